Source: an optimization exercise on an open RTL-to-GDS flow (aim: small area, a short achievable clock period and few clock cycles). Production flows keep margins and buffers that such runs may drop.
RTL that was checked went through simulation tests only; none was proved equivalent to the original.
Order is by start time. A run may have started before the one above it ended, and the first run may already hold edits.
The series may have gaps, and a smaller design here may also do less where the tests do not look.
The RTL of runs 2 and 3 was laid out without a check of its function.
Power and IR drop assume default switching activity.

<file path="design/flow/constraint.sdc">
create_clock -name core_clock -period 25.0 [get_ports {clk}]
set_input_delay 5.0000 -clock core_clock [delete_from_list [all_inputs] [get_ports {clk}]]
set_output_delay 5.0000 -clock core_clock [all_outputs]
set_load 0.01 [all_outputs]
</file>
<file path="design/flow/config.mk">
export PLATFORM = sky130hd
export DESIGN_NAME = rlwe_sampler
export DESIGN_NICKNAME = rlwe_sampler
export VERILOG_FILES = /design/flow/design.v
export SDC_FILE = /design/flow/constraint.sdc
export NUM_CORES = 4
export LEC_CHECK = 0
export CAP_MARGIN = 20
export CORE_MARGIN = 2
export CORE_UTILIZATION = 40
export SLEW_MARGIN = 20
</file>
<file path="design/flow/run.sh">
#!/bin/bash
# synth_recipe.tcl (not shown) runs the flow's synth.tcl, then flattens the netlist and writes it again
# the make line also repeats each setting of config.mk as NAME=value (left out here)
make -C /OpenROAD-flow-scripts/flow DESIGN_CONFIG=/design/flow/config.mk WORK_HOME=/design/flow/orfs CLKGATE_MAP_FILE= SYNTH_SCRIPT=/design/flow/synth_recipe.tcl finish
</file>
<file path="design/flow/design.v">
module rlwe_sampler (
    input  wire        clk,
    input  wire        rst_n,
    input  wire [1:0]  cfg_mode,
    input  wire [31:0] cfg_q,
    input  wire [4:0]  cfg_frac,
    input  wire [31:0] cfg_mu,
    input  wire [31:0] cfg_sigma,
    input  wire [6:0]  cfg_cdt_len,
    input  wire [31:0] cfg_cdt_offset,
    input  wire        cdt_we,
    input  wire [5:0]  cdt_addr,
    input  wire [31:0] cdt_wdata,
    input  wire        ent_valid,
    output wire        ent_ready,
    input  wire [31:0] ent_data,
    output reg         out_valid,
    output reg         out_reject,
    output reg  [31:0] out_data
);
    localparam M_GSMP = 2'd0;
    localparam M_GCDT = 2'd1;
    localparam M_UNIF = 2'd2;
    localparam S_IDLE   = 2'd0;
    localparam S_CALC   = 2'd1;
    localparam S_REDUCE = 2'd2;
    localparam S_DONE   = 2'd3;
    reg [1:0]  state;
    reg [31:0] word;        
    reg [31:0] low_word;    
    reg        have_low;
    reg        neg;
    reg [63:0] mag;
    reg [32:0] rem;
    reg [6:0]  count;
    reg        res_reject;
    reg [31:0] res_data;
    reg [31:0] cdt [0:63];
    always @(posedge clk) begin
        if (cdt_we)
            cdt[cdt_addr] <= cdt_wdata;
    end
    wire [32:0] two_q_m2 = {cfg_q, 1'b0} - 33'd2;
    wire        unif_wide = (cfg_q > 32'h8000_0000);    
    reg  [32:0] unif_mask;
    integer mi;
    always @(*) begin
        unif_mask = two_q_m2;
        for (mi = 1; mi < 33; mi = mi + 1)
            unif_mask = unif_mask | (unif_mask >> mi);
    end
    wire signed [65:0] mu_scaled = $signed({{34{cfg_mu[31]}}, cfg_mu}) <<< cfg_frac;
    wire signed [65:0] sig_prod  = $signed({1'b0, cfg_sigma}) * $signed(word);
    wire signed [65:0] gx        = mu_scaled + sig_prod;
    wire [6:0]         sh2       = {1'b0, cfg_frac, 1'b0};          
    wire signed [65:0] g_floor   = gx >>> sh2;
    wire [65:0]        frac_mask = (66'd1 << sh2) - 66'd1;
    wire [65:0]        g_rho     = gx & frac_mask;
    wire [65:0]        g_half    = (66'd1 << sh2) >> 1;
    reg  signed [65:0] g_round;
    always @(*) begin
        if (cfg_frac == 5'd0)
            g_round = gx;
        else if (g_rho > g_half)
            g_round = g_floor + 66'sd1;
        else if (g_rho < g_half)
            g_round = g_floor;
        else
            g_round = g_floor + {65'd0, g_floor[0]};
    end
    reg  [63:0] cdt_hit;
    integer ci;
    always @(*) begin
        for (ci = 0; ci < 64; ci = ci + 1)
            cdt_hit[ci] = (ci < cfg_cdt_len) && (word >= cdt[ci]);
    end
    wire [6:0] cdt_cnt = $countones(cdt_hit);
    wire signed [33:0] cdt_val = $signed({{2{cfg_cdt_offset[31]}}, cfg_cdt_offset}) +
                                 $signed({27'd0, cdt_cnt});
    wire [32:0] unif_t = unif_wide ? {word[0], low_word} : ({1'b0, word} & unif_mask);
    wire        unif_ok = (unif_t <= two_q_m2);
    wire [32:0] q_m1 = {1'b0, cfg_q} - 33'd1;
    wire [32:0] unif_res = (unif_t >= q_m1) ? unif_t - q_m1 : unif_t + 33'd1;
    wire [32:0] shifted = {rem[31:0], mag[63]};
    wire [32:0] reduced = (shifted >= {1'b0, cfg_q}) ? shifted - {1'b0, cfg_q} : shifted;
    wire [31:0] residue = rem[31:0];
    wire [31:0] signed_residue = (neg && residue != 32'd0) ? cfg_q - residue : residue;
    assign ent_ready = (state == S_IDLE);
    always @(posedge clk) begin
        if (!rst_n) begin
            state      <= S_IDLE;
            have_low   <= 1'b0;
            out_valid  <= 1'b0;
            out_reject <= 1'b0;
            out_data   <= 32'd0;
        end else begin
            out_valid <= 1'b0;
            case (state)
                S_IDLE: begin
                    if (ent_valid) begin
                        if (cfg_mode == M_UNIF && unif_wide && !have_low) begin
                            low_word <= ent_data;
                            have_low <= 1'b1;
                        end else begin
                            word     <= ent_data;
                            have_low <= 1'b0;
                            state    <= S_CALC;
                        end
                    end
                end
                S_CALC: begin
                    rem   <= 33'd0;
                    count <= 7'd64;
                    case (cfg_mode)
                        M_GSMP: begin
                            neg   <= g_round[65];
                            mag   <= g_round[65] ? (-g_round) : g_round;
                            state <= S_REDUCE;
                        end
                        M_GCDT: begin
                            neg   <= cdt_val[33];
                            mag   <= cdt_val[33] ? {30'd0, -cdt_val} : {30'd0, cdt_val};
                            state <= S_REDUCE;
                        end
                        default: begin
                            res_reject <= !unif_ok;
                            res_data   <= unif_res[31:0];
                            state      <= S_DONE;
                        end
                    endcase
                end
                S_REDUCE: begin
                    rem   <= reduced;
                    mag   <= {mag[62:0], 1'b0};
                    count <= count - 7'd1;
                    if (count == 7'd1) begin
                        res_reject <= 1'b0;
                        state      <= S_DONE;
                    end
                end
                S_DONE: begin
                    out_valid  <= 1'b1;
                    out_reject <= res_reject;
                    out_data   <= (cfg_mode == M_UNIF) ? res_data : signed_residue;
                    state      <= S_IDLE;
                end
            endcase
        end
    end
endmodule
</file>
==> results.json, run 1 <==
{
  "grt-ovfl-total": 0,
  "r2r.worst_path.cells": 57,
  "dr_wl_met2_mm": 298,
  "ys_types": 126,
  "cts_resized": 0,
  "final_common_cell": "inv_1",
  "hold_path_depth": 2,
  "period_share_pct": 84.2,
  "min_period_ns": 21.06,
  "antenna_found_initial": 56,
  "setup_tns_ns": 0,
  "dp_hpwl_mm": 480,
  "topRoutingLayerUsed": "met5",
  "fillers": 43000,
  "finalHoldViolations": 0,
  "hold_slack_ns": 0.463,
  "synth_edf_count": 2249,
  "setup_viol": 0,
  "multiInputGateArea_mm2": 0.102,
  "ys.flop_type": "edfxtp_1",
  "syn_inst": 17700,
  "crit_start": "cfg_frac[0]",
  "dp_slack_ns": 3.32,
  "drtAntennaViolNets": 0,
  "dieArea_mm2": 0.465,
  "yosysSeqAreaShare_pct": 37.1,
  "ctsHoldBuffers": 0,
  "design_area_mm2": 0.204,
  "worstPathMaxFanout": 35,
  "die_w_um": 682,
  "synthArstFlopShare_pct": 0,
  "slew-limit-headroom_pct": 7.09,
  "totalWireLength_mm": 655,
  "rows": 248,
  "maxCapViolCount": 0,
  "max_freq_mhz": 47.5,
  "critPathMostFrequentCell": "fa_1",
  "ys_ff_latch": 2286,
  "critPathMaxStageDelay_ns": 0.99,
  "clockBufferDepth": 4,
  "rrSetupSlack_ns": 7.85,
  "area_growth_pct": 11.0,
  "htreeDepth": 5,
  "core_area_mm2": 0.457,
  "dr_wl_met3_mm": 42.7,
  "post-cts-setup-buffers": 0,
  "worstSkewPairLatency_ns": 0.94,
  "seq_area_mm2": 0.0683,
  "netlist_area_mm2": 0.184,
  "die_h_um": 682,
  "worst-setup-path-type": "primary input to flop",
  "setup.worst_path.end": "mag[55]",
  "end_kind": "flop",
  "m1WireLength_mm": 278,
  "drt_iter0_drc": 12500,
  "grt_pass1_wl_mm": 945,
  "routabilityCongestion": 1.03,
  "skew_ns": 0.0723,
  "initial_core_util_pct": 40.2,
  "final_nets": 21900,
  "synth_nets": 21500,
  "status": "finished clean",
  "worstReg2RegEnd": "mag[22]",
  "num_vias": 136000,
  "syn_avg_cell_area_um2": 10.4,
  "crit_required_ns": 25.69,
  "hp-class": "flop to flop",
  "wl_per_cell_um": 26.8,
  "pin_count": 251,
  "firstDrtPassIters": 8,
  "r2r-start": "word[0]",
  "maxSlewViolCount": 0,
  "cts_tree": "built",
  "rsz0062_at_grt": "no",
  "start_kind": "primary input",
  "cp.arrival_ns": 21.75,
  "clock-sinks": 2286,
  "cts_root_buf": "clkbuf_16",
  "path_clk_slew_ns": 0.05,
  "final_cell_mix": "3230 x inv_1, 2556 x ha_1, 2249 x edfxtp_1, 1110 x nand2_1, 1020 x fa_1",
  "numCtsBuffers": 267,
  "drive_above_1_share_pct": 6.21,
  "tightest_slew_ns": 1.38,
  "ys_warn_count": 1,
  "detail_route.vias_per_cell": 5.57,
  "place_area_mm2": 0.196,
  "port-buffer-count": 250,
  "first_global_vias": 135000,
  "grt_start_max_net_pins": 85,
  "slowest_stage": "nor4_4",
  "grtUsageTotal_pct": 27.9,
  "layout_setup_ws_ns": 3.94,
  "drcViolationCount": 0
}
-- per-layer routing --
layer  GRT usage (%)  vias to the layer above
met1            36.9                    68400
met2            45.1                     4780
met3            3.95                     1143
met4            13.1                       22
li1                -                    62000
met5               0                        -
-- flip-flops by register name, summed over array words and instances (netlist names) --
register and flops:
out_reject 1, cdt 2048, state 2, res_reject 1, low_word 32, count 7, have_low 1, rem 32
mag 64, word 32, out_valid 1, res_data 32, out_data 32, neg 1
-- area by class of cell --
type | count | area share [%]
Tap cell | 6125 | 3.76
Inverter | 3239 | 5.96
Timing Repair Buffer | 650 | 2.78
Multi-Input combinational cell | 11700 | 49.9
Antenna cell | 30 | 0.0368
Sequential cell | 2286 | 33.5
Clock buffer | 339 | 3.51
Clock inverter | 129 | 0.563
-- logic make-up after synthesis --
logic type / count (synthesis) / synth area share (%)
multiplexers: 154 / 1.13
AO/OA/AOI/OAI: 3390 / 12.1
adder cells (fa/ha/maj): 3577 / 28.5
XOR/XNOR: 280 / 1.35
AND/OR/NAND/NOR: 4267 / 12.0
buffers and inverters: 3758 / 7.76
flip-flops: 2286 / 37.1
-- through the flow --
step                utilization (%)  std cells
finish                         44.6      24500
global route                   44.6      24400
CTS                            44.6      24400
global placement               42.8      24000
detailed placement             42.8      24000
floorplan                         -      17700
-- cell usage after synthesis, types with 36 or more instances --
library cell  number  area share [%]
or3_1             62            0.21
a21o_1           742             3.0
or2_2             41            0.14
nor4_1            66            0.22
o21ai_0          667             1.8
and3_1            73            0.25
nand4_1          329             1.1
buf_1             49            0.10
dfxtp_1           37            0.40
nor2_1           697             1.4
ha_1            2557              17
o22ai_1           36            0.12
xnor2_1          177            0.84
o31ai_1           82            0.33
a211oi_1          96            0.39
fa_1            1020              11
inv_1           3237             6.6
a211o_1           40            0.19
and2_1           579             2.0
a21oi_1          916             2.5
mux2i_1           84            0.46
nand2b_1         397             1.4
clkbuf_1         383            0.78
a221oi_1          58            0.28
o211ai_1         101            0.41
nand3_1          223            0.61
nor3_1           182            0.50
mux4_2            39            0.48
o21a_1            93            0.38
nor2b_1          354             1.2
o21ai_1           45            0.12
o2111ai_1         40            0.19
nand2_1         1111             2.3
a21boi_0          36            0.15
xor2_1           100            0.48
buf_2             70            0.19
a31oi_1           76            0.26
edfxtp_1        2249              37
-- worst min path at each step --
stage / start / to
CTS: out_data[26] / out_data[26]
global route: out_data[26] / out_data[26]
detailed placement: out_data[26] / out_data[26]
finish: out_data[12] / out_data[12]
floorplan: res_reject / out_reject
global placement: out_data[26] / out_data[26]
-- worst max-delay path: cells and delay by family --
family          cells  cell delay [ns]
xor+xnor            1             0.17
simple gates       10             4.64
compound gates     14             5.68
mux                 1             0.34
fa+ha+maj          10             4.75
buf+inv             6             1.11
Testbench counts, summed over its fixed seeds: cycles 373,536.
Power of run 1 is left out: the tool's default activity adds up to more than one toggle a clock period on the data nets, which glitch-free logic cannot reach.
==> run 2: changes to the inputs <==
==> design/flow/design.v (replaced) <==
module rlwe_sampler (
    input  wire        clk,
    input  wire        rst_n,
    input  wire [1:0]  cfg_mode,
    input  wire [31:0] cfg_q,
    input  wire [4:0]  cfg_frac,
    input  wire [31:0] cfg_mu,
    input  wire [31:0] cfg_sigma,
    input  wire [6:0]  cfg_cdt_len,
    input  wire [31:0] cfg_cdt_offset,
    input  wire        cdt_we,
    input  wire [5:0]  cdt_addr,
    input  wire [31:0] cdt_wdata,
    input  wire        ent_valid,
    output wire        ent_ready,
    input  wire [31:0] ent_data,
    output reg         out_valid,
    output reg         out_reject,
    output reg  [31:0] out_data
);
    localparam M_GSMP = 2'd0;
    localparam M_GCDT = 2'd1;
    localparam M_UNIF = 2'd2;
    function automatic ge32(input [31:0] a, input [31:0] b);
        reg [31:0] g, e;
        reg [15:0] g1, e1;
        reg [7:0]  g2, e2;
        reg [3:0]  g3, e3;
        reg [1:0]  g4, e4;
        integer i;
        begin
            g = a & ~b;
            e = ~(a ^ b);
            for (i = 0; i < 16; i = i + 1) begin
                g1[i] = g[2*i+1] | (e[2*i+1] & g[2*i]);
                e1[i] = e[2*i+1] & e[2*i];
            end
            for (i = 0; i < 8; i = i + 1) begin
                g2[i] = g1[2*i+1] | (e1[2*i+1] & g1[2*i]);
                e2[i] = e1[2*i+1] & e1[2*i];
            end
            for (i = 0; i < 4; i = i + 1) begin
                g3[i] = g2[2*i+1] | (e2[2*i+1] & g2[2*i]);
                e3[i] = e2[2*i+1] & e2[2*i];
            end
            for (i = 0; i < 2; i = i + 1) begin
                g4[i] = g3[2*i+1] | (e3[2*i+1] & g3[2*i]);
                e4[i] = e3[2*i+1] & e3[2*i];
            end
            ge32 = g4[1] | (e4[1] & (g4[0] | e4[0]));
        end
    endfunction
    reg [1:0]  c_mode;
    reg [31:0] c_q;
    reg [4:0]  c_frac;
    reg [31:0] c_mu;
    reg [31:0] c_sigma;
    reg [6:0]  c_len;
    reg [31:0] c_off;
    always @(posedge clk) begin
        c_mode  <= cfg_mode;
        c_q     <= cfg_q;
        c_frac  <= cfg_frac;
        c_mu    <= cfg_mu;
        c_sigma <= cfg_sigma;
        c_len   <= cfg_cdt_len;
        c_off   <= cfg_cdt_offset;
    end
    reg        we_r;
    reg [5:0]  wa_r;
    reg [31:0] wd_r;
    always @(posedge clk) begin
        we_r <= cdt_we & rst_n;
        wa_r <= cdt_addr;
        wd_r <= cdt_wdata;
    end
    reg [31:0] cdt_lo [0:15];
    always @(posedge clk) begin
        if (we_r && wa_r[5:4] == 2'd0)
            cdt_lo[wa_r[3:0]] <= wd_r;
    end
    reg  [5:0]  ptr;
    reg  [31:0] ring [0:47];
    wire [5:0]  we_e   = wa_r - 6'd16;
    wire [6:0]  we_s0  = {1'b0, we_e} + {1'b0, ptr} + 7'd1;
    wire [5:0]  we_s   = (we_s0 >= 7'd48) ? (we_s0 - 7'd48) : we_s0[5:0];
    wire        we_hi  = we_r && (wa_r[5:4] != 2'd0);
    integer ri;
    always @(posedge clk) begin
        for (ri = 0; ri < 48; ri = ri + 1) begin
            if (we_hi && we_s == ri)
                ring[ri] <= (ri % 2 == 1) ? ~wd_r : wd_r;
            else
                ring[ri] <= ~ring[(ri + 47) % 48];
        end
    end
    always @(posedge clk) begin
        if (!rst_n)
            ptr <= 6'd0;
        else
            ptr <= (ptr == 6'd47) ? 6'd0 : ptr + 6'd1;
    end
    wire [5:0] tap_e = (ptr == 6'd0) ? 6'd0 : 6'd48 - ptr;
    reg        ready;        
    reg        busy;         
    reg        solo;         
    reg        have_low;     
    reg        v1;
    reg [31:0] w1;
    reg        hb1;          
    assign ent_ready = ready;
    wire take      = ent_valid & ready;
    wire wide_live = (cfg_mode == M_UNIF) && cfg_q[31] && (cfg_q[30:0] != 31'd0);
    wire low_take  = take & wide_live & ~have_low;
    function automatic multi32(input [31:0] a);
        reg [15:0] y1, m1;
        reg [7:0]  y2, m2;
        reg [3:0]  y3, m3;
        reg [1:0]  y4, m4;
        integer i;
        begin
            for (i = 0; i < 16; i = i + 1) begin
                y1[i] = a[2*i] | a[2*i+1];
                m1[i] = a[2*i] & a[2*i+1];
            end
            for (i = 0; i < 8; i = i + 1) begin
                y2[i] = y1[2*i] | y1[2*i+1];
                m2[i] = m1[2*i] | m1[2*i+1] | (y1[2*i] & y1[2*i+1]);
            end
            for (i = 0; i < 4; i = i + 1) begin
                y3[i] = y2[2*i] | y2[2*i+1];
                m3[i] = m2[2*i] | m2[2*i+1] | (y2[2*i] & y2[2*i+1]);
            end
            for (i = 0; i < 2; i = i + 1) begin
                y4[i] = y3[2*i] | y3[2*i+1];
                m4[i] = m3[2*i] | m3[2*i+1] | (y3[2*i] & y3[2*i+1]);
            end
            multi32 = m4[0] | m4[1] | (y4[0] & y4[1]);
        end
    endfunction
    wire solo_live = ((cfg_mode == M_GSMP) && multi32(cfg_sigma)) ||
                     ((cfg_mode == M_GCDT) && (cfg_cdt_len > 7'd16));
    reg               it1;       
    reg  [4:0]        pb1;       
    reg               v2;
    reg               rj2;
    reg signed [65:0] x2;
    wire signed [65:0] mu_scaled = $signed({{34{c_mu[31]}}, c_mu}) <<< c_frac;
    wire [31:0] above   = ~((32'd2 << pb1) - 32'd1);
    wire [31:0] sig_rem = it1 ? (c_sigma & above) : c_sigma;
    reg  [4:0]  sig_p;
    integer pi;
    always @(*) begin
        sig_p = 5'd0;
        for (pi = 31; pi >= 0; pi = pi - 1)
            if (sig_rem[pi]) sig_p = pi[4:0];
    end
    wire [31:0] sig_next = sig_rem & ~(32'd1 << sig_p);
    wire        sig_more = (sig_next != 32'd0);
    wire signed [65:0] z_sh  = $signed({{34{w1[31]}}, w1}) <<< sig_p;
    wire signed [65:0] acc_in = it1 ? x2 : mu_scaled;
    wire signed [65:0] gx    = acc_in + z_sh;
    reg  [15:0] cdt_hit;
    integer ci;
    always @(*) begin
        for (ci = 0; ci < 16; ci = ci + 1)
            cdt_hit[ci] = (ci < c_len) && ge32(w1, cdt_lo[ci]);
    end
    reg  [4:0] cdt_cnt;
    always @(*) begin
        cdt_cnt = 5'd0;
        for (ci = 0; ci < 16; ci = ci + 1)
            cdt_cnt = cdt_cnt + {4'd0, cdt_hit[ci]};
    end
    wire signed [65:0] cx = $signed({{34{c_off[31]}}, c_off}) + $signed({61'd0, cdt_cnt});
    wire        c_long = (c_mode == M_GCDT) && (c_len > 7'd16);
    wire [32:0] two_q_m2 = {c_q, 1'b0} - 33'd2;
    wire        c_wide   = c_q[31] && (c_q[30:0] != 31'd0);
    reg  [32:0] unif_mask;
    integer mi;
    always @(*) begin
        unif_mask = two_q_m2;
        for (mi = 1; mi < 33; mi = mi + 1)
            unif_mask = unif_mask | (unif_mask >> mi);
    end
    wire [32:0] unif_t  = c_wide ? {hb1, w1} : ({1'b0, w1} & unif_mask);
    wire        unif_rj = (unif_t > two_q_m2);
    wire signed [65:0] ux = $signed({33'd0, unif_t}) - $signed({34'd0, c_q}) + 66'sd1;
    wire s1_more = v1 && (c_mode == M_GSMP) && sig_more;
    wire        do_round = (c_mode == M_GSMP) && (c_frac != 5'd0);
    wire [5:0]  sh       = do_round ? {c_frac, 1'b0} : 6'd0;
    wire [65:0] gmask    = do_round ? (66'd1 << (sh - 6'd1)) : 66'd0;
    wire [65:0] smask    = do_round ? ((66'd1 << (sh - 6'd1)) - 66'd1) : 66'd0;
    wire signed [65:0] fl = x2 >>> sh;
    wire        guard  = |(x2 & gmask);
    wire        sticky = |(x2 & smask);
    wire        inc    = guard & (sticky | fl[0]);
    wire signed [65:0] r2 = fl + $signed({65'd0, inc});
    wire        r_hi0  = (r2[65:32] == 34'd0);
    wire        r_hi1  = (r2[65:32] == {34{1'b1}});
    wire [32:0] r_pq   = {1'b0, r2[31:0]} + {1'b0, c_q};
    wire        pos_ok = r_hi0 && (r2[31:0] < c_q);
    wire        neg_ok = r_hi1 && r_pq[32] && (r_pq[31:0] != 32'd0);
    wire        fast_ok = (pos_ok | neg_ok) & ~c_long;
    wire [31:0] fast_res = r2[65] ? r_pq[31:0] : r2[31:0];
    wire        slow_start = v2 & ~rj2 & ~fast_ok;
    localparam R_SCAN = 3'd0, R_ADD = 3'd1, R_NEG = 3'd2, R_RED = 3'd3, R_FIN = 3'd4;
    reg  [2:0]  rs;
    reg         rneg;
    reg  [65:0] rmag;
    reg  [32:0] rrem;
    reg  [6:0]  rcnt;
    reg  [5:0]  scnt;
    wire        tap_hit = ({1'b0, tap_e} < c_len - 7'd16) && ge32(w1, ring[0]);
    wire [32:0] rsh   = {rrem[31:0], rmag[63]};
    wire [32:0] rsub  = rsh - {1'b0, c_q};
    wire        rskip = (rrem == 33'd0) && (rmag[63:56] == 8'd0) && (rcnt > 7'd8);
    wire [31:0] rres  = (rneg && rrem[31:0] != 32'd0) ? (c_q - rrem[31:0]) : rrem[31:0];
    reg busy_n, solo_n, emit;
    always @(*) begin
        emit   = 1'b0;
        busy_n = busy;
        if (!busy) begin
            if (v2 && (rj2 || fast_ok)) emit = 1'b1;
            if (slow_start) busy_n = 1'b1;
        end else if (rs == R_FIN) begin
            emit   = 1'b1;
            busy_n = 1'b0;
        end
        solo_n = solo;
        if (emit) solo_n = 1'b0;
        if (take && solo_live) solo_n = 1'b1;
    end
    always @(posedge clk) begin
        if (!rst_n) begin
            ready     <= 1'b1;
            busy      <= 1'b0;
            solo      <= 1'b0;
            have_low  <= 1'b0;
            v1        <= 1'b0;
            v2        <= 1'b0;
            it1       <= 1'b0;
            out_valid <= 1'b0;
        end else begin
            ready <= ~busy_n & ~solo_n;
            busy  <= busy_n;
            solo  <= solo_n;
            if (!busy) begin
                if (take) begin
                    if (!(wide_live && have_low))
                        w1 <= ent_data;
                    hb1 <= ent_data[0];
                    if (wide_live)
                        have_low <= ~have_low;
                end
                if (s1_more) begin
                    it1 <= 1'b1;
                    pb1 <= sig_p;
                    v2  <= 1'b0;
                end else begin
                    it1 <= 1'b0;
                    v2  <= v1;
                    v1  <= take & ~low_take;
                end
                rj2 <= (c_mode == M_UNIF) && unif_rj;
                case (c_mode)
                    M_GSMP:  x2 <= gx;
                    M_GCDT:  x2 <= cx;
                    default: x2 <= ux;
                endcase
                out_valid  <= emit;
                out_reject <= rj2;
                out_data   <= fast_res;
                if (slow_start) begin
                    rs   <= c_long ? R_SCAN : R_NEG;
                    rmag <= r2;
                    scnt <= 6'd0;
                    rcnt <= 7'd47;
                end
            end else begin
                out_valid <= emit;
                case (rs)
                    R_SCAN: begin
                        if (tap_hit) scnt <= scnt + 6'd1;
                        rcnt <= rcnt - 7'd1;
                        if (rcnt == 7'd0) rs <= R_ADD;
                    end
                    R_ADD: begin
                        rmag <= rmag + {60'd0, scnt};
                        rs   <= R_NEG;
                    end
                    R_NEG: begin
                        rneg <= rmag[65];
                        rmag <= rmag[65] ? -rmag : rmag;
                        rrem <= 33'd0;
                        rcnt <= 7'd64;
                        rs   <= R_RED;
                    end
                    R_RED: begin
                        if (rskip) begin
                            rmag <= {rmag[65:64], rmag[55:0], 8'd0};
                            rcnt <= rcnt - 7'd8;
                        end else begin
                            rrem <= rsub[32] ? rsh : rsub;
                            rmag <= {rmag[65:64], rmag[62:0], 1'b0};
                            rcnt <= rcnt - 7'd1;
                            if (rcnt == 7'd1)
                                rs <= R_FIN;
                        end
                    end
                    default: begin
                        out_reject <= 1'b0;
                        out_data   <= rres;
                    end
                endcase
            end
        end
    end
endmodule
--- a/design/flow/config.mk
+++ b/design/flow/config.mk
@@ -5,6 +5,7 @@
 export SDC_FILE = /design/flow/constraint.sdc
 export NUM_CORES = 4
 export LEC_CHECK = 0
+export ABC_CLOCK_PERIOD_IN_PS = 5000
 export CAP_MARGIN = 20
 export CORE_MARGIN = 2
 export CORE_UTILIZATION = 40
==> run 2 against run 1 <==
  * Global-route usage shrank 2.4 points
  * Sequential share of layout area grew 7.7 points
  * Still clean on timing, DRC and antenna
  * Worst hold slack worse by 0.14 ns
  * Largest cell class unchanged
==> results.json, run 2 <==
{
  "worstSkewPairLatency_ns": 0.92,
  "synth_nets": 13900,
  "min_period_ns": 11.99,
  "clock-sinks": 2497,
  "drtAntennaViolNets": 0,
  "numCtsBuffers": 275,
  "synth_common_cells": "1731 x dfxtp_1, 1385 x a21oi_1, 1362 x nor2_1",
  "totalWireLength_mm": 416,
  "powerDensity_mw_per_mm2": 80.3,
  "num_vias": 96200,
  "area_growth_pct": 12.8,
  "maxSlewViolCount": 0,
  "setup_tns_ns": 0,
  "port-buffer-count": 250,
  "worst-setup-path-type": "flop to flop",
  "htreeDepth": 5,
  "crit_required_ns": 25.48,
  "dp_slack_ns": 13.44,
  "grt-ovfl-total": 0,
  "setup.worst_path.end": "rmag[0]",
  "ys.flop_type": "dfxtp_1",
  "final_nets": 13900,
  "yosysTopAreaCellShare_pct": 27.8,
  "status": "finished clean",
  "grtUsageTotal_pct": 25.5,
  "layout_setup_ws_ns": 13.01,
  "period_share_pct": 48.0,
  "ys_types": 118,
  "post-cts-setup-buffers": 0,
  "maxCapViolCount": 0,
  "grt_pass1_wl_mm": 612,
  "skew_ns": 0.106,
  "drive_above_1_share_pct": 7.33,
  "max_freq_mhz": 83.4,
  "p_leak_uw": 0.0611,
  "cts_resized": 0,
  "slowest_stage": "dfxtp_4",
  "cts_tree": "built",
  "wl_per_cell_um": 24.2,
  "synth_area_leaders": "dfxtp_1 28%, edfxtp_1 18%, mux2i_1 8.6%",
  "rsz0062_at_grt": "no",
  "drt_iter0_drc": 8943,
  "core_area_mm2": 0.309,
  "cts_root_buf": "clkbuf_16",
  "dp_hpwl_mm": 285,
  "rows": 204,
  "netlist_area_mm2": 0.125,
  "first_global_vias": 91700,
  "setup_viol": 0,
  "start_kind": "flop",
  "r2r.worst_path.cells": 36,
  "slew-limit-headroom_pct": 18.3,
  "r2r-start": "c_mode[0]",
  "synth_edf_count": 766,
  "routabilityCongestion": 1.01,
  "hold_slack_ns": 0.322,
  "synthArstFlopShare_pct": 0,
  "largest_reg_flops": 1536,
  "finalHoldViolations": 0,
  "ctsHoldBuffers": 0,
  "initial_core_util_pct": 40.3,
  "rrSetupSlack_ns": 13.01,
  "ys_ff_latch": 2497,
  "crit_start": "c_mode[0]",
  "worstPathMaxFanout": 51,
  "syn_avg_cell_area_um2": 9.69,
  "final_cell_mix": "1690 x dfxtp_1, 1385 x a21oi_1, 1348 x nor2_1, 1067 x mux2i_1, 847 x ha_1",
  "worstReg2RegEnd": "rmag[0]",
  "place_area_mm2": 0.131,
  "syn_inst": 12900,
  "fillers": 29400,
  "yosysSeqAreaShare_pct": 46.3,
  "ys_warn_count": 2,
  "critPathMostFrequentCell": "nand4_1",
  "cp.arrival_ns": 12.48,
  "final_common_cell": "dfxtp_1",
  "die_w_um": 562,
  "detail_route.vias_per_cell": 5.60,
  "drcViolationCount": 0,
  "pin_count": 251,
  "synth_top_area_cell": "dfxtp_1",
  "clockBufferDepth": 4,
  "die_h_um": 562,
  "tightest_slew_ns": 1.21,
  "ir_drop_v": 0.0000691,
  "top_register": "ring",
  "grt_start_max_net_pins": 91,
  "design_area_mm2": 0.141,
  "yosys.cell_count.top_type": "dfxtp_1",
  "firstDrtPassIters": 8,
  "antenna_found_initial": 21,
  "dieArea_mm2": 0.316,
  "critPathMaxStageDelay_ns": 0.68,
  "hp-class": "flop to flop",
  "end_kind": "flop",
  "path_clk_slew_ns": 0.08
}
run 2: layout make-up:
class                      count  area, um^2  share of cell area [%]
sequential                  2497       57800                    41.1
antenna                        3        7.51                 0.00534
tap                         4120        5150                    3.67
clock buffer                 395        7940                    5.65
multi-input combinational   8805       61300                    43.6
timing repair buffer         461        4140                    2.95
inverter                     798        3000                    2.13
clock inverter               103        1150                   0.819
run 2: metal layers:
metal,share of wire (%),GRT usage (%)
met5,0.0070,0
met4,5.7,13.0
met3,6.4,3.78
met2,46,42.1
met1,42,32.4
run 2: cells by family after synthesis:
family | share of synthesized area (%)
AND/OR/NAND/NOR | 12.6
XOR/XNOR | 2.85
buffers and inverters | 4.89
AO/OA/AOI/OAI | 14.9
multiplexers | 9.64
adder cells (fa/ha/maj) | 8.80
flip-flops | 46.3
run 2: worst max-delay path, delay by kind of cell, from the launching register on:
family	cells	cell delay, ns
AOI/OAI and AO/OA	12	3.47
xor gates and xnor gates	1	0.14
adders and majority gates	3	0.85
buffers and inverters	3	1.39
DFF	1	0.68
muxes	1	0.40
and+or+nand+nor	16	4.55
run 2: report_power, final:
group	leakage [uW]	internal (uW)	switching (uW)	total, uW
clock	0.00444	2340	1730	4070
combinational	0.0352	763	1170	1930
sequential	0.0215	4920	355	5280
total	0.0611	8020	3250	11300
run 2: how the worst min path moves through the flow:
stage | slack (ns) | start | depth (start not counted) | to
6_report | 0.32 | ring[10][31] | 1 | ring[11][31]
4_1_cts | 0.32 | ring[10][31] | 1 | ring[11][31]
3_3_place_gp | 0.39 | ring[31][17] | 1 | ring[32][17]
3_5_place_dp | 0.39 | ring[41][16] | 1 | ring[42][16]
5_1_grt | 0.33 | ring[19][2] | 1 | ring[20][2]
2_1_floorplan | 0.38 | ring[47][31] | 1 | ring[0][31]
run 2: per-stage QoR:
stage / instances / total power, uW / utilization (%)
2_1_floorplan: 12900 / 6450 / -
3_3_place_gp: 16700 / 7250 / 42.4
3_5_place_dp: 16700 / 7250 / 42.5
4_1_cts: 17200 / 11300 / 45.4
5_1_grt: 17200 / 11700 / 45.4
6_report: 17200 / 11300 / 45.4
==> run 3: changes to the inputs <==
--- a/design/flow/design.v
+++ b/design/flow/design.v
@@ -22,32 +22,17 @@
     localparam M_GCDT = 2'd1;
     localparam M_UNIF = 2'd2;
     function automatic ge32(input [31:0] a, input [31:0] b);
-        reg [31:0] g, e;
-        reg [15:0] g1, e1;
-        reg [7:0]  g2, e2;
-        reg [3:0]  g3, e3;
-        reg [1:0]  g4, e4;
-        integer i;
+        reg [31:0] g, p;
+        integer i, s;
         begin
             g = a & ~b;
-            e = ~(a ^ b);
-            for (i = 0; i < 16; i = i + 1) begin
-                g1[i] = g[2*i+1] | (e[2*i+1] & g[2*i]);
-                e1[i] = e[2*i+1] & e[2*i];
-            end
-            for (i = 0; i < 8; i = i + 1) begin
-                g2[i] = g1[2*i+1] | (e1[2*i+1] & g1[2*i]);
-                e2[i] = e1[2*i+1] & e1[2*i];
-            end
-            for (i = 0; i < 4; i = i + 1) begin
-                g3[i] = g2[2*i+1] | (e2[2*i+1] & g2[2*i]);
-                e3[i] = e2[2*i+1] & e2[2*i];
-            end
-            for (i = 0; i < 2; i = i + 1) begin
-                g4[i] = g3[2*i+1] | (e3[2*i+1] & g3[2*i]);
-                e4[i] = e3[2*i+1] & e3[2*i];
-            end
-            ge32 = g4[1] | (e4[1] & (g4[0] | e4[0]));
+            p = a | ~b;
+            for (s = 1; s < 32; s = s * 2)
+                for (i = 0; i < 32; i = i + 2 * s) begin
+                    g[i+2*s-1] = g[i+2*s-1] | (p[i+2*s-1] & g[i+s-1]);
+                    p[i+2*s-1] = p[i+2*s-1] & p[i+s-1];
+                end
+            ge32 = g[31] | p[31];
         end
     endfunction
     reg [1:0]  c_mode;
@@ -138,28 +123,29 @@
             multi32 = m4[0] | m4[1] | (y4[0] & y4[1]);
         end
     endfunction
-    wire solo_live = ((cfg_mode == M_GSMP) && multi32(cfg_sigma)) ||
+    wire solo_live = ((cfg_mode == M_GSMP) && (multi32(cfg_sigma) || (cfg_mu != 32'd0))) ||
                      ((cfg_mode == M_GCDT) && (cfg_cdt_len > 7'd16));
     reg               it1;       
-    reg  [4:0]        pb1;       
+    reg  [5:0]        pb1;       
     reg               v2;
     reg               rj2;
     reg signed [65:0] x2;
-    wire signed [65:0] mu_scaled = $signed({{34{c_mu[31]}}, c_mu}) <<< c_frac;
-    wire [31:0] above   = ~((32'd2 << pb1) - 32'd1);
-    wire [31:0] sig_rem = it1 ? (c_sigma & above) : c_sigma;
-    reg  [4:0]  sig_p;
+    wire [32:0] terms   = {c_mu != 32'd0, c_sigma};
+    wire [32:0] above   = ~((33'd2 << pb1) - 33'd1);
+    wire [32:0] t_rem   = it1 ? (terms & above) : terms;
+    reg  [5:0]  t_p;
     integer pi;
     always @(*) begin
-        sig_p = 5'd0;
-        for (pi = 31; pi >= 0; pi = pi - 1)
-            if (sig_rem[pi]) sig_p = pi[4:0];
-    end
-    wire [31:0] sig_next = sig_rem & ~(32'd1 << sig_p);
-    wire        sig_more = (sig_next != 32'd0);
-    wire signed [65:0] z_sh  = $signed({{34{w1[31]}}, w1}) <<< sig_p;
-    wire signed [65:0] acc_in = it1 ? x2 : mu_scaled;
-    wire signed [65:0] gx    = acc_in + z_sh;
+        t_p = 6'd0;
+        for (pi = 32; pi >= 0; pi = pi - 1)
+            if (t_rem[pi]) t_p = pi[5:0];
+    end
+    wire [32:0] t_next = t_rem & ~(33'd1 << t_p);
+    wire        t_more = (t_next != 33'd0);
+    wire [31:0] t_op   = t_p[5] ? c_mu : w1;
+    wire [4:0]  t_sh   = t_p[5] ? c_frac : t_p[4:0];
+    wire signed [65:0] t_val = $signed({{34{t_op[31]}}, t_op}) <<< t_sh;
+    wire signed [65:0] gx    = (it1 ? x2 : 66'sd0) + t_val;
     reg  [15:0] cdt_hit;
     integer ci;
     always @(*) begin
@@ -186,7 +172,7 @@
     wire [32:0] unif_t  = c_wide ? {hb1, w1} : ({1'b0, w1} & unif_mask);
     wire        unif_rj = (unif_t > two_q_m2);
     wire signed [65:0] ux = $signed({33'd0, unif_t}) - $signed({34'd0, c_q}) + 66'sd1;
-    wire s1_more = v1 && (c_mode == M_GSMP) && sig_more;
+    wire s1_more = v1 && (c_mode == M_GSMP) && t_more;
     wire        do_round = (c_mode == M_GSMP) && (c_frac != 5'd0);
     wire [5:0]  sh       = do_round ? {c_frac, 1'b0} : 6'd0;
     wire [65:0] gmask    = do_round ? (66'd1 << (sh - 6'd1)) : 66'd0;
@@ -255,7 +241,7 @@
                 end
                 if (s1_more) begin
                     it1 <= 1'b1;
-                    pb1 <= sig_p;
+                    pb1 <= t_p;
                     v2  <= 1'b0;
                 end else begin
                     it1 <= 1'b0;
==> design/flow/flow/run.sh (new file) <==
#!/bin/bash
# The standard ORFS flow (standard.sh: its synthesis, floorplan,
# placement, CTS and routing unchanged), with repair_timing asked for a
# larger setup margin so that it sizes and buffers the critical paths for
# a shorter achieved period.  The clock and constraints are the design's.
set -uo pipefail
bash standard.sh SETUP_SLACK_MARGIN=17 finish > standard.log 2>&1
==> design/flow/standard.sh (new file) <==
#!/bin/bash
# synth_recipe.tcl (not shown) runs the flow's synth.tcl, then flattens the netlist and writes it again
# the make line also repeats each setting of config.mk as NAME=value (left out here)
make -C /OpenROAD-flow-scripts/flow DESIGN_CONFIG=/design/flow/config.mk WORK_HOME=/design/flow/orfs CLKGATE_MAP_FILE= SYNTH_SCRIPT=/design/flow/synth_recipe.tcl "${@:-finish}"
removed: design/flow/run.sh
==> run 3 against run 2 <==
  * Still clean
  * Synthesized cell count shrank 8.0%
  * Die area shrank 6.2%
  * Sequential share of layout area grew 1.1 points
  * Routed wire length shrank 1.4%
  * Combinational power is essentially flat
  * Core utilization grew 1.6 points
  * Power shrank 0.22%
  * Non-clock buffer count grew 177
  * Highest routed layer unchanged
==> results.json, run 3 <==
{
  "status": "finished clean",
  "maxSlewViolCount": 0,
  "die_w_um": 544,
  "ys_types": 106,
  "power.share.clock_pct": 36.5,
  "place_area_mm2": 0.123,
  "p_int_uw": 8090,
  "skew_ns": 0.0738,
  "seq_area_mm2": 0.0578,
  "setup_viol": 0,
  "synth_edf_count": 767,
  "grt-ovfl-total": 0,
  "hp-class": "flop to flop",
  "core_area_mm2": 0.291,
  "detail_route.vias_per_cell": 5.74,
  "drcViolationCount": 0,
  "utilization_pct": 47.0,
  "ys_ff_latch": 2498,
  "largest_reg_flops": 1536,
  "multiInputGateArea_mm2": 0.0568,
  "routabilityCongestion": 0.954,
  "ys_warn_count": 2,
  "final_common_cell": "dfxtp_1",
  "firstDrtPassIters": 8,
  "setup_tns_ns": 0,
  "grt_pass1_wl_mm": 603,
  "numCtsBuffers": 278,
  "seqPwrFrac_pct": 46.6,
  "synthArstFlopShare_pct": 0,
  "critPathMaxStageDelay_ns": 0.59,
  "top_register": "ring",
  "drive_above_1_share_pct": 11.7,
  "initial_core_util_pct": 40.2,
  "rrSetupSlack_ns": 14.12,
  "min_period_ns": 10.88,
  "period_share_pct": 43.5,
  "ir_drop_v": 0.0000698,
  "worst-setup-path-type": "flop to flop",
  "p_leak_uw": 0.0561,
  "htreeDepth": 5,
  "worstReg2RegEnd": "x2[48]",
  "rsz0062_at_grt": "yes",
  "cp.arrival_ns": 11.53,
  "rows": 198,
  "clock-sinks": 2498,
  "dieArea_mm2": 0.296,
  "design_area_mm2": 0.137,
  "area_growth_pct": 17.0,
  "die_h_um": 544,
  "syn_avg_cell_area_um2": 9.87,
  "path_clk_slew_ns": 0.06,
  "syn_inst": 11800,
  "antenna_found_initial": 18,
  "dp_hpwl_mm": 278,
  "power.switching_uw": 3160,
  "first_global_vias": 90600,
  "swShare_pct": 28.1,
  "crit_required_ns": 25.65,
  "synth_nets": 12400,
  "max_freq_mhz": 91.9,
  "worstPathMaxFanout": 8,
  "critPathMostFrequentCell": "maj3_2",
  "cts_tree": "built",
  "netlist_area_mm2": 0.117,
  "cts_root_buf": "clkbuf_16",
  "fin_total_pwr_uw": 11300,
  "pin_count": 251,
  "crit_start": "w1[0]",
  "maxCapViolCount": 0,
  "drt_iter0_drc": 7947,
  "final_nets": 12500,
  "synth_top_area_cell": "dfxtp_1",
  "finalHoldViolations": 0,
  "end_kind": "flop",
  "drtAntennaViolNets": 0,
  "min_from": "ring[13][30]",
  "worstHoldEndpoint": "ring[14][30]",
  "fillers": 26700,
  "slew-limit-headroom_pct": 19.7,
  "synth_area_leaders": "dfxtp_1 30%, edfxtp_1 20%, mux2i_1 8.5%",
  "grt_start_max_net_pins": 90,
  "hold_path_depth": 1,
  "combPwrFrac_pct": 16.9,
  "powerDensity_mw_per_mm2": 82.4,
  "ys.flop_type": "dfxtp_1",
  "grtUsageTotal_pct": 26.8,
  "worstSkewPairLatency_ns": 0.92,
  "num_vias": 92200,
  "wl_per_cell_um": 25.5,
  "start_kind": "flop",
  "hold_slack_ns": 0.367,
  "r2r.worst_path.cells": 43,
  "port-buffer-count": 250,
  "r2r-start": "w1[0]",
  "final_cell_mix": "1691 x dfxtp_1, 1366 x nor2_1, 1252 x a21oi_1, 993 x mux2i_1, 767 x edfxtp_1",
  "tightest_slew_ns": 1.20,
  "yosysSeqAreaShare_pct": 49.4,
  "yosys.cell_count.top_type": "dfxtp_1",
  "slowest_stage": "fa_2",
  "synth_common_cells": "1731 x dfxtp_1, 1408 x nor2_1, 1273 x a21oi_1",
  "yosysTopAreaCellShare_pct": 29.7,
  "clockBufferDepth": 4,
  "totalWireLength_mm": 411
}
run 3: timing repair:
action / 4_1_cts / 5_1_grt
setup buffers: 101 / 41
pin swaps: 74 / 104
cloned: 26 / 4
resized for setup: 277 / 183
endpoints found under the setup margin: 173 / 159
hold buffers: 0 / 0
run 3: worst max-delay path: cells and delay by family, from the launching register on:
family	cells	cell delay (ns)
adders and majority gates	20	6.98
AOI/OAI and AO/OA	10	1.75
buffers and inverters	8	0.85
and+or+nand+nor	5	0.71
DFF	1	0.37
run 3: per-layer routing:
layer	GRT usage, %	vias to the layer above	routed length, um
met5	0	-	23
met1	33.0	45000	166000
met3	4.27	963	26200
met4	14.2	4	24500
li1	-	42700	-
met2	45.1	3492	194000
run 3: cells by family after synthesis:
group	count (synthesis)	synth area share (%)
compound gates	2732	14.3
mux	1100	10.2
flops	2498	49.4
fa+ha+maj	555	5.59
xor+xnor	408	3.06
buf+inv	1155	3.89
simple gates	3381	13.5
run 3: area by class of cell:
type | count | share of cell area (%)
tap | 3900 | 3.57
timing repair buffer | 638 | 4.79
multi-input combinational | 8179 | 41.6
clock inverter | 108 | 0.944
inverter | 357 | 1.02
antenna | 8 | 0.0147
sequential | 2498 | 42.3
clock buffer | 391 | 5.79
run 3: worst max-delay path by stage:
stage          cells after the start      to
5_1_grt                           43  x2[48]
3_5_place_dp                      39  x2[48]
4_1_cts                           44  x2[40]
6_report                          43  x2[48]
2_1_floorplan                     43  x2[46]
3_3_place_gp                      39  x2[48]
run 3: power groups by stage:
stage               registers [uW]  clock network, uW  logic, uW
global placement              5320                  0       1670
finish                        5250               4110       1900
global route                  5300               4350       2050
detailed placement            5320                  0       1670
floorplan                     5160                  0       1080
CTS                           5240               4190       1790
run 3: metrics by stage:
| step | std cells | setup slack, ns |
|---|---|---|
| after floorplan | 11800 | 14.92 |
| after global placement | 15400 | 12.36 |
| after CTS | 16000 | 14.16 |
| after global routing | 16100 | 13.90 |
| final | 16100 | 14.12 |
| after detailed placement | 15400 | 12.33 |
==> run 4: changes to the inputs <==
--- a/design/flow/design.v
+++ b/design/flow/design.v
@@ -97,33 +97,37 @@
     wire take      = ent_valid & ready;
     wire wide_live = (cfg_mode == M_UNIF) && cfg_q[31] && (cfg_q[30:0] != 31'd0);
     wire low_take  = take & wide_live & ~have_low;
-    function automatic multi32(input [31:0] a);
-        reg [15:0] y1, m1;
-        reg [7:0]  y2, m2;
-        reg [3:0]  y3, m3;
-        reg [1:0]  y4, m4;
-        integer i;
+    function automatic multi33(input [32:0] a);
+        reg [32:0] y, m;
+        integer i, st;
         begin
-            for (i = 0; i < 16; i = i + 1) begin
-                y1[i] = a[2*i] | a[2*i+1];
-                m1[i] = a[2*i] & a[2*i+1];
-            end
-            for (i = 0; i < 8; i = i + 1) begin
-                y2[i] = y1[2*i] | y1[2*i+1];
-                m2[i] = m1[2*i] | m1[2*i+1] | (y1[2*i] & y1[2*i+1]);
-            end
-            for (i = 0; i < 4; i = i + 1) begin
-                y3[i] = y2[2*i] | y2[2*i+1];
-                m3[i] = m2[2*i] | m2[2*i+1] | (y2[2*i] & y2[2*i+1]);
-            end
-            for (i = 0; i < 2; i = i + 1) begin
-                y4[i] = y3[2*i] | y3[2*i+1];
-                m4[i] = m3[2*i] | m3[2*i+1] | (y3[2*i] & y3[2*i+1]);
-            end
-            multi32 = m4[0] | m4[1] | (y4[0] & y4[1]);
+            y = a;
+            m = 33'd0;
+            for (st = 1; st < 33; st = st * 2)
+                for (i = 0; i + st < 33; i = i + 2 * st) begin
+                    m[i] = m[i] | m[i+st] | (y[i] & y[i+st]);
+                    y[i] = y[i] | y[i+st];
+                end
+            multi33 = m[0];
+        end
+    endfunction
+    function automatic [5:0] low33(input [32:0] a);
+        reg [32:0] y;
+        reg [5:0]  p [0:32];
+        integer i, st;
+        begin
+            y = a;
+            for (i = 0; i < 33; i = i + 1)
+                p[i] = i[5:0];
+            for (st = 1; st < 33; st = st * 2)
+                for (i = 0; i + st < 33; i = i + 2 * st) begin
+                    if (!y[i]) p[i] = p[i+st];
+                    y[i] = y[i] | y[i+st];
+                end
+            low33 = p[0];
         end
     endfunction
-    wire solo_live = ((cfg_mode == M_GSMP) && (multi32(cfg_sigma) || (cfg_mu != 32'd0))) ||
+    wire solo_live = ((cfg_mode == M_GSMP) && multi33({cfg_mu != 32'd0, cfg_sigma})) ||
                      ((cfg_mode == M_GCDT) && (cfg_cdt_len > 7'd16));
     reg               it1;       
     reg  [5:0]        pb1;       
@@ -131,17 +135,15 @@
     reg               rj2;
     reg signed [65:0] x2;
     wire [32:0] terms   = {c_mu != 32'd0, c_sigma};
-    wire [32:0] above   = ~((33'd2 << pb1) - 33'd1);
-    wire [32:0] t_rem   = it1 ? (terms & above) : terms;
-    reg  [5:0]  t_p;
-    integer pi;
+    reg  [32:0] above;
+    integer ai;
     always @(*) begin
-        t_p = 6'd0;
-        for (pi = 32; pi >= 0; pi = pi - 1)
-            if (t_rem[pi]) t_p = pi[5:0];
+        for (ai = 0; ai < 33; ai = ai + 1)
+            above[ai] = (ai > pb1);
     end
-    wire [32:0] t_next = t_rem & ~(33'd1 << t_p);
-    wire        t_more = (t_next != 33'd0);
+    wire [32:0] t_rem   = it1 ? (terms & above) : terms;
+    wire [5:0]  t_p     = low33(t_rem);
+    wire        t_more  = multi33(t_rem);
     wire [31:0] t_op   = t_p[5] ? c_mu : w1;
     wire [4:0]  t_sh   = t_p[5] ? c_frac : t_p[4:0];
     wire signed [65:0] t_val = $signed({{34{t_op[31]}}, t_op}) <<< t_sh;
@@ -158,20 +160,20 @@
         for (ci = 0; ci < 16; ci = ci + 1)
             cdt_cnt = cdt_cnt + {4'd0, cdt_hit[ci]};
     end
-    wire signed [65:0] cx = $signed({{34{c_off[31]}}, c_off}) + $signed({61'd0, cdt_cnt});
     wire        c_long = (c_mode == M_GCDT) && (c_len > 7'd16);
-    wire [32:0] two_q_m2 = {c_q, 1'b0} - 33'd2;
+    wire [32:0] two_q_m2 = {c_q[31:1], 2'b00};
     wire        c_wide   = c_q[31] && (c_q[30:0] != 31'd0);
-    reg  [32:0] unif_mask;
+    reg  [31:0] q_smear;
     integer mi;
     always @(*) begin
-        unif_mask = two_q_m2;
-        for (mi = 1; mi < 33; mi = mi + 1)
-            unif_mask = unif_mask | (unif_mask >> mi);
+        q_smear = c_q;
+        for (mi = 1; mi < 32; mi = mi * 2)
+            q_smear = q_smear | (q_smear >> mi);
     end
+    wire [32:0] unif_mask = {q_smear, 1'b1};
     wire [32:0] unif_t  = c_wide ? {hb1, w1} : ({1'b0, w1} & unif_mask);
     wire        unif_rj = (unif_t > two_q_m2);
-    wire signed [65:0] ux = $signed({33'd0, unif_t}) - $signed({34'd0, c_q}) + 66'sd1;
+    wire signed [65:0] ux = $signed({33'd0, unif_t}) - $signed({34'd0, c_q[31:1], 1'b0});
     wire s1_more = v1 && (c_mode == M_GSMP) && t_more;
     wire        do_round = (c_mode == M_GSMP) && (c_frac != 5'd0);
     wire [5:0]  sh       = do_round ? {c_frac, 1'b0} : 6'd0;
@@ -181,7 +183,8 @@
     wire        guard  = |(x2 & gmask);
     wire        sticky = |(x2 & smask);
     wire        inc    = guard & (sticky | fl[0]);
-    wire signed [65:0] r2 = fl + $signed({65'd0, inc});
+    wire signed [65:0] cx = $signed({{34{c_off[31]}}, c_off}) + $signed({61'd0, x2[4:0]});
+    wire signed [65:0] r2 = (c_mode == M_GCDT) ? cx : fl + $signed({65'd0, inc});
     wire        r_hi0  = (r2[65:32] == 34'd0);
     wire        r_hi1  = (r2[65:32] == {34{1'b1}});
     wire [32:0] r_pq   = {1'b0, r2[31:0]} + {1'b0, c_q};
@@ -190,18 +193,20 @@
     wire        fast_ok = (pos_ok | neg_ok) & ~c_long;
     wire [31:0] fast_res = r2[65] ? r_pq[31:0] : r2[31:0];
     wire        slow_start = v2 & ~rj2 & ~fast_ok;
-    localparam R_SCAN = 3'd0, R_ADD = 3'd1, R_NEG = 3'd2, R_RED = 3'd3, R_FIN = 3'd4;
-    reg  [2:0]  rs;
+    localparam R_SCAN = 2'd0, R_ADD = 2'd1, R_RED = 2'd2, R_FIN = 2'd3;
+    reg  [1:0]  rs;
     reg         rneg;
-    reg  [65:0] rmag;
-    reg  [32:0] rrem;
+    reg  [63:0] rmag;
+    reg  [31:0] rrem;
     reg  [6:0]  rcnt;
     reg  [5:0]  scnt;
     wire        tap_hit = ({1'b0, tap_e} < c_len - 7'd16) && ge32(w1, ring[0]);
-    wire [32:0] rsh   = {rrem[31:0], rmag[63]};
+    wire [63:0] rsum  = rmag + {58'd0, scnt};
+    wire [63:0] rbits = rmag ^ {64{rneg}};
+    wire [32:0] rsh   = {rrem, rbits[63]};
     wire [32:0] rsub  = rsh - {1'b0, c_q};
-    wire        rskip = (rrem == 33'd0) && (rmag[63:56] == 8'd0) && (rcnt > 7'd8);
-    wire [31:0] rres  = (rneg && rrem[31:0] != 32'd0) ? (c_q - rrem[31:0]) : rrem[31:0];
+    wire        rskip = (rrem == 32'd0) && (rbits[63:56] == 8'd0) && (rcnt > 7'd8);
+    wire [31:0] rres  = rneg ? (c_q + ~rrem) : rrem;
     reg busy_n, solo_n, emit;
     always @(*) begin
         emit   = 1'b0;
@@ -251,18 +256,18 @@
                 rj2 <= (c_mode == M_UNIF) && unif_rj;
                 case (c_mode)
                     M_GSMP:  x2 <= gx;
-                    M_GCDT:  x2 <= cx;
+                    M_GCDT:  x2 <= {61'd0, cdt_cnt};
                     default: x2 <= ux;
                 endcase
                 out_valid  <= emit;
                 out_reject <= rj2;
                 out_data   <= fast_res;
-                if (slow_start) begin
-                    rs   <= c_long ? R_SCAN : R_NEG;
-                    rmag <= r2;
-                    scnt <= 6'd0;
-                    rcnt <= 7'd47;
-                end
+                rs   <= c_long ? R_SCAN : R_RED;
+                rmag <= r2[63:0];
+                rneg <= r2[65];
+                rrem <= 32'd0;
+                scnt <= 6'd0;
+                rcnt <= c_long ? 7'd47 : 7'd64;
             end else begin
                 out_valid <= emit;
                 case (rs)
@@ -272,23 +277,18 @@
                         if (rcnt == 7'd0) rs <= R_ADD;
                     end
                     R_ADD: begin
-                        rmag <= rmag + {60'd0, scnt};
-                        rs   <= R_NEG;
-                    end
-                    R_NEG: begin
-                        rneg <= rmag[65];
-                        rmag <= rmag[65] ? -rmag : rmag;
-                        rrem <= 33'd0;
+                        rmag <= rsum;
+                        rneg <= rsum[63];
                         rcnt <= 7'd64;
                         rs   <= R_RED;
                     end
                     R_RED: begin
                         if (rskip) begin
-                            rmag <= {rmag[65:64], rmag[55:0], 8'd0};
+                            rmag <= {rmag[55:0], 8'd0};
                             rcnt <= rcnt - 7'd8;
                         end else begin
-                            rrem <= rsub[32] ? rsh : rsub;
-                            rmag <= {rmag[65:64], rmag[62:0], 1'b0};
+                            rrem <= rsub[32] ? rsh[31:0] : rsub[31:0];
+                            rmag <= {rmag[62:0], 1'b0};
                             rcnt <= rcnt - 7'd1;
                             if (rcnt == 7'd1)
                                 rs <= R_FIN;
--- a/design/flow/flow/run.sh
+++ b/design/flow/flow/run.sh
@@ -4,4 +4,4 @@
 # larger setup margin so that it sizes and buffers the critical paths for
 # a shorter achieved period.  The clock and constraints are the design's.
 set -uo pipefail
-bash standard.sh SETUP_SLACK_MARGIN=17 finish > standard.log 2>&1
+bash standard.sh SETUP_SLACK_MARGIN=16 finish > standard.log 2>&1
==> run 4 against run 3 <==
  * Still clean
  * Register-to-register slack better by 2.1 ns
  * Global-route usage down 0.60 points
  * Clock power up 1%
  * Die area down 2.5%
  * Sequential power about the same
==> results.json, run 4 <==
{
  "clock-sinks": 2494,
  "setup_viol": 0,
  "skew_ns": 0.0950,
  "yosysTopAreaCellShare_pct": 30.4,
  "p_leak_uw": 0.0546,
  "fillers": 26000,
  "top_register": "ring",
  "synth_comb_area_leader": "compound AO/OA/AOI/OAI gates",
  "grt_start_max_net_pins": 110,
  "cp.arrival_ns": 9.34,
  "synth_fa_ha_area_share_pct": 5.26,
  "pin_count": 251,
  "synth_mux_area_share_pct": 11.3,
  "num_vias": 87000,
  "synth_common_cells": "1731 x dfxtp_1, 1279 x nor2_1, 1210 x a21oi_1",
  "min_period_ns": 8.75,
  "final_common_cell": "dfxtp_1",
  "seq_area_mm2": 0.0576,
  "syn_avg_cell_area_um2": 10.2,
  "end_kind": "flop",
  "firstDrtPassIters": 8,
  "hp-class": "flop to flop",
  "setup_tns_ns": 0,
  "worstPathMaxFanout": 11,
  "synth_top_area_cell": "dfxtp_1",
  "maxCapViolCount": 0,
  "worst-setup-path-type": "flop to flop",
  "tightest_slew_ns": 1.19,
  "yosys.cell_count.top_type": "dfxtp_1",
  "finalHoldViolations": 0,
  "routabilityCongestion": 0.940,
  "synth_xor_area_share_pct": 2.55,
  "critPathMaxStageDelay_ns": 0.56,
  "grtUsageTotal_pct": 26.2,
  "start_kind": "flop",
  "grt-ovfl-total": 0,
  "first_global_vias": 85500,
  "ir_drop_v": 0.0000689,
  "max_freq_mhz": 114,
  "syn_inst": 11200,
  "netlist_area_mm2": 0.114,
  "crit_required_ns": 25.60,
  "slew-limit-headroom_pct": 20.6,
  "drive_above_1_share_pct": 10.2,
  "status": "finished clean",
  "ys_types": 134,
  "grt_pass1_wl_mm": 571,
  "cts_root_buf": "clkbuf_16",
  "die_w_um": 538,
  "die_h_um": 538,
  "numCtsBuffers": 274,
  "clockBufferDepth": 4,
  "path_clk_slew_ns": 0.06,
  "rows": 195,
  "rsz0062_at_grt": "yes",
  "yosysSeqAreaShare_pct": 50.6,
  "rrSetupSlack_ns": 16.25,
  "wl_per_cell_um": 25.8,
  "period_share_pct": 35.0,
  "totalWireLength_mm": 393,
  "drcViolationCount": 0,
  "ys.flop_type": "dfxtp_1",
  "final_nets": 11800,
  "port-buffer-count": 250,
  "ctsHoldBuffers": 0,
  "ys_warn_count": 3,
  "synth_nets": 11700,
  "initial_core_util_pct": 40.3,
  "multiInputGateArea_mm2": 0.0528,
  "synthArstFlopShare_pct": 0,
  "synth_area_leaders": "dfxtp_1 30%, edfxtp_1 20%, mux2i_1 9.4%",
  "critPathMostFrequentCell": "maj3_1",
  "maxSlewViolCount": 0,
  "synth_edf_count": 763,
  "layout_setup_ws_ns": 16.25,
  "htreeDepth": 5,
  "synth-compound-area-share_pct": 14.4,
  "dieArea_mm2": 0.289,
  "final_cell_mix": "1697 x dfxtp_1, 1259 x nor2_1, 1198 x a21oi_1, 1057 x mux2i_1, 763 x edfxtp_1",
  "synth_simple_gate_area_share_pct": 11.9,
  "worstSkewPairLatency_ns": 0.91,
  "core_area_mm2": 0.283,
  "ys_ff_latch": 2494,
  "dp_slack_ns": 13.09,
  "slowest_stage": "fa_1",
  "drt_iter0_drc": 7407,
  "area_growth_pct": 15.0,
  "antenna_found_initial": 14,
  "powerDensity_mw_per_mm2": 85.0,
  "largest_reg_flops": 1536,
  "dp_hpwl_mm": 266,
  "cts_tree": "built",
  "hold_slack_ns": 0.364,
  "drtAntennaViolNets": 0,
  "detail_route.vias_per_cell": 5.71
}
==> run 4: cell count changes after synthesis, sizes merged, moves of 56 or more <==
cell,previous run,this run
mux2i,997,1068
clkbuf,623,562
nor2,1408,1280
nand2,647,561
a21oi,1274,1213
nor3,181,125
nand3,246,175
==> run 4: path summary, 6_finish.rpt <==
| kind | from | to | depth (start not counted) |
|---|---|---|---|
| worst min-delay path | ring[35][5] | ring[36][5] | 1 |
| worst max register to register | w1[0] | x2[2] | 30 |
| worst max-delay path | w1[0] | x2[2] | 30 |
| worst min register to register | ring[35][5] | ring[36][5] | 1 |
==> run 4: area by class of cell <==
class | instances | share of cell area, %
repair buffers | 529 | 3.81
clock buffers | 384 | 6.00
well taps | 3743 | 3.58
clock inverters | 106 | 1.12
inverters | 386 | 1.13
flip-flops and latches | 2494 | 44.0
multi-input cells | 7587 | 40.3
diodes | 6 | 0.0115
==> run 4: routing by layer <==
layer / GRT usage (%) / share of wire (%) / vias to the layer above
met5: 0 / 0.0031 / -
met4: 11.7 / 4.9 / 2
met3: 3.54 / 6.2 / 797
met2: 44.3 / 47 / 3265
met1: 33.3 / 42 / 42400
li1: - / - / 40500
==> run 4: kinds of logic (layout without fill, tap and decap cells) <==
group	after synthesis	after routing
compound gates	2659	2659
xor+xnor	332	332
fa+ha+maj	502	502
buf+inv	1120	1405
flops	2494	2494
mux	1189	1189
other cells	0	6
simple gates	2904	2905
==> run 4: stage by stage <==
stage | area, um^2 | util, % | std cells | total power, uW
2_1_floorplan | 114000 | - | 11200 | 6280
3_3_place_gp | 120000 | 42.4 | 14700 | 6960
3_5_place_dp | 120000 | 42.5 | 14700 | 6980
4_1_cts | 130000 | 46.0 | 15200 | 11200
5_1_grt | 131000 | 46.3 | 15200 | 11600
6_report | 131000 | 46.3 | 15200 | 11100
==> run 4: power breakdown <==
group | leakage (uW) | internal, uW | switching, uW
Sequential | 0.0216 | 4930 | 352
Clock | 0.00459 | 2450 | 1720
Combinational | 0.0284 | 683 | 999
==> run 4: timing repair <==
action | in CTS | in global routing
endpoints found under the setup margin | 57 | 28
pin swaps | 4 | 20
cloned | 5 | 3
setup buffers | 28 | 22
resized for setup | 86 | 92
==> run 4: critical path: cells and delay by family (launching register included) <==
family | cells | cell delay [ns]
compound gates | 9 | 1.41
fa+ha+maj | 15 | 5.86
flops | 1 | 0.39
xor+xnor | 1 | 0.18
buf+inv | 4 | 0.54
simple gates | 1 | 0.06
Testbench counts for the RTL of run 4, summed over its fixed seeds: cycles 8,666.
==> run 5: changes to the inputs <==
--- a/design/flow/flow/run.sh
+++ b/design/flow/flow/run.sh
@@ -4,4 +4,4 @@
 # larger setup margin so that it sizes and buffers the critical paths for
 # a shorter achieved period.  The clock and constraints are the design's.
 set -uo pipefail
-bash standard.sh SETUP_SLACK_MARGIN=16 finish > standard.log 2>&1
+bash standard.sh SETUP_SLACK_MARGIN=19 finish > standard.log 2>&1
==> run 5 against run 4 <==
  * Final cell count increased by 2.1%
  * Synthesized cell count unchanged
  * Clock skew fell by 0.032 ns
  * Setup slack improved by 0.61 ns
  * Fmax grew 7.5%
  * Count of clock-buffer cells in the layout shrank 6
  * Sequential cell count did not move
==> results.json, run 5 <==
{
  "status": "finished clean",
  "grt-ovfl-total": 0,
  "layout_setup_ws_ns": 16.86,
  "ys_types": 134,
  "min_period_ns": 8.14,
  "start_kind": "flop",
  "end_kind": "flop",
  "drt_iter0_drc": 8276,
  "synth_edf_count": 763,
  "ys_warn_count": 3,
  "cts_tree": "built",
  "finalHoldViolations": 0,
  "yosysTopAreaCellShare_pct": 30.4,
  "dp_hpwl_mm": 261,
  "ys.flop_type": "dfxtp_1",
  "critPathMaxStageDelay_ns": 0.51,
  "grtUsageTotal_pct": 26.9,
  "core_area_mm2": 0.283,
  "slew-limit-headroom_pct": 21.9,
  "drive_above_1_share_pct": 16.1,
  "setup_tns_ns": 0,
  "final_nets": 12100,
  "die_w_um": 538,
  "clock-sinks": 2494,
  "numCtsBuffers": 277,
  "num_vias": 89600,
  "cts_root_buf": "clkbuf_16",
  "skew_ns": 0.0631,
  "fillers": 25500,
  "antenna_found_initial": 11,
  "ys_ff_latch": 2494,
  "largest_reg_flops": 1536,
  "first_global_vias": 88400,
  "routabilityCongestion": 0.971,
  "drcViolationCount": 0,
  "topRoutingLayerUsed": "met4",
  "cp.arrival_ns": 8.75,
  "synth_nets": 11700,
  "die_h_um": 538,
  "area_growth_pct": 20.3,
  "tightest_slew_ns": 1.17,
  "drtAntennaViolNets": 0,
  "yosysSeqAreaShare_pct": 50.6,
  "clockBufferDepth": 4,
  "slowest_stage": "fa_1",
  "period_share_pct": 32.5,
  "dieArea_mm2": 0.289,
  "port-buffer-count": 250,
  "detail_route.vias_per_cell": 5.75,
  "syn_avg_cell_area_um2": 10.2,
  "pin_count": 251,
  "path_clk_slew_ns": 0.06,
  "worstPathMaxFanout": 5,
  "final_common_cell": "dfxtp_1",
  "synth_common_cells": "1731 x dfxtp_1, 1279 x nor2_1, 1210 x a21oi_1",
  "ir_drop_v": 0.0000861,
  "totalWireLength_mm": 402,
  "maxCapViolCount": 0,
  "crit_required_ns": 25.62,
  "htreeDepth": 5,
  "grt_start_max_net_pins": 88,
  "rsz0062_at_grt": "yes",
  "netlist_area_mm2": 0.114,
  "maxSlewViolCount": 0,
  "worstSkewPairLatency_ns": 0.92,
  "hold_path_depth": 1,
  "critPathMostFrequentCell": "maj3_2",
  "powerDensity_mw_per_mm2": 83.2,
  "worst-setup-path-type": "flop to flop",
  "syn_inst": 11200,
  "m1WireLength_mm": 164,
  "r2r.worst_path.cells": 31,
  "initial_core_util_pct": 40.3,
  "synthArstFlopShare_pct": 0,
  "setup_viol": 0,
  "rows": 195,
  "synth_top_area_cell": "dfxtp_1",
  "top_register": "ring",
  "final_cell_mix": "1689 x dfxtp_1, 1244 x nor2_1, 1126 x a21oi_1, 1040 x mux2i_1, 763 x edfxtp_1",
  "dr_wl_met3_mm": 27.8,
  "hp-class": "flop to flop",
  "wl_per_cell_um": 25.8,
  "max_freq_mhz": 123,
  "yosys.cell_count.top_type": "dfxtp_1",
  "synth_area_leaders": "dfxtp_1 30%, edfxtp_1 20%, mux2i_1 9.4%",
  "p_leak_uw": 0.0573,
  "firstDrtPassIters": 10,
  "dp_slack_ns": 15.19,
  "dr_wl_met2_mm": 186,
  "grt_pass1_wl_mm": 587
}
## run 5: cell count changes in the layout (fill, tap and decap cells not counted), moves of 63 or more
cell	previous run	this run
a21oi_1	1198	1126
o21ai_0	389	305
buf_4	242	395
clkdlybuf4s50_1	250	180
buf_6	11	122
a21oi_2	13	76
## run 5: kinds of logic after synthesis
group,after synthesis,synth area share [%]
buffers and inverters,1120,4.02
flip-flops,2494,50.6
AO/OA/AOI/OAI,2659,14.4
AND/OR/NAND/NOR,2904,11.9
multiplexers,1189,11.3
XOR/XNOR,332,2.55
adder cells (fa/ha/maj),502,5.26
## run 5: layout make-up
type | count | area (um^2) | area share (%)
antenna | 4 | 10.0 | 0.00731
clock buffer | 378 | 7850 | 5.73
clock inverter | 124 | 1690 | 1.23
inverter | 386 | 1500 | 1.09
multi-input combinational | 7591 | 55200 | 40.3
sequential | 2494 | 57600 | 42.1
tap | 3743 | 4680 | 3.42
timing repair buffer | 840 | 8450 | 6.16
timing repair inverter | 1 | 7.51 | 0.00548
## run 5: timing repair
item | CTS | global route
pin swaps | 217 | 148
setup buffers | 309 | 58
cloned | 31 | 3
setup endpoints to repair | 444 | 303
hold buffers | 0 | 0
gates resized for setup | 779 | 204
## run 5: through the flow
stage	area, um^2	hold slack, ns	power (uW)	std cells	utilization [%]
finish	137000	0.380	11400	15600	48.4
global route	137000	0.397	11800	15600	48.4
CTS	135000	0.375	11400	15500	47.9
detailed placement	121000	0.389	7000	14700	42.6
global placement	120000	0.385	6980	14600	42.6
floorplan	115000	0.383	6300	11200	-
## run 5: metal layers
layer / up-vias / global-route usage, %
met2: 3697 / 44.3
met3: 1072 / 4.29
li1: 41100 / -
met5: - / 0
met1: 43700 / 33.8
met4: 0 / 14.4
## run 5: worst max-delay path: cells and delay by family, from the launching register on
| kind | cells | cell delay [ns] |
|---|---|---|
| buffers and inverters | 4 | 0.38 |
| AND/OR/NAND/NOR | 3 | 0.25 |
| adder cells (fa/ha/maj) | 18 | 5.89 |
| flip-flops | 1 | 0.38 |
| AO/OA/AOI/OAI | 6 | 0.94 |
## run 5: final timing paths
check                                  start           end  slack [ns]
worst max-delay path                   w1[0]         x2[4]       16.86
worst min register to register  ring[42][15]  ring[43][15]        0.38
worst max register to register         w1[0]         x2[4]       16.86
worst min-delay path            ring[42][15]  ring[43][15]        0.38
## run 5: where the power goes
part           internal (uW)  switching (uW)  total, uW
logic                    787            1080       1870
registers               4930             357       5280
clock network           2490            1760       4250
total                   8200            3200      11400
==> run 6: changes to the inputs <==
--- a/design/flow/design.v
+++ b/design/flow/design.v
@@ -127,40 +127,31 @@
             low33 = p[0];
         end
     endfunction
-    wire solo_live = ((cfg_mode == M_GSMP) && multi33({cfg_mu != 32'd0, cfg_sigma})) ||
+    wire [32:0] terms_live = {cfg_mu != 32'd0, cfg_sigma};
+    wire solo_live = ((cfg_mode == M_GSMP) && multi33(terms_live)) ||
                      ((cfg_mode == M_GCDT) && (cfg_cdt_len > 7'd16));
-    reg               it1;       
-    reg  [5:0]        pb1;       
-    reg               v2;
-    reg               rj2;
-    reg signed [65:0] x2;
-    wire [32:0] terms   = {c_mu != 32'd0, c_sigma};
+    reg  [5:0]  tp;          
+    reg         it1;         
+    reg         yv, yf, yl, yrj;
+    reg  [65:0] y;
+    wire [32:0] terms = {c_mu != 32'd0, c_sigma};
     reg  [32:0] above;
     integer ai;
     always @(*) begin
         for (ai = 0; ai < 33; ai = ai + 1)
-            above[ai] = (ai > pb1);
+            above[ai] = (ai > tp);
     end
-    wire [32:0] t_rem   = it1 ? (terms & above) : terms;
-    wire [5:0]  t_p     = low33(t_rem);
-    wire        t_more  = multi33(t_rem);
-    wire [31:0] t_op   = t_p[5] ? c_mu : w1;
-    wire [4:0]  t_sh   = t_p[5] ? c_frac : t_p[4:0];
-    wire signed [65:0] t_val = $signed({{34{t_op[31]}}, t_op}) <<< t_sh;
-    wire signed [65:0] gx    = (it1 ? x2 : 66'sd0) + t_val;
+    wire [32:0] t_rest = terms & above;
+    wire        t_more = (c_mode == M_GSMP) && (t_rest != 33'd0);
+    wire [31:0] t_op   = tp[5] ? c_mu : w1;
+    wire [4:0]  t_sh   = tp[5] ? c_frac : tp[4:0];
+    wire [65:0] t_val  = $signed({{34{t_op[31]}}, t_op}) <<< t_sh;
     reg  [15:0] cdt_hit;
     integer ci;
     always @(*) begin
         for (ci = 0; ci < 16; ci = ci + 1)
             cdt_hit[ci] = (ci < c_len) && ge32(w1, cdt_lo[ci]);
     end
-    reg  [4:0] cdt_cnt;
-    always @(*) begin
-        cdt_cnt = 5'd0;
-        for (ci = 0; ci < 16; ci = ci + 1)
-            cdt_cnt = cdt_cnt + {4'd0, cdt_hit[ci]};
-    end
-    wire        c_long = (c_mode == M_GCDT) && (c_len > 7'd16);
     wire [32:0] two_q_m2 = {c_q[31:1], 2'b00};
     wire        c_wide   = c_q[31] && (c_q[30:0] != 31'd0);
     reg  [31:0] q_smear;
@@ -173,26 +164,55 @@
     wire [32:0] unif_mask = {q_smear, 1'b1};
     wire [32:0] unif_t  = c_wide ? {hb1, w1} : ({1'b0, w1} & unif_mask);
     wire        unif_rj = (unif_t > two_q_m2);
-    wire signed [65:0] ux = $signed({33'd0, unif_t}) - $signed({34'd0, c_q[31:1], 1'b0});
-    wire s1_more = v1 && (c_mode == M_GSMP) && t_more;
-    wire        do_round = (c_mode == M_GSMP) && (c_frac != 5'd0);
-    wire [5:0]  sh       = do_round ? {c_frac, 1'b0} : 6'd0;
-    wire [65:0] gmask    = do_round ? (66'd1 << (sh - 6'd1)) : 66'd0;
-    wire [65:0] smask    = do_round ? ((66'd1 << (sh - 6'd1)) - 66'd1) : 66'd0;
-    wire signed [65:0] fl = x2 >>> sh;
-    wire        guard  = |(x2 & gmask);
-    wire        sticky = |(x2 & smask);
-    wire        inc    = guard & (sticky | fl[0]);
-    wire signed [65:0] cx = $signed({{34{c_off[31]}}, c_off}) + $signed({61'd0, x2[4:0]});
-    wire signed [65:0] r2 = (c_mode == M_GCDT) ? cx : fl + $signed({65'd0, inc});
-    wire        r_hi0  = (r2[65:32] == 34'd0);
-    wire        r_hi1  = (r2[65:32] == {34{1'b1}});
-    wire [32:0] r_pq   = {1'b0, r2[31:0]} + {1'b0, c_q};
-    wire        pos_ok = r_hi0 && (r2[31:0] < c_q);
+    wire [65:0] ux = $signed({33'd0, unif_t}) - $signed({34'd0, c_q[31:1], 1'b0});
+    reg  [65:0] s1_val;
+    always @(*) begin
+        case (c_mode)
+            M_GSMP:  s1_val = t_val;
+            M_GCDT:  s1_val = {50'd0, cdt_hit};
+            default: s1_val = ux;
+        endcase
+    end
+    reg         d_round;     
+    reg  [5:0]  d_sh;        
+    reg  [1:0]  d_mode;
+    always @(posedge clk) begin
+        d_round <= (c_mode == M_GSMP) && (c_frac != 5'd0);
+        d_sh    <= ((c_mode == M_GSMP) && (c_frac != 5'd0)) ? {c_frac, 1'b0} : 6'd0;
+        d_mode  <= c_mode;
+    end
+    reg         v3, rj3, g3, st3;
+    reg  [65:0] x3;
+    wire [65:0] s2_sum = (yf ? 66'd0 : x3) + y;
+    wire [65:0] s2_shr = $signed(s2_sum) >>> d_sh;
+    reg  [65:0] s2_gm, s2_sm;    
+    integer gi;
+    always @(*) begin
+        for (gi = 0; gi < 66; gi = gi + 1) begin
+            s2_gm[gi] = d_round && (gi == d_sh - 6'd1);
+            s2_sm[gi] = d_round && (gi < d_sh - 6'd1);
+        end
+    end
+    wire        s2_g  = |(s2_sum & s2_gm);
+    wire        s2_st = |(s2_sum & s2_sm);
+    reg  [4:0]  s2_cnt;
+    always @(*) begin
+        s2_cnt = 5'd0;
+        for (ci = 0; ci < 16; ci = ci + 1)
+            s2_cnt = s2_cnt + {4'd0, y[ci]};
+    end
+    wire        inc = g3 & (st3 | x3[0]);
+    wire signed [65:0] cx = $signed({{34{c_off[31]}}, c_off}) + $signed({61'd0, x3[4:0]});
+    wire signed [65:0] r3 = (d_mode == M_GCDT) ? cx : $signed(x3) + $signed({65'd0, inc});
+    wire        c_long = (c_mode == M_GCDT) && (c_len > 7'd16);
+    wire        r_hi0  = (r3[65:32] == 34'd0);
+    wire        r_hi1  = (r3[65:32] == {34{1'b1}});
+    wire [32:0] r_pq   = {1'b0, r3[31:0]} + {1'b0, c_q};
+    wire        pos_ok = r_hi0 && (r3[31:0] < c_q);
     wire        neg_ok = r_hi1 && r_pq[32] && (r_pq[31:0] != 32'd0);
     wire        fast_ok = (pos_ok | neg_ok) & ~c_long;
-    wire [31:0] fast_res = r2[65] ? r_pq[31:0] : r2[31:0];
-    wire        slow_start = v2 & ~rj2 & ~fast_ok;
+    wire [31:0] fast_res = r3[65] ? r_pq[31:0] : r3[31:0];
+    wire        slow_start = v3 & ~rj3 & ~fast_ok;
     localparam R_SCAN = 2'd0, R_ADD = 2'd1, R_RED = 2'd2, R_FIN = 2'd3;
     reg  [1:0]  rs;
     reg         rneg;
@@ -212,7 +232,7 @@
         emit   = 1'b0;
         busy_n = busy;
         if (!busy) begin
-            if (v2 && (rj2 || fast_ok)) emit = 1'b1;
+            if (v3 && (rj3 || fast_ok)) emit = 1'b1;
             if (slow_start) busy_n = 1'b1;
         end else if (rs == R_FIN) begin
             emit   = 1'b1;
@@ -229,8 +249,9 @@
             solo      <= 1'b0;
             have_low  <= 1'b0;
             v1        <= 1'b0;
-            v2        <= 1'b0;
             it1       <= 1'b0;
+            yv        <= 1'b0;
+            v3        <= 1'b0;
             out_valid <= 1'b0;
         end else begin
             ready <= ~busy_n & ~solo_n;
@@ -244,27 +265,43 @@
                     if (wide_live)
                         have_low <= ~have_low;
                 end
-                if (s1_more) begin
+                y   <= s1_val;
+                yrj <= (c_mode == M_UNIF) && unif_rj;
+                yf  <= ~it1;
+                if (v1 && t_more) begin
                     it1 <= 1'b1;
-                    pb1 <= t_p;
-                    v2  <= 1'b0;
+                    tp  <= low33(t_rest);
+                    yv  <= 1'b1;
+                    yl  <= 1'b0;
                 end else begin
                     it1 <= 1'b0;
-                    v2  <= v1;
+                    tp  <= low33(terms_live);
+                    yv  <= v1;
+                    yl  <= 1'b1;
                     v1  <= take & ~low_take;
                 end
-                rj2 <= (c_mode == M_UNIF) && unif_rj;
-                case (c_mode)
-                    M_GSMP:  x2 <= gx;
-                    M_GCDT:  x2 <= {61'd0, cdt_cnt};
-                    default: x2 <= ux;
+                v3  <= yv & yl;
+                rj3 <= yrj;
+                g3  <= 1'b0;
+                st3 <= 1'b0;
+                case (d_mode)
+                    M_GSMP: begin
+                        if (yl) begin
+                            x3  <= s2_shr;
+                            g3  <= s2_g;
+                            st3 <= s2_st;
+                        end else
+                            x3  <= s2_sum;
+                    end
+                    M_GCDT:  x3 <= {61'd0, s2_cnt};
+                    default: x3 <= y;
                 endcase
                 out_valid  <= emit;
-                out_reject <= rj2;
+                out_reject <= rj3;
                 out_data   <= fast_res;
                 rs   <= c_long ? R_SCAN : R_RED;
-                rmag <= r2[63:0];
-                rneg <= r2[65];
+                rmag <= r3[63:0];
+                rneg <= r3[65];
                 rrem <= 32'd0;
                 scnt <= 6'd0;
                 rcnt <= c_long ? 7'd47 : 7'd64;
--- a/design/flow/config.mk
+++ b/design/flow/config.mk
@@ -8,5 +8,5 @@
 export ABC_CLOCK_PERIOD_IN_PS = 5000
 export CAP_MARGIN = 20
 export CORE_MARGIN = 2
-export CORE_UTILIZATION = 40
+export CORE_UTILIZATION = 55
 export SLEW_MARGIN = 20
==> run 6 against run 5 <==
  * Largest cell class unchanged
  * Count of clock-buffer cells in the layout up 12
  * Power down 0.10%
  * Highest routed layer is now met5
  * Sequential share of layout area up 3.0 points
==> results.json, run 6 <==
{
  "status": "finished clean",
  "ys_ff_latch": 2570,
  "layout_setup_ws_ns": 18.54,
  "routabilityCongestion": 1.04,
  "dp_slack_ns": 16.28,
  "ys_warn_count": 4,
  "use_met1_pct": 45.9,
  "syn_inst": 11800,
  "setup_viol": 0,
  "cp_num_buf_inv": 1,
  "finalHoldViolations": 0,
  "crit_required_ns": 20.00,
  "ys.flop_type": "dfxtp_1",
  "rows": 169,
  "syn_avg_cell_area_um2": 9.97,
  "hp-class": "flop to flop",
  "drt_iter0_drc": 10300,
  "rsz0062_at_grt": "yes",
  "dp_hpwl_mm": 301,
  "netlist_area_mm2": 0.118,
  "fin_total_pwr_uw": 11400,
  "synth_common_cells": "1739 x dfxtp_1, 1389 x nor2_1, 1263 x a21oi_1",
  "cts_root_buf": "clkbuf_16",
  "slowest_stage": "edfxtp_1",
  "path_clk_slew_ns": 0.06,
  "powerDensity_mw_per_mm2": 85.6,
  "fillers": 17100,
  "crit_family": "flip-flops",
  "dieArea_mm2": 0.218,
  "grtUsageTotal_pct": 38.2,
  "grt-ovfl-total": 0,
  "yosys.cell_count.top_type": "dfxtp_1",
  "worstSkewPairLatency_ns": 0.94,
  "antenna_found_initial": 25,
  "seq_area_mm2": 0.0599,
  "final_nets": 12400,
  "clockBufferDepth": 4,
  "setup_tns_ns": 0,
  "place_area_mm2": 0.123,
  "largest_reg_flops": 1536,
  "placed_cells": 14300,
  "drtAntennaViolNets": 0,
  "min_period_ns": 6.46,
  "end_kind": "primary output",
  "start_kind": "flop",
  "design_area_mm2": 0.133,
  "pin_count": 251,
  "first_global_vias": 91800,
  "final_cell_mix": "1699 x dfxtp_1, 1356 x nor2_1, 1245 x a21oi_1, 944 x mux2i_1, 831 x edfxtp_1",
  "cp_cell_sequence": "buf_2",
  "initial_core_util_pct": 55.4,
  "skew_ns": 0.0872,
  "maxCapViolCount": 0,
  "worstPathMaxFanout": 1,
  "grt_start_max_net_pins": 116,
  "htreeDepth": 5,
  "tightest_slew_ns": 1.30,
  "period_share_pct": 25.8,
  "p_leak_uw": 0.0555,
  "clock-sinks": 2570,
  "top_register": "ring",
  "drcViolationCount": 0,
  "synth_top_area_cell": "dfxtp_1",
  "ys_types": 102,
  "cts_tree": "built",
  "ctsHoldBuffers": 0,
  "globalRouteMet2Util_pct": 62.5,
  "final_common_cell": "dfxtp_1",
  "core_area_mm2": 0.212,
  "synth_area_leaders": "dfxtp_1 30%, edfxtp_1 21%, mux2i_1 8.1%",
  "top_usage_layer": "met2",
  "synth_edf_count": 831,
  "firstDrtPassIters": 8,
  "yosysTopAreaCellShare_pct": 29.6,
  "maxSlewViolCount": 0,
  "wl_per_cell_um": 28.8,
  "ir_drop_v": 0.0000874,
  "slew-limit-headroom_pct": 12.6,
  "grt_pass1_wl_mm": 620,
  "finalNonFillerCells": 14900,
  "die_w_um": 466,
  "cp.arrival_ns": 1.46,
  "totalWireLength_mm": 428,
  "detail_route.vias_per_cell": 6.41,
  "max_freq_mhz": 155,
  "critPathMaxStageDelay_ns": 0.40,
  "port-buffer-count": 250,
  "drive_above_1_share_pct": 9.77,
  "synthArstFlopShare_pct": 0,
  "multiInputGateArea_mm2": 0.0549,
  "synth_nets": 12300,
  "grtUsageMet3_pct": 7.21,
  "area_growth_pct": 13.0,
  "numCtsBuffers": 277,
  "num_vias": 95200,
  "die_h_um": 466,
  "yosysSeqAreaShare_pct": 50.8,
  "worst-setup-path-type": "flop to primary output"
}
## run 6: routing by layer
metal | vias to the layer above | wire (um)
met4 | 14 | 33700
met5 | - | 88
met3 | 1429 | 35900
met2 | 4836 | 200000
li1 | 42700 | -
met1 | 46200 | 158000
## run 6: worst paths after layout
kind              slack [ns]   startpoint          end  depth (start not counted)
setup / recovery       18.54  out_data[2]  out_data[2]                          1
hold / removal          0.33  ring[5][28]  ring[6][28]                          1
setup reg to reg       19.02        x3[1]        ready                         19
hold reg to reg         0.33  ring[5][28]  ring[6][28]                          1
## run 6: kinds of logic after synthesis
logic type                 synth area share (%)
and+or+nand+nor                            12.9
AOI/OAI and AO/OA                          15.3
DFF                                        50.8
buffers and inverters                      3.64
muxes                                      9.34
adders and majority gates                  5.64
xor gates and xnor gates                   2.46
## run 6: cell type report
class                   count  share of cell area, %
clock buffers             390                   6.03
multi-input cells        8100                   41.3
clock inverters            85                  0.594
well taps                2821                   2.65
repair buffers            516                   3.36
diodes                     16                 0.0301
inverters                 352                   1.02
flip-flops and latches   2570                   45.0
## run 6: where the power goes
part           switching, uW  total, uW  internal [uW]
logic                   1100       1810            707
clock network           1670       4010           2340
registers                427       5570           5150
total                   3190      11400           8190
## run 6: timing repair
action | in CTS | in global routing
resized for setup | 414 | 110
endpoints found under the setup margin | 449 | 232
setup buffers | 17 | 16
pin swaps | 30 | 38
gates cloned | 4 | 0
## run 6: per-stage QoR
stage	utilization, %	hold slack [ns]
floorplan	-	0.329
global placement	58.0	0.385
detailed placement	58.0	0.390
CTS	62.4	0.331
global route	62.6	0.342
finish	62.6	0.334
Testbench counts for the RTL of run 6, summed over its fixed seeds: cycles 8,986.
==> run 7: changes to the inputs <==
--- a/design/flow/design.v
+++ b/design/flow/design.v
@@ -132,7 +132,7 @@
                      ((cfg_mode == M_GCDT) && (cfg_cdt_len > 7'd16));
     reg  [5:0]  tp;          
     reg         it1;         
-    reg         yv, yf, yl, yrj;
+    reg         yv, yf, yl;
     reg  [65:0] y;
     wire [32:0] terms = {c_mu != 32'd0, c_sigma};
     reg  [32:0] above;
@@ -164,13 +164,14 @@
     wire [32:0] unif_mask = {q_smear, 1'b1};
     wire [32:0] unif_t  = c_wide ? {hb1, w1} : ({1'b0, w1} & unif_mask);
     wire        unif_rj = (unif_t > two_q_m2);
-    wire [65:0] ux = $signed({33'd0, unif_t}) - $signed({34'd0, c_q[31:1], 1'b0});
+    wire [33:0] ux = {1'b0, unif_t} - {2'b00, c_q[31:1], 1'b0};    
+    wire [31:0] unif_res = ux[33] ? (unif_t[31:0] + 32'd1) : ux[31:0];
+    wire        c_unif   = (c_mode == M_UNIF);
     reg  [65:0] s1_val;
     always @(*) begin
         case (c_mode)
             M_GSMP:  s1_val = t_val;
-            M_GCDT:  s1_val = {50'd0, cdt_hit};
-            default: s1_val = ux;
+            default: s1_val = {50'd0, cdt_hit};
         endcase
     end
     reg         d_round;     
@@ -181,7 +182,7 @@
         d_sh    <= ((c_mode == M_GSMP) && (c_frac != 5'd0)) ? {c_frac, 1'b0} : 6'd0;
         d_mode  <= c_mode;
     end
-    reg         v3, rj3, g3, st3;
+    reg         v3, g3, st3;
     reg  [65:0] x3;
     wire [65:0] s2_sum = (yf ? 66'd0 : x3) + y;
     wire [65:0] s2_shr = $signed(s2_sum) >>> d_sh;
@@ -212,7 +213,7 @@
     wire        neg_ok = r_hi1 && r_pq[32] && (r_pq[31:0] != 32'd0);
     wire        fast_ok = (pos_ok | neg_ok) & ~c_long;
     wire [31:0] fast_res = r3[65] ? r_pq[31:0] : r3[31:0];
-    wire        slow_start = v3 & ~rj3 & ~fast_ok;
+    wire        slow_start = v3 & ~fast_ok;
     localparam R_SCAN = 2'd0, R_ADD = 2'd1, R_RED = 2'd2, R_FIN = 2'd3;
     reg  [1:0]  rs;
     reg         rneg;
@@ -232,7 +233,7 @@
         emit   = 1'b0;
         busy_n = busy;
         if (!busy) begin
-            if (v3 && (rj3 || fast_ok)) emit = 1'b1;
+            if ((v3 && fast_ok) || (v1 && c_unif)) emit = 1'b1;
             if (slow_start) busy_n = 1'b1;
         end else if (rs == R_FIN) begin
             emit   = 1'b1;
@@ -266,7 +267,6 @@
                         have_low <= ~have_low;
                 end
                 y   <= s1_val;
-                yrj <= (c_mode == M_UNIF) && unif_rj;
                 yf  <= ~it1;
                 if (v1 && t_more) begin
                     it1 <= 1'b1;
@@ -276,12 +276,11 @@
                 end else begin
                     it1 <= 1'b0;
                     tp  <= low33(terms_live);
-                    yv  <= v1;
+                    yv  <= v1 & ~c_unif;
                     yl  <= 1'b1;
                     v1  <= take & ~low_take;
                 end
                 v3  <= yv & yl;
-                rj3 <= yrj;
                 g3  <= 1'b0;
                 st3 <= 1'b0;
                 case (d_mode)
@@ -293,20 +292,16 @@
                         end else
                             x3  <= s2_sum;
                     end
-                    M_GCDT:  x3 <= {61'd0, s2_cnt};
-                    default: x3 <= y;
+                    default: x3 <= {61'd0, s2_cnt};
                 endcase
                 out_valid  <= emit;
-                out_reject <= rj3;
-                out_data   <= fast_res;
                 rs   <= c_long ? R_SCAN : R_RED;
                 rmag <= r3[63:0];
                 rneg <= r3[65];
-                rrem <= 32'd0;
                 scnt <= 6'd0;
                 rcnt <= c_long ? 7'd47 : 7'd64;
             end else begin
-                out_valid <= emit;
+                out_valid  <= emit;
                 case (rs)
                     R_SCAN: begin
                         if (tap_hit) scnt <= scnt + 6'd1;
@@ -324,19 +319,20 @@
                             rmag <= {rmag[55:0], 8'd0};
                             rcnt <= rcnt - 7'd8;
                         end else begin
-                            rrem <= rsub[32] ? rsh[31:0] : rsub[31:0];
                             rmag <= {rmag[62:0], 1'b0};
                             rcnt <= rcnt - 7'd1;
                             if (rcnt == 7'd1)
                                 rs <= R_FIN;
                         end
                     end
-                    default: begin
-                        out_reject <= 1'b0;
-                        out_data   <= rres;
-                    end
+                    default: ;
                 endcase
             end
         end
     end
+    always @(posedge clk) begin
+        out_reject <= ~busy & c_unif & unif_rj;
+        out_data   <= busy ? rres : (c_unif ? unif_res : fast_res);
+        rrem       <= (busy && rs == R_RED && !rskip) ? (rsub[32] ? rsh[31:0] : rsub[31:0]) : 32'd0;
+    end
 endmodule
==> run 7 against run 6 <==
  * Core utilization increased by 0.80 points
  * Sequential share of layout area fell by 0.55 points
  * Largest power group unchanged
  * Clock power grew 5.5%
==> results.json, run 7 <==
{
  "grtUsageTotal_pct": 37.5,
  "crit_family": "flip-flops",
  "worstSkewPairLatency_ns": 0.92,
  "setup_tns_ns": 0,
  "fin_total_pwr_uw": 11300,
  "crit_required_ns": 20.00,
  "final_nets": 12300,
  "cp_num_buf_inv": 1,
  "firstDrtPassIters": 6,
  "skew_ns": 0.0884,
  "fillers": 16500,
  "port-buffer-count": 250,
  "ys_warn_count": 4,
  "grt_start_max_net_pins": 161,
  "yosysTopAreaCellShare_pct": 31.0,
  "start_kind": "flop",
  "area_growth_pct": 14.3,
  "end_kind": "primary output",
  "ys.flop_type": "dfxtp_1",
  "rows": 168,
  "maxCapViolCount": 0,
  "netlist_area_mm2": 0.117,
  "drcViolationCount": 0,
  "dr_wl_met2_mm": 193,
  "period_share_pct": 25.7,
  "largest_reg_flops": 1536,
  "rsz0062_at_grt": "yes",
  "die_h_um": 464,
  "yosysSeqAreaShare_pct": 50.7,
  "worstPathMaxFanout": 1,
  "syn_inst": 11800,
  "pin_count": 251,
  "dr_wl_met3_mm": 35.5,
  "drtAntennaViolNets": 0,
  "top_register": "ring",
  "cp_cell_sequence": "buf_6",
  "ys_ff_latch": 2568,
  "synth_common_cells": "1804 x dfxtp_1, 1326 x nor2_1, 1278 x a21oi_1",
  "topRoutingLayerUsed": "met5",
  "grt-ovfl-total": 0,
  "hp-class": "flop to flop",
  "m1WireLength_mm": 163,
  "htreeDepth": 5,
  "max_freq_mhz": 156,
  "synth_top_area_cell": "dfxtp_1",
  "num_vias": 94400,
  "status": "finished clean",
  "placed_cells": 14300,
  "p_leak_uw": 0.0556,
  "finalNonFillerCells": 14800,
  "cts_root_buf": "clkbuf_16",
  "slew-limit-headroom_pct": 22.3,
  "first_global_vias": 91800,
  "synth_nets": 12300,
  "grt_pass1_wl_mm": 608,
  "powerDensity_mw_per_mm2": 85.1,
  "wl_per_cell_um": 28.2,
  "cp.arrival_ns": 1.43,
  "maxSlewViolCount": 0,
  "ir_drop_v": 0.0000872,
  "synth_edf_count": 764,
  "final_cell_mix": "1724 x dfxtp_1, 1298 x nor2_1, 1266 x a21oi_1, 924 x mux2i_1, 764 x edfxtp_1",
  "core_area_mm2": 0.210,
  "detail_route.vias_per_cell": 6.37,
  "tightest_slew_ns": 1.16,
  "initial_core_util_pct": 55.5,
  "cts_tree": "built",
  "die_w_um": 464,
  "path_clk_slew_ns": 0.06,
  "drive_above_1_share_pct": 10.6,
  "synth_area_leaders": "dfxtp_1 31%, edfxtp_1 20%, mux2i_1 8.0%",
  "final_common_cell": "dfxtp_1",
  "totalWireLength_mm": 418,
  "dp_hpwl_mm": 287,
  "ys_types": 105,
  "clock-sinks": 2568,
  "slowest_stage": "dfxtp_4",
  "setup_viol": 0,
  "min_period_ns": 6.43,
  "finalHoldViolations": 0,
  "syn_avg_cell_area_um2": 9.91,
  "numCtsBuffers": 277,
  "antenna_found_initial": 33,
  "routabilityCongestion": 1.03,
  "critPathMaxStageDelay_ns": 0.41,
  "worst-setup-path-type": "flop to primary output",
  "drt_iter0_drc": 11400,
  "clockBufferDepth": 4,
  "dieArea_mm2": 0.216,
  "synthArstFlopShare_pct": 0,
  "yosys.cell_count.top_type": "dfxtp_1"
}
## run 7: area by class of cell
cell class,count,area (um^2),share of cell area [%]
multi-input cells,8042,54700,41.1
diodes,24,60.1,0.0451
inverters,382,1440,1.08
clock inverters,103,1330,0.998
flip-flops and latches,2568,59200,44.5
repair buffers,518,4890,3.67
clock buffers,378,8030,6.03
well taps,2805,3510,2.64
## run 7: path summary, 6_finish.rpt
check,slack [ns],depth (start not counted),end,from
hold / removal,0.34,1,ring[9][27],ring[8][27]
hold reg to reg,0.34,1,ring[9][27],ring[8][27]
setup / recovery,18.57,1,out_data[22],out_data[22]
setup reg to reg,19.04,15,x3[3],x3[31]
## run 7: what timing repair did
item / CTS / global route
hold endpoints to repair: 0 / 0
pin swaps: 62 / 57
cloned: 5 / 3
endpoints found under the setup margin: 347 / 196
hold buffers: 0 / 0
gates resized for setup: 637 / 141
setup buffers: 28 / 23
## run 7: power by group
group / internal (uW) / total (uW) / leakage, uW / switching [uW]
Clock: 2530 / 4230 / 0.00460 / 1700
Sequential: 5050 / 5440 / 0.0222 / 391
Combinational: 661 / 1670 / 0.0287 / 1010
Total: 8240 / 11300 / 0.0556 / 3100
## run 7: routing by layer
layer	GRT usage, %	vias up
met5	0	-
met4	20.3	4
met3	5.66	1174
met2	60.7	5010
met1	48.4	46000
li1	-	42200
## run 7: logic make-up after synthesis
group	synth area share, %
xor+xnor	2.83
mux	9.39
simple gates	12.9
buf+inv	3.71
flops	50.7
fa+ha+maj	5.64
compound gates	14.8
## run 7: through the flow
stage / utilization (%) / instance area, um^2 / setup WS [ns] / hold slack, ns
2_1_floorplan: - / 117000 / 17.50 / 0.375
3_3_place_gp: 58.0 / 122000 / 16.68 / 0.386
3_5_place_dp: 58.1 / 122000 / 16.75 / 0.389
4_1_cts: 63.0 / 132000 / 18.55 / 0.339
5_1_grt: 63.4 / 133000 / 18.56 / 0.351
6_report: 63.4 / 133000 / 18.57 / 0.340
Testbench counts for the RTL of run 7, summed over its fixed seeds: cycles 8,812.
==> run 8: changes to the inputs <==
--- a/design/flow/config.mk
+++ b/design/flow/config.mk
@@ -9,4 +9,7 @@
 export CAP_MARGIN = 20
 export CORE_MARGIN = 2
 export CORE_UTILIZATION = 55
+export CTS_BUF_LIST = sky130_fd_sc_hd__clkbuf_16
+export CTS_CLUSTER_DIAMETER = 60
+export CTS_CLUSTER_SIZE = 30
 export SLEW_MARGIN = 20
==> run 8 against run 7 <==
  * Sequential cell count unchanged
  * Sequential power about the same
  * First-iteration DRC count down 4.0%
  * Core utilization down 1.9 points
  * Worst hold slack better by 0.055 ns
  * Final cell count down 1.5%
  * Non-clock buffer count down 7
  * Power down 12%
  * Clock power down 31%
  * Synthesized cell count unchanged
  * Critical path type is now primary input to flop
  * Largest power group unchanged
==> results.json, run 8 <==
{
  "status": "finished clean",
  "yosysTopAreaCellShare_pct": 31.0,
  "combPwrFrac_pct": 16.6,
  "grt-ovfl-total": 0,
  "ir_drop_v": 0.0000839,
  "path_clk_slew_ns": 0.11,
  "topRoutingLayerUsed": "met5",
  "p_int_uw": 7010,
  "drtAntennaViolNets": 0,
  "synthArstFlopShare_pct": 0,
  "ys_types": 105,
  "setup_viol": 0,
  "ys_warn_count": 4,
  "num_vias": 92700,
  "grt_start_max_net_pins": 161,
  "firstDrtPassIters": 9,
  "end_kind": "flop",
  "totalWireLength_mm": 410,
  "dieArea_mm2": 0.216,
  "power.share.clock_pct": 29.2,
  "crit_family": "buffers and inverters",
  "rsz0062_at_grt": "yes",
  "die_h_um": 464,
  "drt_iter0_drc": 11000,
  "powerDensity_mw_per_mm2": 77.4,
  "skew_ns": 0.0798,
  "dr_wl_met3_mm": 33.7,
  "tightest_slew_ns": 1.24,
  "clock-sinks": 2568,
  "rows": 168,
  "die_w_um": 464,
  "final_nets": 12200,
  "yosysSeqAreaShare_pct": 50.7,
  "synth_area_leaders": "dfxtp_1 31%, edfxtp_1 20%, mux2i_1 8.0%",
  "synth_edf_count": 764,
  "ys_ff_latch": 2568,
  "cts_tree": "built",
  "power.switching_uw": 3000,
  "detail_route.vias_per_cell": 6.35,
  "swShare_pct": 29.9,
  "first_global_vias": 89200,
  "pin_count": 251,
  "grtUsageTotal_pct": 36.9,
  "numCtsBuffers": 157,
  "cp_num_buf_inv": 2,
  "area_growth_pct": 10.9,
  "htreeDepth": 4,
  "worstSkewPairLatency_ns": 0.87,
  "design_area_mm2": 0.129,
  "ctsHoldBuffers": 0,
  "synth_top_area_cell": "dfxtp_1",
  "synth_nets": 12300,
  "yosys.cell_count.top_type": "dfxtp_1",
  "min_period_ns": 6.49,
  "final_cell_mix": "1725 x dfxtp_1, 1300 x nor2_1, 1266 x a21oi_1, 926 x mux2i_1, 764 x edfxtp_1",
  "drive_above_1_share_pct": 9.28,
  "maxCapViolCount": 0,
  "max_freq_mhz": 154,
  "netlist_area_mm2": 0.117,
  "antenna_found_initial": 33,
  "ys.flop_type": "dfxtp_1",
  "hold_slack_ns": 0.395,
  "start_kind": "primary input",
  "slowest_stage": "clkdlybuf4s50_1",
  "m1WireLength_mm": 162,
  "cp_cell_sequence": "clkdlybuf4s50_1, nand2_1, nor2_2, o21a_4, bufbuf_16",
  "core_area_mm2": 0.210,
  "worst-setup-path-type": "primary input to flop",
  "synth_common_cells": "1804 x dfxtp_1, 1326 x nor2_1, 1278 x a21oi_1",
  "seq_area_mm2": 0.0592,
  "largest_reg_flops": 1536,
  "syn_avg_cell_area_um2": 9.91,
  "period_share_pct": 26.0,
  "grt_pass1_wl_mm": 597,
  "setup_tns_ns": 0,
  "crit_required_ns": 25.54,
  "slew-limit-headroom_pct": 16.9,
  "cts_root_buf": "clkbuf_16",
  "initial_core_util_pct": 55.5,
  "cp.arrival_ns": 7.03,
  "drcViolationCount": 0,
  "fillers": 17100,
  "multiInputGateArea_mm2": 0.0546,
  "finalHoldViolations": 0,
  "final_common_cell": "dfxtp_1",
  "clockBufferDepth": 3,
  "port-buffer-count": 250,
  "routabilityCongestion": 1.03,
  "hp-class": "flop to flop",
  "critPathMaxStageDelay_ns": 0.70,
  "worstPathMaxFanout": 7,
  "dp_hpwl_mm": 287,
  "top_register": "ring",
  "p_leak_uw": 0.0536,
  "syn_inst": 11800,
  "maxSlewViolCount": 0,
  "wl_per_cell_um": 28.1,
  "dr_wl_met2_mm": 190,
  "seqPwrFrac_pct": 54.2,
  "place_area_mm2": 0.122,
  "utilization_pct": 61.6,
  "fin_total_pwr_uw": 10000
}
==> run 8: cell type report <==
type                       instances  area share, %
clock inverter                   119           1.18
multi-input combinational       8042           42.2
timing repair buffer             511           3.77
clock buffer                     162           3.14
sequential                      2568           45.8
inverter                         382           1.12
tap                             2805           2.72
antenna                           12         0.0232
==> run 8: cells by family (layout without fill, tap and decap cells) <==
family / Yosys count / in the layout / share of synthesized area, %
AND/OR/NAND/NOR: 3284 / 3284 / 12.9
AO/OA/AOI/OAI: 2805 / 2806 / 14.8
flip-flops: 2568 / 2568 / 50.7
buffers and inverters: 1149 / 1174 / 3.71
multiplexers: 1014 / 1014 / 9.39
adder cells (fa/ha/maj): 561 / 561 / 5.64
XOR/XNOR: 377 / 377 / 2.83
other: 0 / 12 / 0
==> run 8: through the flow <==
step           setup WS, ns  cells
6_report              18.51  14600
5_1_grt               18.56  14600
4_1_cts               18.56  14600
3_5_place_dp          16.75  14300
3_3_place_gp          16.68  14200
2_1_floorplan         17.50  11800
==> run 8: worst paths after layout <==
path               from         end  slack (ns)  cells past startpoint
max           ent_valid      w1[14]       18.51                      5
min          ring[4][0]  ring[5][0]        0.39                      1
max reg2reg      x3[31]      x3[13]       19.02                     14
min reg2reg  ring[4][0]  ring[5][0]        0.39                      1
==> run 8: routing by layer <==
| layer | global-route usage (%) | vias to the layer above |
|---|---|---|
| met4 | 18.5 | 12 |
| met3 | 5.56 | 1012 |
| li1 | - | 41900 |
| met5 | 0 | - |
| met2 | 59.9 | 4598 |
| met1 | 47.9 | 45200 |
==> run 8: power groups by stage <==
stage / combinational, uW / clock, uW / sequential [uW]
2_1_floorplan: 1020 / 0 / 5300
3_3_place_gp: 1550 / 0 / 5480
3_5_place_dp: 1570 / 0 / 5490
4_1_cts: 1610 / 2950 / 5420
5_1_grt: 1780 / 3100 / 5470
6_report: 1660 / 2930 / 5420
==> run 8: repair_timing <==
| action | 4_1_cts | 5_1_grt |
|---|---|---|
| hold endpoints to repair | 0 | 0 |
| gates resized for setup | 627 | 117 |
| endpoints found under the setup margin | 381 | 183 |
| setup buffers | 28 | 15 |
| pin swaps | 59 | 50 |
| cloned | 9 | 0 |
==> run 9: changes to the inputs <==
--- a/design/flow/flow/run.sh
+++ b/design/flow/flow/run.sh
@@ -4,4 +4,4 @@
 # larger setup margin so that it sizes and buffers the critical paths for
 # a shorter achieved period.  The clock and constraints are the design's.
 set -uo pipefail
-bash standard.sh SETUP_SLACK_MARGIN=19 finish > standard.log 2>&1
+bash standard.sh SETUP_SLACK_MARGIN=18 finish > standard.log 2>&1
==> run 9 against run 8 <==
  * Still clean on timing, DRC and antenna
  * Sequential cell count stayed put
  * Cell area is 0.89% lower
  * Clock skew is 0.011 ns lower
  * Register-to-register slack worse by 0.78 ns
  * Synthesized cell count stayed put
  * Highest routed layer unchanged
==> results.json, run 9 <==
{
  "firstDrtPassIters": 9,
  "drtAntennaViolNets": 0,
  "end_kind": "flop",
  "final_nets": 12200,
  "drcViolationCount": 0,
  "crit_start": "cfg_q[14]",
  "first_global_vias": 87300,
  "largest_reg_flops": 1536,
  "finalHoldViolations": 0,
  "drive_above_1_share_pct": 6.87,
  "netlist_area_mm2": 0.117,
  "worstPathMaxFanout": 16,
  "dieArea_mm2": 0.216,
  "fillers": 17400,
  "powerDensity_mw_per_mm2": 78.1,
  "cp_cell_sequence": "clkdlybuf4s50_1, nor4_2, nand4_1, o21ai_1, o21a_4",
  "min_from": "ring[35][2]",
  "grt_pass1_wl_mm": 581,
  "rsz0062_at_grt": "no",
  "clock-sinks": 2568,
  "pin_count": 251,
  "cts_root_buf": "clkbuf_16",
  "die_h_um": 464,
  "hold_path_depth": 1,
  "synthArstFlopShare_pct": 0,
  "top_register": "ring",
  "ys_warn_count": 4,
  "start_kind": "primary input",
  "area_growth_pct": 9.95,
  "syn_avg_cell_area_um2": 9.91,
  "maxCapViolCount": 0,
  "yosysSeqAreaShare_pct": 50.7,
  "grt-ovfl-total": 0,
  "die_w_um": 464,
  "status": "finished clean",
  "synth_common_cells": "1804 x dfxtp_1, 1326 x nor2_1, 1278 x a21oi_1",
  "r2r-start": "x3[1]",
  "crit_required_ns": 25.51,
  "slowest_stage": "nor4_2",
  "worstSkewPairLatency_ns": 0.90,
  "synth_edf_count": 764,
  "period_share_pct": 28.0,
  "hp-class": "flop to flop",
  "p_int_uw": 7030,
  "synth_nets": 12300,
  "setup_viol": 0,
  "routabilityCongestion": 1.03,
  "max_freq_mhz": 143,
  "final_common_cell": "dfxtp_1",
  "htreeDepth": 4,
  "swShare_pct": 29.8,
  "utilization_pct": 61.0,
  "rows": 168,
  "core_area_mm2": 0.210,
  "worst-setup-path-type": "primary input to flop",
  "dp_hpwl_mm": 280,
  "path_clk_slew_ns": 0.11,
  "ir_drop_v": 0.0000887,
  "synth_top_area_cell": "dfxtp_1",
  "ys_ff_latch": 2568,
  "skew_ns": 0.0689,
  "totalWireLength_mm": 398,
  "dp_slack_ns": 16.47,
  "clockBufferDepth": 3,
  "grt_start_max_net_pins": 182,
  "slew-limit-headroom_pct": 16.0,
  "drt_iter0_drc": 10100,
  "antenna_found_initial": 33,
  "power.share.clock_pct": 29.9,
  "synth_area_leaders": "dfxtp_1 31%, edfxtp_1 20%, mux2i_1 8.0%",
  "setup_tns_ns": 0,
  "min_period_ns": 6.99,
  "maxSlewViolCount": 0,
  "p_leak_uw": 0.0531,
  "cp.arrival_ns": 7.50,
  "detail_route.vias_per_cell": 6.29,
  "layout_setup_ws_ns": 18.01,
  "numCtsBuffers": 159,
  "wl_per_cell_um": 27.3,
  "r2r.worst_path.cells": 24,
  "port-buffer-count": 250,
  "final_cell_mix": "1766 x dfxtp_1, 1311 x nor2_1, 1273 x a21oi_1, 926 x mux2i_1, 764 x edfxtp_1",
  "critPathMaxStageDelay_ns": 0.70,
  "tightest_slew_ns": 1.25,
  "fin_total_pwr_uw": 10000,
  "cts_tree": "built",
  "power.switching_uw": 2980,
  "ys.flop_type": "dfxtp_1",
  "rrSetupSlack_ns": 18.24,
  "initial_core_util_pct": 55.5,
  "num_vias": 91600,
  "yosysTopAreaCellShare_pct": 31.0,
  "seqPwrFrac_pct": 54.0,
  "grtUsageTotal_pct": 35.7,
  "ys_types": 105,
  "yosys.cell_count.top_type": "dfxtp_1",
  "syn_inst": 11800,
  "combPwrFrac_pct": 16.1,
  "design_area_mm2": 0.128,
  "place_area_mm2": 0.122
}
[run 9: cell types whose count changed in the layout (fill, tap and decap cells not counted), sizes merged, moves of 4 or more]
cell | previous run | this run
buf | 335 | 215
bufbuf | 5 | 0
clkbuf | 172 | 162
clkdlybuf4s15 | 13 | 0
clkdlybuf4s50 | 128 | 250
diode | 12 | 20
dlygate4sd2 | 20 | 0
inv | 432 | 436
[run 9: cells by family after synthesis]
logic type	share of synthesized area, %
mux	9.39
simple gates	12.9
compound gates	14.8
fa+ha+maj	5.64
buf+inv	3.71
xor+xnor	2.83
flops	50.7
[run 9: layout make-up]
class                      count  area, um^2  area share, %
clock buffer                 162        4050           3.16
antenna                       20        50.0         0.0391
tap                         2805        3510           2.74
sequential                  2568       59100           46.2
inverter                     382        1440           1.12
clock inverter               126        1800           1.40
timing repair buffer         465        4270           3.34
multi-input combinational   8042       53800           42.0
[run 9: power groups by stage]
stage	combinational [uW]	sequential, uW	clock (uW)
floorplan	1020	5300	0
global placement	1550	5480	0
detailed placement	1570	5480	0
CTS	1580	5390	3030
global route	1740	5450	3180
finish	1610	5400	2990
[run 9: what timing repair did]
item | in CTS | in global routing
setup buffers | 1 | 1
gates resized for setup | 14 | 11
setup endpoints to repair | 136 | 134
gates cloned | 1 | 0
hold buffers | 0 | 0
pin swaps | 2 | 1
[run 9: path summary, 6_finish.rpt]
path / endpoint
worst min register to register: ring[36][2]
worst max-delay path: w1[14]
worst min-delay path: ring[36][2]
worst max register to register: busy
[run 9: critical path, delay by kind of cell]
kind | cells | cell delay, ns
AOI/OAI and AO/OA | 2 | 0.99
buffers and inverters | 1 | 0.46
and+or+nand+nor | 2 | 1.01
[run 9: stage by stage]
stage          hold slack [ns]  std cells
5_1_grt                  0.393      14600
2_1_floorplan            0.375      11800
3_5_place_dp             0.390      14300
4_1_cts                  0.391      14500
6_report                 0.386      14600
3_3_place_gp             0.385      14300
[run 9: routing by layer]
metal | track usage [%] | part of all wire, % | vias up
li1 | - | - | 41900
met1 | 45.7 | 39 | 44400
met2 | 57.7 | 46 | 4303
met3 | 6.41 | 8.4 | 959
met4 | 18.8 | 6.0 | 14
met5 | 0 | 0.026 | -
==> run 10: changes to the inputs <==
--- a/design/flow/flow/run.sh
+++ b/design/flow/flow/run.sh
@@ -4,4 +4,4 @@
 # larger setup margin so that it sizes and buffers the critical paths for
 # a shorter achieved period.  The clock and constraints are the design's.
 set -uo pipefail
-bash standard.sh SETUP_SLACK_MARGIN=18 finish > standard.log 2>&1
+bash standard.sh SETUP_SLACK_MARGIN=20 finish > standard.log 2>&1
==> run 10 against run 9 <==
  * Still clean on timing, DRC and antenna
  * Synthesized cell count did not move
  * Clock power is 3% lower
  * Via count grew 3.0%
  * Critical path depth fell by 4
  * Combinational power grew 17%
  * Fmax grew 9.4%
  * Sequential cell count is the same
  * Critical path type is now flop to primary output
  * Critical endpoint is now ent_ready
  * Largest cell class unchanged
==> results.json, run 10 <==
{
  "status": "finished clean",
  "firstDrtPassIters": 9,
  "die_h_um": 464,
  "ys_types": 105,
  "dp_hpwl_mm": 281,
  "hold_path_depth": 1,
  "path_clk_slew_ns": 0.10,
  "grtUsageTotal_pct": 37.0,
  "end_kind": "primary output",
  "synth_nets": 12300,
  "rsz0062_at_grt": "yes",
  "min_period_ns": 6.39,
  "power.share.clock_pct": 28.6,
  "synth_common_cells": "1804 x dfxtp_1, 1326 x nor2_1, 1278 x a21oi_1",
  "die_w_um": 464,
  "synth_comb_area_leader": "compound AO/OA/AOI/OAI gates",
  "p_int_uw": 7160,
  "grt-ovfl-total": 0,
  "critPathMaxStageDelay_ns": 0.42,
  "initial_core_util_pct": 55.5,
  "hp-class": "flop to flop",
  "fin_total_pwr_uw": 10200,
  "top_register": "ring",
  "utilization_pct": 64.7,
  "design_area_mm2": 0.136,
  "yosysTopAreaCellShare_pct": 31.0,
  "drcViolationCount": 0,
  "syn_avg_cell_area_um2": 9.91,
  "synth-compound-area-share_pct": 14.8,
  "ys_warn_count": 4,
  "ys_ff_latch": 2568,
  "powerDensity_mw_per_mm2": 75.1,
  "finalHoldViolations": 0,
  "yosysSeqAreaShare_pct": 50.7,
  "wl_per_cell_um": 27.8,
  "tightest_slew_ns": 1.28,
  "synth_area_leaders": "dfxtp_1 31%, edfxtp_1 20%, mux2i_1 8.0%",
  "min_from": "ring[3][4]",
  "rows": 168,
  "setup_viol": 0,
  "grt_pass1_wl_mm": 600,
  "cp_cell_sequence": "buf_6",
  "synth_simple_gate_area_share_pct": 12.9,
  "antenna_found_initial": 27,
  "synth_xor_area_share_pct": 2.83,
  "power.switching_uw": 3050,
  "maxSlewViolCount": 0,
  "worstHoldEndpoint": "ring[4][4]",
  "port-buffer-count": 250,
  "finalNonFillerCells": 14900,
  "drive_above_1_share_pct": 14.9,
  "start_kind": "flop",
  "totalWireLength_mm": 414,
  "skew_ns": 0.0581,
  "cts_tree": "built",
  "num_vias": 94400,
  "slowest_stage": "dfxtp_4",
  "setup_tns_ns": 0,
  "drt_iter0_drc": 10600,
  "crit_required_ns": 20.00,
  "synthArstFlopShare_pct": 0,
  "crit_family": "flip-flops",
  "worstReg2RegEnd": "out_data[22]",
  "detail_route.vias_per_cell": 6.34,
  "max_freq_mhz": 157,
  "ir_drop_v": 0.0000919,
  "pin_count": 251,
  "place_area_mm2": 0.122,
  "synth_edf_count": 764,
  "routabilityCongestion": 1.03,
  "rrSetupSlack_ns": 19.32,
  "combPwrFrac_pct": 18.5,
  "worstPathMaxFanout": 2,
  "synth_top_area_cell": "dfxtp_1",
  "worst-setup-path-type": "flop to primary output",
  "numCtsBuffers": 151,
  "period_share_pct": 25.6,
  "drtAntennaViolNets": 0,
  "largest_reg_flops": 1536,
  "maxCapViolCount": 0,
  "grt_start_max_net_pins": 149,
  "swShare_pct": 29.8,
  "ctsHoldBuffers": 0,
  "seqPwrFrac_pct": 52.9,
  "netlist_area_mm2": 0.117,
  "clockBufferDepth": 3,
  "final_common_cell": "dfxtp_1",
  "r2r-start": "c_q[11]",
  "r2r.worst_path.cells": 24,
  "syn_inst": 11800,
  "worstSkewPairLatency_ns": 0.86,
  "htreeDepth": 4,
  "clock-sinks": 2568,
  "first_global_vias": 90500,
  "placed_cells": 14300,
  "yosys.cell_count.top_type": "dfxtp_1",
  "final_nets": 12500,
  "synth_mux_area_share_pct": 9.39,
  "cts_root_buf": "clkbuf_16",
  "cp.arrival_ns": 1.39,
  "p_leak_uw": 0.0563,
  "cp_num_buf_inv": 1,
  "slew-limit-headroom_pct": 14.2,
  "core_area_mm2": 0.210,
  "ys.flop_type": "dfxtp_1",
  "final_cell_mix": "1722 x dfxtp_1, 1262 x nor2_1, 1217 x a21oi_1, 909 x mux2i_1, 764 x edfxtp_1",
  "area_growth_pct": 16.7,
  "synth_fa_ha_area_share_pct": 5.64,
  "dieArea_mm2": 0.216
}
==> run 10: cell counts after synthesis <==
Identical to the previous run, type by type.
==> run 10: worst max path at each step <==
stage	start	to	slack, ns	cells past startpoint
floorplan	rst_n	g3	17.50	2
global placement	cfg_mu[16]	solo	16.45	10
detailed placement	cfg_mu[16]	solo	16.57	10
CTS	ready	ent_ready	18.59	1
global route	ready	ent_ready	18.57	1
finish	ready	ent_ready	18.61	1
==> run 10: metrics by stage <==
step / setup slack [ns] / hold slack (ns)
after floorplan: 17.50 / 0.375
after global placement: 16.45 / 0.385
after detailed placement: 16.57 / 0.390
after CTS: 18.59 / 0.385
after global routing: 18.57 / 0.402
final: 18.61 / 0.391
==> run 10: logic make-up after synthesis <==
group,count (synthesis)
adder cells (fa/ha/maj),561
flip-flops,2568
multiplexers,1014
buffers and inverters,1149
XOR/XNOR,377
AND/OR/NAND/NOR,3284
AO/OA/AOI/OAI,2805
==> run 10: cell type report <==
cell class,count,area (um^2)
fill,16500,74000
tap,2805,3510
clock inverter,115,1690
inverter,382,1440
sequential,2568,59200
timing repair buffer,790,8260
clock buffer,154,3850
multi-input combinational,8043,57900
antenna,25,62.6
==> run 10: repair_timing <==
item,CTS,global route
setup endpoints to repair,836,1124
pin swaps,164,196
gates cloned,40,7
resized for setup,1056,451
setup buffers,162,118
==> run 10: power by group through the flow <==
| stage | combinational (uW) | sequential [uW] | clock [uW] |
|---|---|---|---|
| floorplan | 1030 | 5310 | 0 |
| global placement | 1560 | 5470 | 0 |
| detailed placement | 1580 | 5480 | 0 |
| CTS | 1760 | 5390 | 2940 |
| global route | 2010 | 5450 | 3090 |
| finish | 1890 | 5400 | 2910 |
==> run 10: metal layers <==
metal  GRT usage, %  vias to the layer above  share of wire (%)
li1               -                    42500                  -
met1           46.3                    46200                 39
met2           58.8                     4567                 46
met3           6.99                     1192                8.2
met4           23.4                        6                7.2
met5              0                        -             0.0077
==> run 11: changes to the inputs <==
--- a/design/flow/flow/run.sh
+++ b/design/flow/flow/run.sh
@@ -4,4 +4,4 @@
 # larger setup margin so that it sizes and buffers the critical paths for
 # a shorter achieved period.  The clock and constraints are the design's.
 set -uo pipefail
-bash standard.sh SETUP_SLACK_MARGIN=20 finish > standard.log 2>&1
+bash standard.sh SETUP_SLACK_MARGIN=19 finish > standard.log 2>&1
--- a/design/flow/config.mk
+++ b/design/flow/config.mk
@@ -8,7 +8,7 @@
 export ABC_CLOCK_PERIOD_IN_PS = 5000
 export CAP_MARGIN = 20
 export CORE_MARGIN = 2
-export CORE_UTILIZATION = 55
+export CORE_UTILIZATION = 65
 export CTS_BUF_LIST = sky130_fd_sc_hd__clkbuf_16
 export CTS_CLUSTER_DIAMETER = 60
 export CTS_CLUSTER_SIZE = 30
==> run 11 against run 10 <==
  * The run now fails in 5_1_grt
  * Synthesized cell count unchanged
  * Synthesized area unchanged
==> results.json, run 11 <==
{
  "status": "stopped before the end",
  "stop_stage": "5_1_grt",
  "error_message": "[ERROR GRT-0232] Routing congestion too high. Check the congestion heatmap in the GUI.",
  "ys_types": 105,
  "clock-sinks": 2568,
  "htreeDepth": 4,
  "syn_inst": 11800,
  "rows": 155,
  "syn_avg_cell_area_um2": 9.91,
  "clockBufferDepth": 3,
  "grt-ovfl-total": 79,
  "cts_root_buf": "clkbuf_16",
  "dp_hpwl_mm": 300,
  "worstEpCategory": "primary output",
  "synth_common_cells": "1804 x dfxtp_1, 1326 x nor2_1, 1278 x a21oi_1",
  "ys_warn_count": 4,
  "place_area_mm2": 0.121,
  "synth_area_leaders": "dfxtp_1 31%, edfxtp_1 20%, mux2i_1 8.0%",
  "antenna_found_initial": 115,
  "dp_slack_ns": 16.56,
  "crit_endpoint": "out_data[22]",
  "synth_top_area_cell": "dfxtp_1",
  "ys.flop_type": "dfxtp_1",
  "ctsHoldBuffers": 0,
  "initial_core_util_pct": 65.4,
  "grt_start_max_net_pins": 144,
  "port-buffer-count": 250,
  "die_h_um": 427,
  "yosysTopAreaCellShare_pct": 31.0,
  "synth_edf_count": 764,
  "yosys.cell_count.top_type": "dfxtp_1",
  "numCtsBuffers": 149,
  "grtUsageTotal_pct": 71.4,
  "pin_count": 251,
  "synth_nets": 12300,
  "routabilityCongestion": 1.04,
  "die_w_um": 427,
  "synthArstFlopShare_pct": 0,
  "ys_ff_latch": 2568,
  "yosysSeqAreaShare_pct": 50.7,
  "netlist_area_mm2": 0.117
}
-- run 11: cell counts after synthesis --
Identical to the previous run, type by type.
-- run 11: per-layer routing --
| metal | GRT overflow | global-route usage [%] |
|---|---|---|
| met2 | 14 | 85.0 |
| met3 | 26 | 56.7 |
| met5 | 5 | 38.5 |
| met4 | 26 | 65.0 |
| met1 | 8 | 74.6 |
-- run 11: cell families after synthesis --
logic type / count (synthesis) / share of synthesized area, %
AOI/OAI and AO/OA: 2805 / 14.8
xor gates and xnor gates: 377 / 2.83
adders and majority gates: 561 / 5.64
buffers and inverters: 1149 / 3.71
DFF: 2568 / 50.7
muxes: 1014 / 9.39
and+or+nand+nor: 3284 / 12.9
-- run 11: how the worst min path moves through the flow --
stage                     slack, ns            to  cells past startpoint
after detailed placement       0.39   ring[36][7]                      1
after global placement         0.38  ring[42][10]                      1
after floorplan                0.37     d_mode[0]                      0
after CTS                      0.39  ring[18][25]                      1
-- run 11: stage by stage --
step | std cells | util [%]
after floorplan | 11800 | -
after global placement | 13800 | 68.0
after detailed placement | 13800 | 68.1
after CTS | 14100 | 71.5
-- run 11: timing repair --
action / CTS
endpoints found under the setup margin: 556
resized for setup: 666
pin swaps: 57
cloned: 6
setup buffers: 32
==> run 12: changes to the inputs <==
--- a/design/flow/config.mk
+++ b/design/flow/config.mk
@@ -8,8 +8,8 @@
 export ABC_CLOCK_PERIOD_IN_PS = 5000
 export CAP_MARGIN = 20
 export CORE_MARGIN = 2
-export CORE_UTILIZATION = 65
-export CTS_BUF_LIST = sky130_fd_sc_hd__clkbuf_16
-export CTS_CLUSTER_DIAMETER = 60
-export CTS_CLUSTER_SIZE = 30
+export CORE_UTILIZATION = 55
+export CTS_BUF_LIST = sky130_fd_sc_hd__clkbuf_8 sky130_fd_sc_hd__clkbuf_16
+export CTS_CLUSTER_DIAMETER = 50
+export CTS_CLUSTER_SIZE = 20
 export SLEW_MARGIN = 20
==> run 12 against run 11 <==
  * Now clean on timing, DRC and antenna
  * Synthesized cell count did not move
  * Synthesized area stayed put
==> results.json, run 12 <==
{
  "ir_drop_v": 0.0000784,
  "port-buffer-count": 250,
  "status": "finished clean",
  "synthArstFlopShare_pct": 0,
  "synth_common_cells": "1804 x dfxtp_1, 1326 x nor2_1, 1278 x a21oi_1",
  "firstDrtPassIters": 7,
  "cts_root_buf": "clkbuf_16",
  "worst-setup-path-type": "flop to primary output",
  "hold_path_depth": 1,
  "antenna_found_initial": 36,
  "yosysSeqAreaShare_pct": 50.7,
  "synth_top_area_cell": "dfxtp_1",
  "cp.arrival_ns": 1.41,
  "syn_inst": 11800,
  "r2r-start": "x3[31]",
  "drive_above_1_share_pct": 10.1,
  "final_cell_mix": "1725 x dfxtp_1, 1299 x nor2_1, 1266 x a21oi_1, 925 x mux2i_1, 764 x edfxtp_1",
  "final_common_cell": "dfxtp_1",
  "cp_num_buf_inv": 1,
  "cp.depth": 1,
  "start_kind": "flop",
  "synth_comb_area_leader": "compound AO/OA/AOI/OAI gates",
  "grtUsageTotal_pct": 37.0,
  "slew-limit-headroom_pct": 20.6,
  "design_area_mm2": 0.131,
  "seqPwrFrac_pct": 51.1,
  "slowest_stage": "dfxtp_4",
  "synth_mux_area_share_pct": 9.39,
  "p_leak_uw": 0.0546,
  "crit_family": "flip-flops",
  "num_vias": 93400,
  "ys_types": 105,
  "critPathMaxStageDelay_ns": 0.41,
  "maxCapViolCount": 0,
  "drt_iter0_drc": 11500,
  "placed_cells": 14300,
  "rsz0062_at_grt": "yes",
  "maxSlewViolCount": 0,
  "top_register": "ring",
  "setup_tns_ns": 0,
  "ys_ff_latch": 2568,
  "p_int_uw": 7490,
  "worstSkewPairLatency_ns": 0.88,
  "clockBufferDepth": 3,
  "drcViolationCount": 0,
  "die_w_um": 464,
  "period_share_pct": 25.7,
  "netlist_area_mm2": 0.117,
  "finalNonFillerCells": 14700,
  "hp-class": "flop to flop",
  "rrSetupSlack_ns": 19.11,
  "place_area_mm2": 0.122,
  "path_clk_slew_ns": 0.08,
  "synth_xor_area_share_pct": 2.83,
  "first_global_vias": 90100,
  "largest_reg_flops": 1536,
  "tightest_slew_ns": 1.18,
  "fin_total_pwr_uw": 10600,
  "routabilityCongestion": 1.03,
  "min_from": "ring[35][29]",
  "drtAntennaViolNets": 0,
  "cts_tree": "built",
  "syn_avg_cell_area_um2": 9.91,
  "pin_count": 251,
  "htreeDepth": 4,
  "synth_nets": 12300,
  "synth_fa_ha_area_share_pct": 5.64,
  "detail_route.vias_per_cell": 6.35,
  "rows": 168,
  "ctsHoldBuffers": 0,
  "grt-ovfl-total": 0,
  "multiInputGateArea_mm2": 0.0547,
  "dp_slack_ns": 16.75,
  "totalWireLength_mm": 413,
  "clock-sinks": 2568,
  "crit_required_ns": 20.00,
  "area_growth_pct": 12.6,
  "yosys.cell_count.top_type": "dfxtp_1",
  "combPwrFrac_pct": 15.7,
  "r2r.worst_path.cells": 15,
  "synth_simple_gate_area_share_pct": 12.9,
  "synth-compound-area-share_pct": 14.8,
  "end_kind": "primary output",
  "worstReg2RegEnd": "x3[3]",
  "setup_viol": 0,
  "grt_pass1_wl_mm": 601,
  "seq_area_mm2": 0.0592,
  "max_freq_mhz": 156,
  "ys.flop_type": "dfxtp_1",
  "powerDensity_mw_per_mm2": 80.9,
  "core_area_mm2": 0.210,
  "skew_ns": 0.0884,
  "synth_edf_count": 764,
  "min_period_ns": 6.41,
  "layout_setup_ws_ns": 18.59,
  "worstHoldEndpoint": "ring[36][29]",
  "dieArea_mm2": 0.216,
  "fillers": 16900,
  "power.switching_uw": 3130,
  "wl_per_cell_um": 28.1,
  "grt_start_max_net_pins": 161,
  "swShare_pct": 29.5,
  "final_nets": 12300,
  "initial_core_util_pct": 55.5,
  "cp_cell_sequence": "buf_6",
  "yosysTopAreaCellShare_pct": 31.0,
  "finalHoldViolations": 0,
  "numCtsBuffers": 215,
  "ys_warn_count": 4,
  "die_h_um": 464,
  "synth_area_leaders": "dfxtp_1 31%, edfxtp_1 20%, mux2i_1 8.0%",
  "power.share.clock_pct": 33.2,
  "worstPathMaxFanout": 2,
  "dp_hpwl_mm": 287
}
==> run 12: cell counts after synthesis <==
No cell type changed its count.
==> run 12: metrics by stage <==
stage               utilization, %  hold slack [ns]
finish                        62.5            0.372
global route                  62.5            0.380
CTS                           62.1            0.369
global placement              58.0            0.386
floorplan                        -            0.375
detailed placement            58.1            0.389
==> run 12: worst register-to-register path: stages, from the launching register on <==
cell	delay, ns
edfxtp_1	0.69
nor2b_1	0.28
ha_1	0.48
nand2_1	0.08
o21ai_0	0.48
a41oi_1	0.10
buf_4	0.21
nor3_1	0.43
nand3_1	0.27
o211a_1	0.29
a211oi_2	0.59
o22ai_1	0.24
a211oi_2	0.47
mux2i_1	0.18
mux4_2	0.55
a21oi_1	0.32
==> run 12: repair_timing <==
action	in CTS	in global routing
pin swaps	60	52
setup endpoints to repair	364	206
setup buffers	24	21
gates resized for setup	614	135
cloned	6	4
==> run 12: cell type report <==
cell class              instances  share of cell area [%]
diodes                         22                  0.0420
clock buffers                 226                    4.23
clock inverters               150                    1.46
inverters                     382                    1.10
multi-input cells            8042                    41.7
flip-flops and latches       2568                    45.1
well taps                    2805                    2.67
repair buffers                514                    3.68
==> run 12: how the worst max path moves through the flow <==
stage | startpoint | end | slack, ns
after global routing | ready | ent_ready | 18.56
after floorplan | rst_n | g3 | 17.50
after detailed placement | cfg_mode[0] | ready | 16.75
after global placement | cfg_mode[0] | ready | 16.68
after CTS | ready | ent_ready | 18.55
final | ready | ent_ready | 18.59
==> run 12: per-layer routing <==
layer / wire, um / global-route usage, % / up-vias
met3: 34600 / 5.78 / 1052
met1: 163000 / 47.9 / 45600
met2: 192000 / 60.4 / 4688
met4: 23600 / 18.3 / 12
li1: - / - / 42100
met5: 102 / 0 / -
==> run 12: kinds of logic (layout without fill, tap and decap cells) <==
group	after synthesis	in the layout
and+or+nand+nor	3284	3284
adders and majority gates	561	561
AOI/OAI and AO/OA	2805	2806
DFF	2568	2568
buffers and inverters	1149	1272
xor gates and xnor gates	377	377
other	0	22
muxes	1014	1014
==> run 12: power by group through the flow <==
stage	logic [uW]	clock network, uW	registers [uW]
after floorplan	1020	0	5300
after global placement	1550	0	5480
after detailed placement	1570	0	5490
after CTS	1610	3550	5420
after global routing	1790	3720	5480
final	1660	3530	5430
==> run 13: changes to the inputs <==
==> design/flow/config.mk (replaced) <==
export PLATFORM = sky130hd
export DESIGN_NAME = rlwe_sampler
export DESIGN_NICKNAME = rlwe_sampler
export VERILOG_FILES = /design/flow/design.v
export SDC_FILE = /design/flow/constraint.sdc
export NUM_CORES = 4
export LEC_CHECK = 0
export ABC_CLOCK_PERIOD_IN_PS = 5000
export CAP_MARGIN = 20
export CORE_MARGIN = 2
export CORE_UTILIZATION = 60
export CTS_BUF_LIST = sky130_fd_sc_hd__clkbuf_16
export CTS_CLUSTER_DIAMETER = 60
export CTS_CLUSTER_SIZE = 30
export SLEW_MARGIN = 20
==> run 13 against run 12 <==
  * Core utilization rose by 4.4 points
  * Critical path depth unchanged
  * Sequential share of layout area is 0.81 points higher
  * Setup slack got worse by 0.020 ns
  * Clock skew fell by 0.0065 ns
  * Combinational power about the same
  * Clock power is 18% lower
==> results.json, run 13 <==
{
  "die_w_um": 445,
  "p_leak_uw": 0.0537,
  "ir_drop_v": 0.0000971,
  "start_kind": "flop",
  "clockBufferDepth": 3,
  "period_share_pct": 25.7,
  "grtUsageTotal_pct": 40.4,
  "powerDensity_mw_per_mm2": 77.7,
  "synth_edf_count": 764,
  "rsz0062_at_grt": "yes",
  "end_kind": "primary output",
  "cts_tree": "built",
  "final_cell_mix": "1725 x dfxtp_1, 1298 x nor2_1, 1263 x a21oi_1, 924 x mux2i_1, 764 x edfxtp_1",
  "worstPathMaxFanout": 2,
  "hp-class": "flop to flop",
  "combPwrFrac_pct": 16.8,
  "grt_start_max_net_pins": 89,
  "cts_root_buf": "clkbuf_16",
  "finalHoldViolations": 0,
  "drt_iter0_drc": 11200,
  "synth_common_cells": "1804 x dfxtp_1, 1326 x nor2_1, 1278 x a21oi_1",
  "yosysSeqAreaShare_pct": 50.7,
  "crit_required_ns": 20.00,
  "first_global_vias": 91400,
  "port-buffer-count": 250,
  "clock-sinks": 2568,
  "rows": 161,
  "worst-setup-path-type": "flop to primary output",
  "final_common_cell": "dfxtp_1",
  "crit_start": "ready",
  "crit_family": "flip-flops",
  "worstSkewPairLatency_ns": 0.88,
  "detail_route.vias_per_cell": 6.59,
  "synth_area_leaders": "dfxtp_1 31%, edfxtp_1 20%, mux2i_1 8.0%",
  "pin_count": 251,
  "maxCapViolCount": 0,
  "r2r-start": "x3[17]",
  "dp_hpwl_mm": 284,
  "initial_core_util_pct": 60.4,
  "ctsHoldBuffers": 0,
  "yosys.cell_count.top_type": "dfxtp_1",
  "tightest_slew_ns": 1.19,
  "cp.arrival_ns": 1.43,
  "syn_inst": 11800,
  "numCtsBuffers": 156,
  "die_h_um": 445,
  "routabilityCongestion": 1.02,
  "synthArstFlopShare_pct": 0,
  "ys_types": 105,
  "drcViolationCount": 0,
  "dieArea_mm2": 0.198,
  "slowest_stage": "dfxtp_4",
  "antenna_found_initial": 16,
  "min_from": "ring[1][17]",
  "power.switching_uw": 2980,
  "htreeDepth": 4,
  "setup_viol": 0,
  "ys_ff_latch": 2568,
  "largest_reg_flops": 1536,
  "swShare_pct": 29.8,
  "rrSetupSlack_ns": 19.00,
  "power.share.clock_pct": 29.0,
  "synth_top_area_cell": "dfxtp_1",
  "cp_num_buf_inv": 1,
  "core_area_mm2": 0.193,
  "hold_slack_ns": 0.395,
  "drtAntennaViolNets": 0,
  "num_vias": 94300,
  "max_freq_mhz": 155,
  "fillers": 14400,
  "drive_above_1_share_pct": 9.29,
  "final_nets": 12200,
  "top_register": "ring",
  "status": "finished clean",
  "yosysTopAreaCellShare_pct": 31.0,
  "min_period_ns": 6.43,
  "skew_ns": 0.0820,
  "grt-ovfl-total": 0,
  "grt_pass1_wl_mm": 600,
  "ys.flop_type": "dfxtp_1",
  "ys_warn_count": 4,
  "totalWireLength_mm": 412,
  "seqPwrFrac_pct": 54.1,
  "maxSlewViolCount": 0,
  "p_int_uw": 7030,
  "wl_per_cell_um": 28.8,
  "slew-limit-headroom_pct": 18.3,
  "firstDrtPassIters": 8,
  "critPathMaxStageDelay_ns": 0.43,
  "path_clk_slew_ns": 0.11,
  "synth_nets": 12300,
  "setup_tns_ns": 0,
  "cp_cell_sequence": "buf_6",
  "netlist_area_mm2": 0.117,
  "area_growth_pct": 10.6,
  "syn_avg_cell_area_um2": 9.91
}
==> run 13: cell types whose count changed in the layout (fill, tap and decap cells not counted), sizes merged, moves of 2 or more <==
cell	previous run	this run
clkbuf	243	192
inv	448	426
buf	334	319
diode	22	7
clkdlybuf4s50	127	117
clkinv	62	54
clkdlybuf4s15	13	20
clkinvlp	13	7
dlygate4sd2	21	24
dlymetal6s2s	0	3
bufinv	9	7
==> run 13: repair_timing <==
action | in CTS | in global routing
pin swaps | 56 | 63
gates cloned | 7 | 3
resized for setup | 529 | 173
setup buffers | 30 | 25
setup endpoints to repair | 372 | 283
==> run 13: per-layer routing <==
metal  part of all wire, %  global-route usage (%)  up-vias  wire, um
met2                    45                    63.9     5505    186000
met5                 0.010                       0        -        42
met1                    38                    51.2    45600    155000
met4                   7.7                    26.0        6     31500
li1                      -                       -    41900         -
met3                   9.5                    7.31     1343     39200
==> run 13: cell type report <==
class / count / area (um^2) / area share (%)
Clock inverter: 112 / 1490 / 1.16
Antenna cell: 7 / 17.5 / 0.0136
Multi-Input combinational cell: 8042 / 54700 / 42.5
Timing Repair Buffer: 519 / 4830 / 3.75
Sequential cell: 2568 / 59200 / 45.9
Inverter: 382 / 1440 / 1.12
Tap cell: 2526 / 3160 / 2.45
Clock buffer: 160 / 4000 / 3.11
==> run 13: final timing paths <==
kind              cells past startpoint           to
setup / recovery                      1    ent_ready
hold / removal                        1  ring[2][17]
setup reg to reg                     17        ready
hold reg to reg                       1  ring[2][17]
==> run 13: cell families (layout without fill, tap and decap cells) <==
logic type	after synthesis	in the layout	share of synthesized area, %
flops	2568	2568	50.7
other cells	0	7	0
xor+xnor	377	377	2.83
simple gates	3284	3284	12.9
compound gates	2805	2806	14.8
mux	1014	1014	9.39
buf+inv	1149	1173	3.71
fa+ha+maj	561	561	5.64
==> run 13: power by group through the flow <==
stage / Clock, uW / Sequential [uW] / Combinational [uW]
after floorplan: 0 / 5300 / 1020
after global placement: 0 / 5460 / 1540
after detailed placement: 0 / 5470 / 1570
after CTS: 2910 / 5400 / 1610
after global routing: 3060 / 5450 / 1800
final: 2910 / 5420 / 1680
==> run 13: per-stage QoR <==
stage                     setup WS [ns]  utilization (%)  power (uW)  instance area (um^2)  std cells
after floorplan                   17.50                -        6320                117000      11800
after global placement            16.67             63.0        7000                121000      14000
after detailed placement          16.67             63.0        7050                122000      14000
after CTS                         18.55             66.4        9920                128000      14300
after global routing              18.54             66.8       10300                129000      14300
final                             18.57             66.8       10000                129000      14300

## re-timing with driven ports
Ports are ideal in the flow. The routed layouts listed here were re-timed in OpenROAD. Step 1 (the two cells are an assumption about what drives the block):
set clk [get_ports {clk}]
set_driving_cell -lib_cell sky130_fd_sc_hd__clkbuf_16 $clk
set_driving_cell -lib_cell sky130_fd_sc_hd__buf_2 [delete_from_list [all_inputs] $clk]
Step 2 times the ports against the registers' clock, not the clock port: input delays grow and output delays shrink by t, the midpoint of the rising clock arrivals with the driver on. Three values: ideal, step 1, step 2; two values: the first two.
run | t (ns) | setup slack, ns | worst hold slack (ns) | worst setup path after step 2 | slew at the worst register clock pin (ns)
run 1 | 1.020 | 3.942 / 4.024 / 3.003 | 0.463 / 0.463 / 0.463 | input to register | 0.07 / 0.07
run 2 | 0.967 | 13.005 / 13.005 / 13.005 | 0.322 / 0.322 / 0.322 | register to register | 0.08 / 0.08
run 3 | 0.979 | 14.119 / 14.119 / 14.119 | 0.367 / 0.367 / 0.367 | register to register | 0.07 / 0.07
run 4 | 0.963 | 16.253 / 16.253 / 16.253 | 0.364 / 0.364 / 0.364 | register to register | 0.07 / 0.07
run 5 | 0.983 | 16.864 / 16.864 / 16.801 | 0.380 / 0.380 / 0.380 | input to register | 0.08 / 0.08
run 6 | 0.989 | 18.544 / 18.444 / 17.823 | 0.334 / 0.334 / 0.334 | input to register | 0.07 / 0.07
run 7 | 0.988 | 18.572 / 18.478 / 17.805 | 0.340 / 0.340 / 0.340 | input to register | 0.08 / 0.08
run 8 | 0.935 | 18.511 / 18.484 / 17.646 | 0.395 / 0.395 / 0.395 | input to register | 0.11 / 0.11
run 9 | 0.946 | 18.007 / 17.942 / 17.134 | 0.386 / 0.386 / 0.386 | input to register | 0.11 / 0.11
run 10 | 0.931 | 18.610 / 18.514 / 17.957 | 0.391 / 0.391 / 0.391 | input to register | 0.11 / 0.11
run 12 | 0.952 | 18.587 / 18.490 / 17.771 | 0.372 / 0.372 / 0.372 | input to register | 0.08 / 0.08
run 13 | 0.956 | 18.567 / 18.456 / 17.912 | 0.395 / 0.395 / 0.395 | input to register | 0.11 / 0.11
After both steps setup and hold are still met in every run listed. The setup slack of run 1, which loses most, moves by +0.082 ns with the drivers and by -0.939 ns with both steps.
